Context: an optimization exercise on an open-source flow, tuned for small area. The choices shown serve that exercise and are no tape-out recipe. The RTL was checked by simulation tests, not by an equivalence proof against the original design. Order is by start time. A run may have started before the one above it ended, and the first run may already hold edits. Some runs may be left out. An edit can pass the tests and still lose a function that they never use. No activity file was given, so power comes from the tool's default toggle rates.

File: flow/config.mk
export PLATFORM = sky130hd
export DESIGN_NAME = keyscan16
export DESIGN_NICKNAME = keyscan16
export VERILOG_FILES = /design/flow/design.v
export SDC_FILE = /design/flow/constraint.sdc
export NUM_CORES = 8
export LEC_CHECK = 0
export CAP_MARGIN = 20
export CORE_MARGIN = 2
export CORE_UTILIZATION = 40
export SLEW_MARGIN = 20
File: flow/constraint.sdc
create_clock -name core_clock -period 12.0 [get_ports {clk}]
set_input_delay 2.4000 -clock core_clock [delete_from_list [all_inputs] [get_ports {clk}]]
set_output_delay 2.4000 -clock core_clock [all_outputs]
set_load 0.01 [all_outputs]
File: flow/design.v
module keyscan_key (
    input  wire [34:0] rec,
    input  wire        sample,
    input  wire        init,       
    input  wire        step,       
    input  wire        force_ch,   
    input  wire [15:0] cfg_np,
    input  wire [15:0] cfg_nr,
    input  wire [15:0] cfg_l1,
    input  wire [15:0] cfg_l2,
    input  wire [15:0] cfg_l3,
    input  wire [15:0] cfg_ndc,
    output wire [34:0] rec_nx,
    output wire        is_held,    
    output wire        is_cand,    
    output wire        emit,
    output wire [2:0]  emit_kind,
    output wire [2:0]  emit_state
);
    localparam [1:0] M_PD = 2'd0, M_P = 2'd1, M_RD = 2'd2, M_WS = 2'd3;
    wire [2:0]  t     = rec[34:32];
    wire [15:0] cnt_a = rec[31:16];
    wire [15:0] cnt_b = rec[15:0];
    wire        pk = (t[1:0] == 2'b11);
    wire [1:0]  m  = pk ? cnt_b[4:3] : {t[2], ~t[2]};
    wire [2:0]  c  = pk ? cnt_b[2:0] : {1'b0, t[1:0]};
    wire        s  = sample;
    wire in_pd = (m == M_PD);
    wire in_p  = (m == M_P);
    wire in_rd = (m == M_RD);
    wire in_ws = (m == M_WS);
    wire c_idle = (c == 3'd7);    
    wire c_pdi  = (c == 3'd6);    
    wire c_lp   = ~c[2] & ~(c[1] & c[0]);   
    wire c_ch   = (c == 3'd5);
    wire [15:0] cnt  = in_p ? cnt_b : cnt_a;
    wire [15:0] inc  = cnt + 16'd1;
    reg [15:0] thr;
    always @* begin
        case (m)
            M_PD: thr = cfg_np;
            M_RD: thr = cfg_nr;
            M_WS: thr = cfg_ndc;
            default: thr = (c[1] ? cfg_l3 : (c[0] ? cfg_l2 : cfg_l1));
        endcase
    end
    wire reach = (inc >= thr);
    wire pd_cnt   = in_pd & ~c_idle & s;            
    wire confirm  = pd_cnt & reach;
    wire p_cnt    = in_p & s;
    wire p_up     = p_cnt & c_lp & reach;            
    wire idl_cnt  = (in_rd | in_ws) & ~s;             
    wire idl_end  = idl_cnt & reach;
    wire ws_emit  = in_ws & idl_end;
    reg [1:0] sm;
    reg [2:0] sc;
    always @* begin
        sm = m;
        sc = c;
        if (in_pd) begin
            if (c_idle) begin
                if (s) sc = 3'd6;
            end else if (s) begin
                if (reach) begin
                    sm = M_P;
                    sc = c_pdi ? 3'd0 : 3'd4;
                end
            end else if (c_pdi) begin
                sc = 3'd7;
            end else begin
                sm = M_WS;
            end
        end else if (in_p) begin
            if (s) begin
                if (p_up) sc = c + 3'd1;
            end else begin
                sm = M_RD;
            end
        end else if (in_rd) begin
            if (s) sm = M_P;
            else if (reach) begin
                if (c_ch) begin
                    sm = M_PD;
                    sc = 3'd7;
                end else begin
                    sm = M_WS;
                end
            end
        end else begin
            if (s) sm = M_PD;
            else if (reach) begin
                sm = M_PD;
                sc = 3'd7;
            end
        end
    end
    reg [1:0] n_m;
    reg [2:0] n_c;
    always @* begin
        n_m = m;
        n_c = c;
        if (init) begin
            n_m = M_PD;
            n_c = 3'd7;
        end else if (force_ch) begin
            if (in_p) n_c = 3'd5;
        end else if (step) begin
            n_m = sm;
            n_c = sc;
        end
    end
    wire clr_a = step & ((in_pd & c_idle & s) | (in_p & ~s) | idl_end | (in_ws & s));
    wire inc_a = step & (pd_cnt | idl_cnt);
    wire clr_b = step & confirm;
    wire inc_b = step & p_cnt;
    wire [15:0] n_a = clr_a ? 16'd0 : (inc_a ? inc : cnt_a);
    wire [15:0] n_b = clr_b ? 16'd0 : (inc_b ? inc : cnt_b);
    assign emit       = step & (confirm | p_up | ws_emit);
    assign emit_kind  = in_ws ? c + 3'd1 : (in_p ? c + 3'd2 : 3'd1);
    assign emit_state = in_p ? c + 3'd3 : (in_ws ? 3'd0 : 3'd2);
    assign is_held = (n_m == M_P);
    assign is_cand = is_held && (n_c != 3'd5);
    wire n_unpacked = (n_m[0] ^ n_m[1]) & ~n_c[2] & ~(n_c[1] & n_c[0]);
    assign rec_nx = n_unpacked ? {n_m[1], n_c[1:0], n_a, n_b}
                               : {3'b011, n_a, n_b[15:5], n_m, n_c};
endmodule
module keyscan16 (
    input  wire        clk,
    input  wire        rst,
    input  wire [15:0] cfg_np,
    input  wire [15:0] cfg_nr,
    input  wire [15:0] cfg_l1,
    input  wire [15:0] cfg_l2,
    input  wire [15:0] cfg_l3,
    input  wire [15:0] cfg_ndc,
    input  wire        scan,
    input  wire [15:0] keys,
    input  wire        clear,
    output wire        ready,
    output wire [7:0]  ev_key,
    output wire [2:0]  ev_kind,
    output wire [3:0]  ev_state,
    output reg  [15:0] ev_mask
);
    localparam integer RW = 35;
    localparam integer NT = 2;
    localparam integer W  = 16 / NT;
    localparam integer CW = 3;   
    localparam [1:0] MD_IDLE = 2'd0, MD_INIT = 2'd1, MD_PASS = 2'd2, MD_FORCE = 2'd3;
    reg [16*RW-1:0] ring;
    reg [3:0]       phase;
    reg [1:0]       mode;
    reg [CW-1:0]    cnt;
    reg [15:0]      samp;
    reg [1:0]       cands;
    reg             anyheld;
    reg             emitted;
    reg             active;
    reg             ev_none;
    reg [3:0]       ev_idx;
    reg [2:0]       ev_k;
    reg [2:0]       ev_s;
    assign ev_key   = {{4{ev_none}}, ev_idx};
    assign ev_kind  = ev_k;
    assign ev_state = {1'b0, ev_s};
    assign ready = (mode == MD_IDLE);
    wire accept_scan  = ready & scan;
    wire accept_clear = ready & clear;
    wire busy     = (mode == MD_PASS);
    wire win_last = (cnt == W - 1);
    wire [RW-1:0] tail   [0:NT-1];
    wire [NT-1:0] t_held, t_cand, t_emit;
    wire [2:0]    t_kind [0:NT-1];
    wire [2:0]    t_st   [0:NT-1];
    wire [3:0]    t_idx  [0:NT-1];
    genvar g;
    generate
        for (g = 0; g < NT; g = g + 1) begin : tap
            assign t_idx[g] = phase + g * W;
            keyscan_key u_step (
                .rec(ring[g*W*RW +: RW]), .sample(samp[t_idx[g]]),
                .init(mode == MD_INIT), .step(busy), .force_ch(mode == MD_FORCE),
                .cfg_np(cfg_np), .cfg_nr(cfg_nr), .cfg_l1(cfg_l1), .cfg_l2(cfg_l2),
                .cfg_l3(cfg_l3), .cfg_ndc(cfg_ndc),
                .rec_nx(tail[g]), .is_held(t_held[g]), .is_cand(t_cand[g]),
                .emit(t_emit[g]), .emit_kind(t_kind[g]), .emit_state(t_st[g])
            );
        end
    endgenerate
    reg [16*RW-1:0] ring_nx;
    integer j;
    always @* begin
        ring_nx = {ring[RW-1:0], ring[16*RW-1:RW]};
        for (j = 0; j < NT; j = j + 1)
            ring_nx[((j * W + 15) % 16) * RW +: RW] = tail[j];
    end
    reg [15:0] samp_nx;
    always @* begin
        samp_nx = samp;
        if (busy)
            for (j = 0; j < NT; j = j + 1)
                samp_nx[t_idx[j]] = t_held[j];
    end
    reg [1:0] cands_nx;
    reg       held_nx;
    reg       em_nx;
    reg [3:0] idx_nx;
    reg [2:0] k_nx, s_nx;
    always @* begin
        cands_nx = cands;
        held_nx  = anyheld;
        em_nx    = emitted;
        idx_nx   = ev_idx;
        k_nx     = ev_k;
        s_nx     = ev_s;
        for (j = 0; j < NT; j = j + 1) begin
            if (t_cand[j] && cands_nx != 2'd2) cands_nx = cands_nx + 2'd1;
            held_nx = held_nx | t_held[j];
            if (t_emit[j] && (!em_nx || t_idx[j] > idx_nx)) begin
                em_nx  = 1'b1;
                idx_nx = t_idx[j];
                k_nx   = t_kind[j];
                s_nx   = t_st[j];
            end
        end
    end
    wire combo_press   = (cands_nx == 2'd2);
    wire combo_release = !combo_press && active && !held_nx;
    always @(posedge clk) begin
        ring  <= ring_nx;
        phase <= rst ? 4'd0 : phase + 4'd1;
        if (accept_scan)
            samp <= keys;
        else
            samp <= samp_nx;
        if (accept_scan) begin
            cands   <= 2'd0;
            anyheld <= 1'b0;
            emitted <= 1'b0;
        end else begin
            cands   <= cands_nx;
            anyheld <= held_nx;
            emitted <= em_nx;
        end
    end
    always @(posedge clk) begin
        if (rst) begin
            mode     <= MD_INIT;
            cnt      <= {CW{1'b0}};
            active   <= 1'b0;
            ev_none  <= 1'b1;
            ev_idx   <= 4'hF;
            ev_k     <= 3'd0;
            ev_s     <= 3'd0;
            ev_mask  <= 16'd0;
        end else begin
            cnt <= (mode == MD_IDLE || win_last) ? {CW{1'b0}} : cnt + 1'b1;
            case (mode)
                MD_IDLE: if (accept_scan) mode <= MD_PASS;
                MD_PASS: if (win_last) mode <= combo_press ? MD_FORCE : MD_IDLE;
                default: if (win_last) mode <= MD_IDLE;
            endcase
            if (accept_clear) begin
                ev_none <= 1'b1;
                ev_idx  <= 4'hF;
                ev_k    <= 3'd0;
                ev_s    <= 3'd0;
                ev_mask <= 16'd0;
            end
            if (busy) begin
                if (win_last && combo_press) begin
                    active  <= 1'b1;
                    ev_none <= 1'b1;
                    ev_idx  <= 4'hF;
                    ev_k    <= 3'd6;
                    ev_s    <= 3'd6;
                    ev_mask <= samp_nx;
                end else if (win_last && combo_release) begin
                    active  <= 1'b0;
                    ev_none <= 1'b1;
                    ev_idx  <= 4'hF;
                    ev_k    <= 3'd7;
                    ev_s    <= 3'd0;
                    ev_mask <= 16'd0;
                end else if (em_nx) begin
                    ev_none <= 1'b0;
                    ev_idx  <= idx_nx;
                    ev_k    <= k_nx;
                    ev_s    <= s_nx;
                    ev_mask <= 16'd0;
                end
            end
        end
    end
endmodule
File: flow/run.sh
#!/bin/bash
# synth_recipe.tcl (not shown) runs the flow's synth.tcl, then flattens the netlist and writes it again
# the make line also repeats each setting of config.mk as NAME=value (left out here)
make -C /OpenROAD-flow-scripts/flow DESIGN_CONFIG=/design/flow/config.mk WORK_HOME=/design/flow/orfs CLKGATE_MAP_FILE= SYNTH_SCRIPT=/design/flow/synth_recipe.tcl finish
==> results of run 1 <==
==> worst reg2reg max path: cells and delay by family (launching register included) <==
family / cells / cell delay (ns)
compound gates: 14 / 3.77
simple gates: 15 / 3.57
fa+ha+maj: 3 / 0.84
flops: 1 / 0.56
mux: 1 / 0.43
xor+xnor: 1 / 0.21
==> cells in the mapped netlist, drive strengths merged, types with 10 or more instances <==
library cell	number
a211oi	14
a21boi	32
a21oi	118
a222oi	32
a22oi	11
a31oi	24
and2	16
buf	24
clkbuf	76
dfxtp	617
ha	66
inv	33
mux2i	84
nand2	209
nand2b	16
nand3	84
nor2	138
nor2b	10
nor3	16
o211ai	11
o21a	11
o21ai	98
o22ai	12
o31a	12
xnor2	21
xor2	15
==> logic make-up (layout without fill, tap and decap cells) <==
family | Yosys count | in the layout | synth area share, %
flip-flops | 617 | 617 | 60.1
AND/OR/NAND/NOR | 523 | 523 | 11.4
AO/OA/AOI/OAI | 453 | 453 | 15.2
buffers and inverters | 136 | 316 | 2.70
multiplexers | 93 | 93 | 4.95
adder cells (fa/ha/maj) | 67 | 67 | 4.07
XOR/XNOR | 36 | 36 | 1.54
other | 1 | 1 | 0.0183
==> how the worst min path moves through the flow <==
stage	slack, ns	end	depth (start not counted)
floorplan	0.31	ring[0]	0
global placement	0.31	ring[83]	0
detailed placement	0.31	ring[294]	0
CTS	0.31	ring[305]	0
global route	0.32	ring[203]	0
finish	0.31	ring[203]	0
==> metal layers <==
layer	routed length (um)	GRT usage, %	vias to the layer above
met2	25300	33.2	619
met4	1750	7.32	0
li1	-	-	7054
met5	0	0	-
met3	4530	4.53	98
met1	24800	28.1	7117
==> cells in the final DEF, fill, tap and decap left out, types with 8 or more instances in the layout <==
| cell | netlist | routed |
|---|---|---|
| sky130_fd_sc_hd__o21ai_0 | 89 | 89 |
| sky130_fd_sc_hd__nor3_1 | 16 | 14 |
| sky130_fd_sc_hd__o31a_1 | 12 | 12 |
| sky130_fd_sc_hd__a21o_1 | 9 | 9 |
| sky130_fd_sc_hd__o21a_1 | 11 | 10 |
| sky130_fd_sc_hd__clkbuf_8 | 0 | 8 |
| sky130_fd_sc_hd__nor2_1 | 138 | 134 |
| sky130_fd_sc_hd__bufinv_16 | 0 | 9 |
| sky130_fd_sc_hd__ha_1 | 66 | 66 |
| sky130_fd_sc_hd__nor2b_1 | 10 | 10 |
| sky130_fd_sc_hd__o211ai_1 | 8 | 8 |
| sky130_fd_sc_hd__o22ai_1 | 9 | 9 |
| sky130_fd_sc_hd__mux2i_1 | 81 | 81 |
| sky130_fd_sc_hd__dfxtp_1 | 617 | 617 |
| sky130_fd_sc_hd__and2_1 | 15 | 15 |
| sky130_fd_sc_hd__clkdlybuf4s50_1 | 0 | 146 |
| sky130_fd_sc_hd__xnor2_1 | 21 | 21 |
| sky130_fd_sc_hd__a211oi_1 | 13 | 12 |
| sky130_fd_sc_hd__clkbuf_16 | 0 | 58 |
| sky130_fd_sc_hd__a222oi_1 | 32 | 32 |
| sky130_fd_sc_hd__nand2b_1 | 16 | 16 |
| sky130_fd_sc_hd__nand3_1 | 83 | 82 |
| sky130_fd_sc_hd__xor2_1 | 15 | 15 |
| sky130_fd_sc_hd__a221oi_1 | 9 | 9 |
| sky130_fd_sc_hd__a21boi_0 | 31 | 31 |
| sky130_fd_sc_hd__a31oi_1 | 23 | 23 |
| sky130_fd_sc_hd__inv_1 | 30 | 30 |
| sky130_fd_sc_hd__clkinv_2 | 0 | 12 |
| sky130_fd_sc_hd__buf_4 | 6 | 28 |
| sky130_fd_sc_hd__a21oi_1 | 117 | 117 |
| sky130_fd_sc_hd__a22oi_1 | 11 | 11 |
| sky130_fd_sc_hd__nand2_1 | 207 | 207 |
| sky130_fd_sc_hd__and3_1 | 9 | 9 |
==> sequential cells by signal, summed over array words and instances (netlist names) <==
name	flops
ev_k	3
ev_mask	16
ev_none	1
samp	16
ring	560
phase	4
mode	2
ev_idx	4
cnt	3
anyheld	1
emitted	1
active	1
cands	2
ev_s	3
==> power groups by stage <==
stage | Sequential [W] | Combinational, W | Clock [W]
floorplan | 0.00211 | 0.0000803 | 0
global placement | 0.00211 | 0.000153 | 0
detailed placement | 0.00211 | 0.000154 | 0
CTS | 0.00207 | 0.000155 | 0.00197
global route | 0.00207 | 0.000169 | 0.00206
finish | 0.00207 | 0.000157 | 0.00193
==> stage by stage <==
stage / cells / hold slack, ns / instance area [um^2] / setup WS [ns] / power [W]
4_1_cts: 2786 / 0.314 / 24700 / 2.75 / 0.00419
6_report: 2786 / 0.313 / 24800 / 2.58 / 0.00415
2_1_floorplan: 1926 / 0.310 / 20500 / 3.92 / 0.00219
3_3_place_gp: 2680 / 0.310 / 22700 / 3.07 / 0.00227
5_1_grt: 2786 / 0.322 / 24800 / 1.93 / 0.00429
3_5_place_dp: 2680 / 0.312 / 22700 / 2.78 / 0.00227
==> layout make-up <==
type                       instances  area (um^2)
tap                              680          851
sequential                       617        12400
clock buffer                      70         1580
inverter                          36          135
clock inverter                    36          487
fill                            4664        26200
multi-input combinational       1173         7680
timing repair buffer             174         1670
==> out/summary.md, run 1 <==
- **path category of the worst min-delay check** reg -> reg
- **worst rel slew slack** 26.2%
- **Final #Nets** 2242
- **endpoint class of the critical path** register
- **relative contribution of sequential cells to total power** 49.8%
- **Clk pin slew, worst setup/hold paths** 0.06 ns
- **fraction of layout cells with a size suffix above 1** 8.59%
- **total die area** 53200 um^2
- **kind of cell with the highest combined delay on the critical path** compound AO/OA/AOI/OAI gates
- **outcome** finished clean
- **Initial Util** 40.3%
- **Max H-tree Level** 2
- **number of rows created at floorplan** 83
- **vertical extent of the die** 231 um
- **worst min-delay path startpoint** ring[238]
- **maximum root-to-sink buffer count** 3
- **P_leak** 10.0 nW
- **latest clock arrival within the worst-skew pair** 0.62 ns
- **unrepaired setup endpoints after global routing** no
- **number of stages on the worst setup path** 34
- **Synth Net Count** 2108
- **total gr overflow** 0
- **average wire per standard cell** 20.2 um
- **placeable core region** 51000 um^2
- **kind of start point of the critical path** register
- **number of global-route vias before repair** 14429
- **type of the setup path with the least slack** reg -> reg
- **power density cells** 168 nW/um^2
- **most area-consuming cells after synthesis** sky130_fd_sc_hd__dfxtp_1 (60%), sky130_fd_sc_hd__ha_1 (4.0%), sky130_fd_sc_hd__mux2i_1 (3.9%)
- **endpoint of the worst register-to-register path** ev_s[2]
- **Reg2Reg Launch Point** ring[3]
- **half-perimeter wire length after placement** 39.8 mm
- **number of buffers added by the clock tree synthesis step** 58
- **count of synthesis-stage warnings from yosys** 2
- **total I/O pin count** 148
- **commonest register cell after synthesis** sky130_fd_sc_hd__dfxtp_1
- **via count of the routed design** 14888
- **share of flip-flops with an asynchronous set or reset after synthesis** 0%
- **initial antenna violation count** 0
- **post-CTS setup buffer count** 0
- **Post-Synthesis Cells** 1926
- **post-route clock period utilization** 78.5%
- **final hold viol count** 0
- **internal power component** 0.00327 W
- **setup slack of the most critical reg-to-reg path** 2.58 ns
- **reported net switching power** 0.000879 W
- **total routed wirelength** 56.4 mm
- **Resize count post-CTS** 0
- **drt first pass iters** 6
- **die width** 231 um
- **number of max-slew violations in the final report** 0
- **antenna diode count** 0
- **mean instance size in the synthesized netlist** 10.7 um^2
- **Worst Setup SP** ring[3]
- **total number of clock tree sinks** 617
- **worst-case clock skew** 0.0249 ns
- **most common cell type on the critical path** sky130_fd_sc_hd__nand2_1
- **Crit Path Max Fanout** 24
- **cell type of the slowest stage on the worst timing path** sky130_fd_sc_hd__nand2_1
- **DRC marker count from the first detailed-route iteration** 1278
- **area overhead of the layout relative to synthesis** 20.5%
- **Critical Path Max Stage Delay** 0.85 ns
- **switching share of power** 21.2%
- **number of buffers inserted for hold repair after clock tree synthesis** 0
- **relative contribution of the clock network to total power** 46.4%
- **crit path buf inv count** 0
- **post-route minimum period** 9.42 ns
- **largest net degree at the start of global routing** 45
- **final routed DRC violation total** 0
- **setup TNS** 0 ns
- **number of distinct library cells after synthesis** 91
- **length in cells of the worst reg-to-reg path** 34
- **final core utilization** 48.5%
- **placer's final routability congestion estimate** 0.874
- **number of flops mapped to enable cells by yosys** 0
- **global-route total usage across every layer** 20.9%
- **sequential-to-total area share from yosys stat** 60.1%
- **data arrival at the endpoint of the critical path** 9.97 ns
- **number of synthesized register bits** 617
- **maximum achievable frequency** 0.106 GHz
- **synthesized cell area** 20500 um^2
- **Avg Vias per Cell** 5.34
- **slew at the pin closest to its max-slew limit** 1.10 ns
- **final setup violation count** 0
- **number of buffers inserted by port buffering** 146
- **maximum resistive drop on vdd** 0.118 mV
- **Critical path destination** ev_s[2]
- **Max Cap Violations** 0
- **most area-hungry cell type in the Yosys netlist** sky130_fd_sc_hd__dfxtp_1
- **proportion of power drawn by combinational gates** 3.8%
- **required time of the worst setup path** 12.55 ns
- **remaining number of nets flagged by the antenna check after routing** 0
- **area share of the leading cell type in the synthesized netlist** 60.1%
- **CTS Root Buffer Type** sky130_fd_sc_hd__clkbuf_16
- **first-pass GRT wire length** 84.7 mm
- **clock tree from TritonCTS** done
==> run 2, diff against run 1 <==
==> flow/design.v (replaced) <==
module keyscan_key (
    input  wire [33:0] rec,
    input  wire        sample,
    input  wire        init,       
    input  wire        force_ch,   
    input  wire        step,       
    input  wire [15:0] cfg_np,
    input  wire [15:0] cfg_nr,
    input  wire [15:0] cfg_l1,
    input  wire [15:0] cfg_l2,
    input  wire [15:0] cfg_l3,
    input  wire [15:0] cfg_ndc,
    output wire [33:0] rec_nx,
    output wire        is_held,    
    output wire        is_cand,    
    output wire        emit,
    output wire [2:0]  emit_kind,
    output wire        emit_idle    
);
    localparam [1:0] M_PD = 2'd0, M_P = 2'd1, M_RD = 2'd2, M_WS = 2'd3;
    wire [1:0]  t     = rec[33:32];
    wire [15:0] cnt_a = rec[31:16];
    wire [15:0] cnt_b = rec[15:0];
    wire        pk = (t == 2'b11);
    wire [1:0]  m0 = pk ? cnt_b[4:3] : ((&cnt_a) ? M_P : M_RD);
    wire [2:0]  c0 = pk ? cnt_b[2:0] : {1'b0, t};
    wire [1:0]  m  = init ? M_PD : m0;
    wire [2:0]  c  = init ? 3'd7 : ((force_ch && m0 == M_P) ? 3'd5 : c0);
    wire        s  = sample;
    wire in_pd = (m == M_PD);
    wire in_p  = (m == M_P);
    wire in_rd = (m == M_RD);
    wire in_ws = (m == M_WS);
    wire c_idle = (c == 3'd7);    
    wire c_pdi  = (c == 3'd6);    
    wire c_lp   = ~c[2] & ~(c[1] & c[0]);   
    wire c_ch   = (c == 3'd5);
    wire [15:0] cnt  = cnt_a & (cnt_b | {16{~in_p}});
    wire        adv;
    wire [15:0] incd = cnt + {15'd0, adv};
    reg [15:0] thr;
    always @* begin
        case (m)
            M_PD: thr = cfg_np;
            M_RD: thr = cfg_nr;
            M_WS: thr = cfg_ndc;
            default: thr = (c[1] ? cfg_l3 : (c[0] ? cfg_l2 : cfg_l1));
        endcase
    end
    wire reach = (incd >= thr);    
    wire pd_cnt   = in_pd & ~c_idle & s;            
    wire confirm  = pd_cnt & reach;
    wire p_cnt    = in_p & s;
    wire p_up     = p_cnt & c_lp & reach;            
    wire idl_cnt  = (in_rd | in_ws) & ~s;             
    wire idl_end  = idl_cnt & reach;
    wire ws_emit  = in_ws & idl_end;
    reg [1:0] sm;
    reg [2:0] sc;
    always @* begin
        sm = m;
        sc = c;
        if (in_pd) begin
            if (c_idle) begin
                if (s) sc = 3'd6;
            end else if (s) begin
                if (reach) begin
                    sm = M_P;
                    sc = c_pdi ? 3'd0 : 3'd4;
                end
            end else if (c_pdi) begin
                sc = 3'd7;
            end else begin
                sm = M_WS;
            end
        end else if (in_p) begin
            if (s) begin
                if (p_up) sc = c + 3'd1;
            end else begin
                sm = M_RD;
            end
        end else if (in_rd) begin
            if (s) sm = M_P;
            else if (reach) begin
                if (c_ch) begin
                    sm = M_PD;
                    sc = 3'd7;
                end else begin
                    sm = M_WS;
                end
            end
        end else begin
            if (s) sm = M_PD;
            else if (reach) begin
                sm = M_PD;
                sc = 3'd7;
            end
        end
    end
    wire [1:0] n_m = step ? sm : m;
    wire [2:0] n_c = step ? sc : c;
    assign adv  = step & (pd_cnt | p_cnt | idl_cnt);
    wire clr_a = step & ((in_pd & c_idle & s) | (in_p & ~s) | idl_end | (in_ws & s));
    wire clr_b = step & confirm;
    wire [15:0] n_a = clr_a ? 16'd0 : incd;    
    wire [15:0] n_b = in_p ? incd : (clr_b ? 16'd0 : cnt_b);
    assign emit       = step & (confirm | p_up | ws_emit);
    assign emit_kind  = in_ws ? c + 3'd1 : (in_p ? c + 3'd2 : 3'd1);
    assign emit_idle  = in_ws;
    assign is_held = (n_m == M_P);
    assign is_cand = is_held && (n_c != 3'd5);
    wire n_unpacked = (n_m[0] ^ n_m[1]) & ~n_c[2] & ~(n_c[1] & n_c[0]);
    wire n_in_p     = (n_m == M_P);
    assign rec_nx = n_unpacked ? {n_c[1:0], n_a | {16{n_in_p}}, n_b}
                               : {2'b11, n_a, n_b[15:5], n_m, n_c};
endmodule
module keyscan16 (
    input  wire        clk,
    input  wire        rst,
    input  wire [15:0] cfg_np,
    input  wire [15:0] cfg_nr,
    input  wire [15:0] cfg_l1,
    input  wire [15:0] cfg_l2,
    input  wire [15:0] cfg_l3,
    input  wire [15:0] cfg_ndc,
    input  wire        scan,
    input  wire [15:0] keys,
    input  wire        clear,
    output wire        ready,
    output wire [7:0]  ev_key,
    output wire [2:0]  ev_kind,
    output wire [3:0]  ev_state,
    output reg  [15:0] ev_mask
);
    localparam integer RW = 34;
    reg [16*RW-1:0] ring;
    reg [3:0]       phase;
    reg             busy;       
    reg             init;       
    reg             force_ch;   
    reg [7:0]       smp_lo;     
    reg [7:0]       smp_hi;     
    reg [1:0]       cands;
    reg             anyheld;
    reg             hi_em;      
    reg             active;
    reg             ev_none;
    reg [3:0]       ev_idx;
    reg [2:0]       ev_k;
    reg             ev_z;       
    assign ev_key   = {{4{ev_none}}, ev_idx};
    assign ev_kind  = ev_k;
    assign ev_state = ev_z ? 4'd0 : (ev_k == 3'd6 ? 4'd6 : {1'b0, ev_k} + 4'd1);
    wire first = (phase[2:0] == 3'd0);
    wire last  = (phase[2:0] == 3'd7);
    assign ready = first & ~busy;
    wire accept_scan  = ready & scan;
    wire accept_clear = ready & clear;
    wire step = busy | accept_scan;
    wire swap = phase[3];
    wire s_lo = accept_scan ? keys[0] : smp_lo[0];
    wire s_hi = accept_scan ? keys[8] : smp_hi[0];
    wire [RW-1:0] tail0, tail8;
    wire          held0, held8, cand0, cand8, emit0, emit8;
    wire [2:0]    kind0, kind8;
    wire          z0, z8;
    keyscan_key u_step0 (
        .rec(ring[0 +: RW]), .sample(swap ? s_hi : s_lo),
        .init(init), .force_ch(force_ch), .step(step),
        .cfg_np(cfg_np), .cfg_nr(cfg_nr), .cfg_l1(cfg_l1), .cfg_l2(cfg_l2),
        .cfg_l3(cfg_l3), .cfg_ndc(cfg_ndc),
        .rec_nx(tail0), .is_held(held0), .is_cand(cand0),
        .emit(emit0), .emit_kind(kind0), .emit_idle(z0)
    );
    keyscan_key u_step8 (
        .rec(ring[8*RW +: RW]), .sample(swap ? s_lo : s_hi),
        .init(init), .force_ch(force_ch), .step(step),
        .cfg_np(cfg_np), .cfg_nr(cfg_nr), .cfg_l1(cfg_l1), .cfg_l2(cfg_l2),
        .cfg_l3(cfg_l3), .cfg_ndc(cfg_ndc),
        .rec_nx(tail8), .is_held(held8), .is_cand(cand8),
        .emit(emit8), .emit_kind(kind8), .emit_idle(z8)
    );
    wire held_lo = swap ? held8 : held0;
    wire held_hi = swap ? held0 : held8;
    wire       em_hi   = swap ? emit0 : emit8;
    wire       em_lo   = swap ? emit8 : emit0;
    wire [2:0] kind_hi = swap ? kind0 : kind8;
    wire [2:0] kind_lo = swap ? kind8 : kind0;
    wire       z_hi    = swap ? z0 : z8;
    wire       z_lo    = swap ? z8 : z0;
    wire       hi_em_cur = accept_scan ? 1'b0 : hi_em;
    wire [1:0] cands_cur = accept_scan ? 2'd0 : cands;
    wire       held_cur  = accept_scan ? 1'b0 : anyheld;
    wire [1:0] cands_nx  = (cands_cur == 2'd2 || (cand0 && cand8)) ? 2'd2 :
                           cands_cur + {1'b0, cand0 | cand8};
    wire       held_nx   = held_cur | held0 | held8;
    wire [7:0] mask_lo   = {held_lo, smp_lo[7:1]};
    wire [7:0] mask_hi   = {held_hi, smp_hi[7:1]};
    wire combo_press   = (cands_nx == 2'd2);
    wire combo_release = !combo_press && active && !held_nx;
    always @(posedge clk) begin
        ring  <= {tail0, ring[16*RW-1:9*RW], tail8, ring[8*RW-1:RW]};
        phase <= rst ? 4'd0 : phase + 4'd1;
        if (accept_scan) begin
            smp_lo <= {held_lo, keys[7:1]};
            smp_hi <= {held_hi, keys[15:9]};
        end else begin
            smp_lo <= mask_lo;
            smp_hi <= mask_hi;
        end
        cands   <= cands_nx;
        anyheld <= held_nx;
        hi_em   <= hi_em_cur | em_hi;
    end
    always @(posedge clk) begin
        if (rst) begin
            busy     <= 1'b0;
            init     <= 1'b1;
            force_ch <= 1'b0;
            active   <= 1'b0;
            ev_none  <= 1'b1;
            ev_idx   <= 4'hF;
            ev_k     <= 3'd0;
            ev_z     <= 1'b1;
            ev_mask  <= 16'd0;
        end else begin
            if (first)
                busy <= accept_scan;
            if (last) begin
                busy     <= 1'b0;
                init     <= 1'b0;
                force_ch <= busy & combo_press;
            end
            if (accept_clear) begin
                ev_none <= 1'b1;
                ev_idx  <= 4'hF;
                ev_k    <= 3'd0;
                ev_z    <= 1'b1;
                ev_mask <= 16'd0;
            end
            if (step) begin
                if (last && combo_press) begin
                    active  <= 1'b1;
                    ev_none <= 1'b1;
                    ev_idx  <= 4'hF;
                    ev_k    <= 3'd6;
                    ev_z    <= 1'b0;
                    ev_mask <= {mask_hi, mask_lo};
                end else if (last && combo_release) begin
                    active  <= 1'b0;
                    ev_none <= 1'b1;
                    ev_idx  <= 4'hF;
                    ev_k    <= 3'd7;
                    ev_z    <= 1'b1;
                    ev_mask <= 16'd0;
                end else if (em_hi) begin
                    ev_none <= 1'b0;
                    ev_idx  <= {1'b1, phase[2:0]};
                    ev_k    <= kind_hi;
                    ev_z    <= z_hi;
                    ev_mask <= 16'd0;
                end else if (em_lo && !hi_em_cur) begin
                    ev_none <= 1'b0;
                    ev_idx  <= {1'b0, phase[2:0]};
                    ev_k    <= kind_lo;
                    ev_z    <= z_lo;
                    ev_mask <= 16'd0;
                end
            end
        end
    end
endmodule
--- a/flow/config.mk
+++ b/flow/config.mk
@@ -9,3 +9,6 @@
 export CORE_MARGIN = 2
 export CORE_UTILIZATION = 40
+export CTS_BUF_LIST = sky130_fd_sc_hd__clkbuf_16
+export CTS_CLUSTER_DIAMETER = 100
+export CTS_CLUSTER_SIZE = 30
 export SLEW_MARGIN = 20
==> out/summary.md, run 2 <==
- **total routed wirelength** 47.8 mm, -15%
- **crit path buf inv count** 2, +2
- **post-CTS setup buffer count** 0, unchanged
- **register ranked first by flip-flop count** ring
- **via count of the routed design** 12556, -16%
- **final setup violation count** 0, unchanged
- **number of buffers added by the clock tree synthesis step** 25, -57%
- **relative contribution of the clock network to total power** 29.4%, -17 points
- **sequential-to-total area share from yosys stat** 63.6%, +3.4 points
- **most common cell type on the critical path** sky130_fd_sc_hd__ha_1
- **global-route total usage across every layer** 19.0%, -1.9 points
- **drt first pass iters** 7, +1
- **half-perimeter wire length after placement** 34.9 mm, -12%
- **number of flip-flops in the largest register** 544, -2.9%
- **Max Cap Violations** 0, unchanged
- **library cell with the highest instance count after synthesis** sky130_fd_sc_hd__dfxtp_1
- **Critical Path Max Stage Delay** 0.79 ns, -0.06 ns
- **cell area after placement** 20800 um^2, -8.4%
- **proportion of power drawn by combinational gates** 7.3%, +3.5 points
- **type of the setup path with the least slack** in -> reg
- **setup TNS** 0 ns, unchanged
- **internal power component** 0.00260 W, -21%
- **maximum root-to-sink buffer count** 3, unchanged
- **cell total after placement** 2371, -12%
- **outcome** finished clean
- **CTS Root Buffer Type** sky130_fd_sc_hd__clkbuf_16
- **worst-case clock skew** 0.0208 ns, -0.00406 ns
- **total gr overflow** 0, unchanged
- **mean instance size in the synthesized netlist** 11.2 um^2, +4.6%
- **fraction of layout cells with a size suffix above 1** 5.91%, -2.7 points
- **largest net degree at the start of global routing** 64, +42%
- **switching share of power** 22.8%, +1.6 points
- **final hold viol count** 0, unchanged
- **placer's final routability congestion estimate** 0.868, -0.73%
- **die width** 221 um, -4.2%
- **data arrival at the endpoint of the critical path** 11.48 ns, +1.51 ns
- **initial antenna violation count** 1, +1
- **final core utilization** 46.3%, -2.2 points
- **biggest regs** ring: 544 flops, ev_mask: 16 flops
- **highest-count cells in the layout ignoring fill and taps** sky130_fd_sc_hd__dfxtp_1 (597), sky130_fd_sc_hd__o21ai_0 (188), sky130_fd_sc_hd__nand2_1 (154)
- **area overhead of the layout relative to synthesis** 14.4%
- **total number of clock tree sinks** 597, -3.2%
- **total I/O pin count** 148, unchanged
- **antenna diode count** 0, unchanged
- **kind of cell with the highest combined delay on the critical path** compound AO/OA/AOI/OAI gates
- **path category of the worst min-delay check** reg -> reg
- **Resize count post-CTS** 0, unchanged
- **cell type of the slowest stage on the worst timing path** sky130_fd_sc_hd__mux4_2
- **synthesized cell area** 18800 um^2, -8.4%
- **power density cells** 156 nW/um^2, -6.7%
- **area share of the leading cell type in the synthesized netlist** 63.6%, +3.4 points
- **slew at the pin closest to its max-slew limit** 1.11 ns, +0.00794 ns
- **vertical extent of the die** 221 um, -4.2%
- **maximum resistive drop on vdd** 0.128 mV, +8.7%
- **Crit Path Max Fanout** 20, -17%
- **Clk pin slew, worst setup/hold paths** 0.11 ns, +0.05 ns
- **hold slack** 0.318 ns, +0.00527 ns
- **count of synthesis-stage warnings from yosys** 2, unchanged
- **clock tree from TritonCTS** done
- **total die area** 48800 um^2, -8.3%
- **number of max-slew violations in the final report** 0, unchanged
- **kind of start point of the critical path** primary input
- **Post-Synthesis Cells** 1686, -12%
- **number of global-route vias before repair** 11629, -19%
- **final non-filler cell total** 2402, -14%
- **Avg Vias per Cell** 5.23, -2.2%
- **post-route clock period utilization** 91.2%, +13 points
- **endpoint class of the critical path** register
- **first-pass GRT wire length** 71.7 mm, -15%
- **average wire per standard cell** 19.9 um, -1.6%
- **worst rel slew slack** 25.6%, -0.63 points
- **final routed DRC violation total** 0, unchanged
- **top cells by instance count after synthesis** sky130_fd_sc_hd__dfxtp_1 (597), sky130_fd_sc_hd__o21ai_0 (188), sky130_fd_sc_hd__nand2_1 (154)
- **unrepaired setup endpoints after global routing** no
- **most area-consuming cells after synthesis** sky130_fd_sc_hd__dfxtp_1 (64%), sky130_fd_sc_hd__o21ai_0 (5.0%), sky130_fd_sc_hd__ha_1 (3.6%)
- **number of flops mapped to enable cells by yosys** 0, unchanged
- **most area-hungry cell type in the Yosys netlist** sky130_fd_sc_hd__dfxtp_1
- **remaining number of nets flagged by the antenna check after routing** 0, unchanged
- **post-route minimum period** 10.94 ns, +1.52 ns
- **reported net switching power** 0.000768 W, -13%
- **number of synthesized register bits** 597, -3.2%
- **Max H-tree Level** 1, -1
- **Initial Util** 40.5%, +0.20 points
- **latest clock arrival within the worst-skew pair** 0.59 ns, -0.03 ns
- **Synth Net Count** 1856, -12%
- **maximum achievable frequency** 0.0914 GHz, -14%
- **Design Area, Final** 21500 um^2, -13%
- **number of buffers inserted for hold repair after clock tree synthesis** 0, unchanged
- **DRC marker count from the first detailed-route iteration** 1414, +11%
- **number of distinct library cells after synthesis** 91, unchanged
- **number of rows created at floorplan** 79, -4.8%
- **required time of the worst setup path** 12.53 ns, -0.02 ns
- **share of flip-flops with an asynchronous set or reset after synthesis** 0%, unchanged
- **Final #Nets** 1961, -13%
- **relative contribution of sequential cells to total power** 63.3%, +14 points
- **number of buffers inserted by port buffering** 147, +0.68%
- **P_leak** 8.96 nW, -11%
- **commonest register cell after synthesis** sky130_fd_sc_hd__dfxtp_1
- **most common cell after layout, fill and taps aside** sky130_fd_sc_hd__dfxtp_1
- **placeable core region** 46500 um^2, -8.9%
-- run 2: cell count changes in the layout (fill, tap and decap cells not counted), moves of 20 or more --
| cell | change |
|---|---|
| sky130_fd_sc_hd__a21boi_0 | -28 |
| sky130_fd_sc_hd__a21oi_1 | -47 |
| sky130_fd_sc_hd__clkbuf_16 | -33 |
| sky130_fd_sc_hd__dfxtp_1 | -20 |
| sky130_fd_sc_hd__inv_1 | +26 |
| sky130_fd_sc_hd__mux2i_1 | -33 |
| sky130_fd_sc_hd__nand2_1 | -53 |
| sky130_fd_sc_hd__nand3_1 | -45 |
| sky130_fd_sc_hd__nor2_1 | -74 |
| sky130_fd_sc_hd__o21ai_0 | +99 |
-- run 2: final cells by class --
cell class	count	area (um^2)
Clock buffer	25	626
Inverter	55	206
Multi-Input combinational cell	949	6280
Fill cell	4359	24900
Clock inverter	6	96.3
Timing Repair Buffer	163	1590
Tap cell	607	759
Sequential cell	597	12000
-- run 2: power groups by stage --
stage,Clock (W),Sequential (W),Combinational [W]
CTS,0.00103,0.00213,0.000244
floorplan,0,0.00216,0.000149
detailed placement,0,0.00218,0.000242
global placement,0,0.00217,0.000242
finish,0.000991,0.00213,0.000245
global route,0.00109,0.00214,0.000266
-- run 2: per-stage QoR --
stage	setup slack [ns]	power, W
finish	1.06	0.00336
global route	0.435	0.00350
CTS	1.11	0.00340
detailed placement	0.527	0.00242
global placement	0.779	0.00241
floorplan	2.42	0.00231
-- run 2: final timing paths --
check                              start           to  slack [ns]  cells past startpoint
worst max-delay path                scan  ev_mask[14]        1.06                     31
worst min-delay path            ring[56]     ring[22]        0.32                      0
worst min register to register  ring[56]     ring[22]        0.32                      0
worst max register to register  force_ch  ev_mask[14]        1.91                     40
-- run 2: cells by family (layout without fill, tap and decap cells) --
group | count (synthesis) | after routing | share of synthesized area, %
flip-flops | 597 | 597 | 63.6
AO/OA/AOI/OAI | 430 | 430 | 14.8
AND/OR/NAND/NOR | 374 | 374 | 9.81
buffers and inverters | 140 | 249 | 3.26
multiplexers | 67 | 67 | 3.84
adder cells (fa/ha/maj) | 54 | 54 | 3.59
XOR/XNOR | 24 | 24 | 1.12
-- run 2: per-layer routing --
layer	vias to the layer above	part of all wire (%)	GRT usage, %
met1	5920	48	29.0
met2	516	42	28.1
met4	0	1.5	3.38
li1	6074	-	-
met5	-	0	0
met3	46	8.0	3.63
==> run 3, diff against run 2 <==
==> flow/flow/run.sh (new file) <==
#!/bin/bash
# Own layout flow: the standard flow, except that synthesis maps the
# logic with an area-oriented ABC script and without ORFS's adder maps.
# Registers come out exactly as in the standard synthesis.
set -euo pipefail
W=$(pwd)
export FLOW_FLOW_DIR="$W/flow"
make -C "$FLOW_HOME" DESIGN_CONFIG="$W/config.mk" WORK_HOME="$W/orfs" CLKGATE_MAP_FILE= \
  SYNTH_SCRIPT="$W/flow/synth.tcl" ADDER_MAP_FILE= synth > "$W/synth.log" 2>&1
bash "$W/standard.sh" > "$W/layout.log" 2>&1
==> flow/flow/area.abc (new file) <==
strash
&get -n
&st
&deepsyn -T 30
&dch -f
&nf -R 1000
&put
==> flow/flow/synth.tcl (new file) <==
# The standard synthesis (synth_recipe.tcl), with two changes to the
# combinational mapping only: no Kogge-Stone carry map, and ABC run with
# an area-oriented script (flow/area.abc) instead of ORFS's speed script.
proc synth {args} {
  set i [lsearch $args -extra-map]
  if {$i >= 0} { set args [lreplace $args $i [expr {$i + 1}]] }
  yosys synth -nofsm -noshare {*}$args
}
proc abc {args} {
  set out {}
  set skip 0
  foreach a $args {
    if {$skip} { set skip 0; continue }
    if {$a eq "-script" || $a eq "-D"} { set skip 1; continue }
    lappend out $a
  }
  yosys abc -script $::env(FLOW_FLOW_DIR)/area.abc {*}$out
}
source $::env(SCRIPTS_DIR)/synth.tcl
# left out here: clear keep_hierarchy, flatten, clean up, hide names made inside functions, write 1_2_yosys.v
==> flow/standard.sh (new file) <==
#!/bin/bash
# synth_recipe.tcl (not shown) runs the flow's synth.tcl, then flattens the netlist and writes it again
# the make line also repeats each setting of config.mk as NAME=value (left out here)
make -C /OpenROAD-flow-scripts/flow DESIGN_CONFIG=/design/flow/config.mk WORK_HOME=/design/flow/orfs CLKGATE_MAP_FILE= SYNTH_SCRIPT=/design/flow/synth_recipe.tcl "${@:-finish}"
removed: flow/run.sh
==> out/summary.md, run 3 <==
- **fraction of layout cells with a size suffix above 1** 3.74%, -2.2 points
- **remaining number of nets flagged by the antenna check after routing** 0, unchanged
- **Final #Nets** 1642, -16%
- **data arrival at the endpoint of the critical path** 11.50 ns, +0.02 ns
- **number of buffers inserted for hold repair after clock tree synthesis** 0, unchanged
- **latest clock arrival within the worst-skew pair** 0.57 ns, -0.02 ns
- **kind of cell with the highest combined delay on the critical path** simple AND/OR/NAND/NOR gates
- **sequential-to-total area share from yosys stat** 73.8%, +10 points
- **post-route clock period utilization** 92.0%, +0.76 points
- **endpoint class of the critical path** register
- **worst rel slew slack** 31.7%, +6.1 points
- **total gr overflow** 0, unchanged
- **initial antenna violation count** 1, unchanged
- **final setup violation count** 0, unchanged
- **average wire per standard cell** 20.7 um, +4.1%
- **Max Cap Violations** 0, unchanged
- **commonest register cell after synthesis** sky130_fd_sc_hd__dfxtp_1
- **Crit Path Max Fanout** 8, -60%
- **number of rows created at floorplan** 73, -7.6%
- **Initial Util** 40.7%, +0.21 points
- **Clk pin slew, worst setup/hold paths** 0.11 ns, about the same
- **cell area after placement** 18500 um^2, -11%
- **type of the setup path with the least slack** in -> reg
- **Design Area, Final** 19100 um^2, -11%
- **maximum achievable frequency** 0.0906 GHz, -0.83%
- **top cells by instance count after synthesis** sky130_fd_sc_hd__dfxtp_1 (597), sky130_fd_sc_hd__o21ai_0 (145), sky130_fd_sc_hd__nor2_1 (102)
- **power density cells** 163 nW/um^2, +4.3%
- **clock tree from TritonCTS** done
- **maximum root-to-sink buffer count** 3, unchanged
- **number of distinct library cells after synthesis** 49, -46%
- **Max H-tree Level** 1, unchanged
- **most area-hungry cell type in the Yosys netlist** sky130_fd_sc_hd__dfxtp_1
- **DRC marker count from the first detailed-route iteration** 1199, -15%
- **synthesized cell area** 16200 um^2, -14%
- **largest net degree at the start of global routing** 47, -27%
- **number of flip-flops in the largest register** 544, unchanged
- **most area-consuming cells after synthesis** sky130_fd_sc_hd__dfxtp_1 (74%), sky130_fd_sc_hd__o21ai_0 (4.5%), sky130_fd_sc_hd__nor2_1 (2.4%)
- **total I/O pin count** 148, unchanged
- **post-route minimum period** 11.04 ns, +0.0912 ns
- **number of global-route vias before repair** 10440, -10%
- **required time of the worst setup path** 12.47 ns, -0.06 ns
- **highest-count cells in the layout ignoring fill and taps** sky130_fd_sc_hd__dfxtp_1 (597), sky130_fd_sc_hd__clkdlybuf4s50_1 (147), sky130_fd_sc_hd__o21ai_0 (144)
- **Resize count post-CTS** 0, unchanged
- **placer's final routability congestion estimate** 0.948, +9.3%
- **number of flops mapped to enable cells by yosys** 0, unchanged
- **Reg2Reg Launch Point** ring[29]
- **count of synthesis-stage warnings from yosys** 2, unchanged
- **register ranked first by flip-flop count** ring
- **fill cell total of the finished layout** 3635, -17%
- **CTS Root Buffer Type** sky130_fd_sc_hd__clkbuf_16
- **Critical Path Max Stage Delay** 0.47 ns, -0.32 ns
- **slew at the pin closest to its max-slew limit** 1.02 ns, -0.0906 ns
- **global-route total usage across every layer** 20.1%, +1.0 points
- **number of synthesized register bits** 597, unchanged
- **number of buffers added by the clock tree synthesis step** 23, -8.0%
- **final core utilization** 48.0%, +1.7 points
- **maximum resistive drop on vdd** 0.0892 mV, -30%
- **setup slack of the most critical reg-to-reg path** 1.16 ns, -0.75 ns
- **number of stages on the worst setup path** 42, +35%
- **most common cell type on the critical path** sky130_fd_sc_hd__clkinv_1
- **via count of the routed design** 10701, -15%
- **vertical extent of the die** 205 um, -7.0%
- **hold slack** 0.319 ns, +0.000973 ns
- **unrepaired setup endpoints after global routing** no
- **post-CTS setup buffer count** 0, unchanged
- **area share of the leading cell type in the synthesized netlist** 73.8%, +10 points
- **area of the multi-input gates** 4140 um^2, -34%
- **crit path buf inv count** 8, +6
- **register cell area after layout** 12000 um^2, unchanged
- **Worst Setup SP** scan
- **mean instance size in the synthesized netlist** 12.2 um^2, +9.6%
- **length in cells of the worst reg-to-reg path** 46, +15%
- **Post-Synthesis Cells** 1326, -21%
- **die width** 205 um, -7.0%
- **outcome** finished clean
- **P_leak** 7.23 nW, -19%
- **area overhead of the layout relative to synthesis** 18.1%
- **total routed wirelength** 42.5 mm, -11%
- **worst-case clock skew** 0.0180 ns, -0.00283 ns
- **first-pass GRT wire length** 62.8 mm, -12%
- **total number of clock tree sinks** 597, unchanged
- **share of flip-flops with an asynchronous set or reset after synthesis** 0%, unchanged
- **cell type of the slowest stage on the worst timing path** sky130_fd_sc_hd__clkdlybuf4s50_1
- **library cell with the highest instance count after synthesis** sky130_fd_sc_hd__dfxtp_1
- **most common cell after layout, fill and taps aside** sky130_fd_sc_hd__dfxtp_1
- **placeable core region** 39800 um^2, -14%
- **final hold viol count** 0, unchanged
- **drt first pass iters** 7, unchanged
- **biggest regs** ring: 544 flops, ev_mask: 16 flops
- **Worst Hold Path Cells** 0, unchanged
- **path category of the worst min-delay check** reg -> reg
- **number of buffers inserted by port buffering** 147, unchanged
- **half-perimeter wire length after placement** 31.0 mm, -11%
- **setup TNS** 0 ns, unchanged
- **Avg Vias per Cell** 5.22, -0.19%
- **Critical path destination** ev_idx[2]
- **final routed DRC violation total** 0, unchanged
- **number of max-slew violations in the final report** 0, unchanged
- **kind of start point of the critical path** primary input
- **antenna diode count** 0, unchanged
- **Synth Net Count** 1442, -22%
- **endpoint of the worst register-to-register path** ev_idx[2]
- **total die area** 42100 um^2, -14%
==> run 3: cell count changes after synthesis, moves of 21 or more <==
cell                       delta
sky130_fd_sc_hd__inv_1       -55
sky130_fd_sc_hd__mux2i_1     -39
sky130_fd_sc_hd__ha_1        -54
sky130_fd_sc_hd__a21oi_1     -36
sky130_fd_sc_hd__nand2_1     -59
sky130_fd_sc_hd__o22ai_1     +30
sky130_fd_sc_hd__o21ai_0     -43
sky130_fd_sc_hd__nand3_1     -21
sky130_fd_sc_hd__nor2_1      +42
sky130_fd_sc_hd__clkbuf_1    -56
sky130_fd_sc_hd__clkinv_1    +22
==> run 3: worst min path at each step <==
| stage | slack [ns] | start | to |
|---|---|---|---|
| final | 0.32 | ring[514] | ring[480] |
| after global routing | 0.33 | ring[104] | ring[70] |
| after CTS | 0.33 | ring[50] | ring[16] |
| after detailed placement | 0.31 | ring[192] | ring[158] |
| after global placement | 0.31 | ring[402] | ring[368] |
| after floorplan | 0.31 | ring[34] | ring[0] |
==> run 3: kinds of logic after synthesis <==
| group | after synthesis | synth area share [%] |
|---|---|---|
| muxes | 24 | 1.60 |
| buffers and inverters | 26 | 0.695 |
| AOI/OAI and AO/OA | 338 | 13.3 |
| and+or+nand+nor | 297 | 8.18 |
| xor gates and xnor gates | 38 | 2.05 |
| adders and majority gates | 6 | 0.371 |
| DFF | 597 | 73.8 |
==> run 3: final cells by class <==
class	count	share of cell area (%)
Timing Repair Buffer	179	8.95
Multi-Input combinational cell	703	21.6
Sequential cell	597	62.5
Clock inverter	2	0.0719
Clock buffer	23	3.01
Inverter	22	0.432
Tap cell	525	3.43
==> run 3: layer usage <==
layer  global-route usage (%)  up-vias  share of wire [%]
met5                        0        -                  0
met4                     9.07        0                4.8
met3                     3.36      109                7.4
met2                     31.3      463                 43
met1                     27.3     5070                 45
li1                         -     5059                  -
==> run 3: metrics by stage <==
stage | total power, W | setup WS [ns] | cells
floorplan | 0.00218 | 1.15 | 1326
CTS | 0.00315 | 1.03 | 2051
finish | 0.00312 | 0.965 | 2051
global placement | 0.00227 | 0.664 | 2026
detailed placement | 0.00227 | 0.466 | 2026
global route | 0.00324 | 0.181 | 2051
==> run 3: worst register-to-register path, delay by kind of cell (launching register included) <==
| kind | cells | cell delay [ns] |
|---|---|---|
| simple gates | 28 | 7.08 |
| xor+xnor | 1 | 0.13 |
| flops | 1 | 0.41 |
| compound gates | 11 | 2.39 |
| buf+inv | 6 | 0.77 |
==> run 3: where the power goes <==
group / internal, W / switching [W] / leakage, nW
clock: 0.000349 / 0.000547 / 0.292
sequential: 0.00206 / 0.0000239 / 4.87
combinational: 0.0000683 / 0.0000708 / 2.06
==> run 4, diff against run 3 <==
==> flow/flow/run.sh (replaced) <==
#!/bin/bash
# Own layout flow: the standard flow, except that synthesis maps the
# logic with an area-oriented ABC script and without ORFS's adder maps
# (registers come out exactly as in the standard synthesis), and that the
# buffer placed on every input and output port is the smallest buffer cell.
set -euo pipefail
W=$(pwd)
export FLOW_FLOW_DIR="$W/flow"
make -C "$FLOW_HOME" DESIGN_CONFIG="$W/config.mk" WORK_HOME="$W/orfs" CLKGATE_MAP_FILE= \
  SYNTH_SCRIPT="$W/flow/synth.tcl" ADDER_MAP_FILE= synth > "$W/synth.log" 2>&1
bash "$W/standard.sh" "BUFFER_PORTS_ARGS=-buffer_cell sky130_fd_sc_hd__buf_1" finish > "$W/layout.log" 2>&1
==> out/summary.md, run 4 <==
- **total routed wirelength** 42.1 mm, -1.1%
- **global-route total usage across every layer** 19.6%, -0.41 points
- **final routed DRC violation total** 0, unchanged
- **Max Cap Violations** 0, unchanged
- **placer's final routability congestion estimate** 0.912, -3.8%
- **area overhead of the layout relative to synthesis** 12.4%
- **total die area** 42100 um^2, unchanged
- **DRC marker count from the first detailed-route iteration** 1160, -3.3%
- **biggest regs** ring: 544 flops, ev_mask: 16 flops
- **clock tree from TritonCTS** done
- **most area-consuming cells after synthesis** sky130_fd_sc_hd__dfxtp_1 (74%), sky130_fd_sc_hd__o21ai_0 (4.5%), sky130_fd_sc_hd__nor2_1 (2.4%)
- **placeable core region** 39800 um^2, unchanged
- **CTS Root Buffer Type** sky130_fd_sc_hd__clkbuf_16
- **number of buffers inserted for hold repair after clock tree synthesis** 0, unchanged
- **unrepaired setup endpoints after global routing** no
- **power density cells** 170 nW/um^2, +4.1%
- **largest net degree at the start of global routing** 47, unchanged
- **number of buffers inserted by port buffering** 147, unchanged
- **highest-count cells in the layout ignoring fill and taps** sky130_fd_sc_hd__dfxtp_1 (597), sky130_fd_sc_hd__buf_1 (147), sky130_fd_sc_hd__o21ai_0 (144)
- **half-perimeter wire length after placement** 31.0 mm, unchanged
- **Critical Path Max Stage Delay** 0.48 ns, about the same
- **Resize count post-CTS** 0, unchanged
- **outcome** finished clean
- **register ranked first by flip-flop count** ring
- **P_leak** 6.83 nW, -5.5%
- **mean instance size in the synthesized netlist** 12.2 um^2, unchanged
- **most area-hungry cell type in the Yosys netlist** sky130_fd_sc_hd__dfxtp_1
- **average wire per standard cell** 20.5 um, -1.1%
- **Synth Net Count** 1442, unchanged
- **total gr overflow** 0, unchanged
- **kind of start point of the critical path** primary input
- **post-route minimum period** 11.07 ns, +0.0377 ns
- **Crit Path Max Fanout** 11, +3
- **Max H-tree Level** 1, unchanged
- **remaining number of nets flagged by the antenna check after routing** 0, unchanged
- **required time of the worst setup path** 12.46 ns, about the same
- **worst-case clock skew** 0.0178 ns, -0.000136 ns
- **Avg Vias per Cell** 5.17, -0.88%
- **sequential-to-total area share from yosys stat** 73.8%, unchanged
- **fill cell total of the finished layout** 3719, +2.3%
- **final non-filler cell total** 2051, unchanged
- **Final #Nets** 1641, -0.061%
- **setup TNS** 0 ns, unchanged
- **Clk pin slew, worst setup/hold paths** 0.11 ns, about the same
- **Initial Util** 40.7%, unchanged
- **count of synthesis-stage warnings from yosys** 2, unchanged
- **path category of the worst min-delay check** reg -> reg
- **final hold viol count** 0, unchanged
- **first-pass GRT wire length** 61.2 mm, -2.6%
- **top cells by instance count after synthesis** sky130_fd_sc_hd__dfxtp_1 (597), sky130_fd_sc_hd__o21ai_0 (145), sky130_fd_sc_hd__nor2_1 (102)
- **number of buffers added by the clock tree synthesis step** 23, unchanged
- **maximum achievable frequency** 0.0903 GHz, -0.34%
- **post-route clock period utilization** 92.3%, +0.31 points
- **share of flip-flops with an asynchronous set or reset after synthesis** 0%, unchanged
- **maximum resistive drop on vdd** 0.110 mV, +23%
- **number of flops mapped to enable cells by yosys** 0, unchanged
- **latest clock arrival within the worst-skew pair** 0.56 ns, about the same
- **cell total after placement** 2025, -0.049%
- **post-CTS setup buffer count** 0, unchanged
- **slew at the pin closest to its max-slew limit** 1.13 ns, +0.113 ns
- **total I/O pin count** 148, unchanged
- **most common cell after layout, fill and taps aside** sky130_fd_sc_hd__dfxtp_1
- **area share of the leading cell type in the synthesized netlist** 73.8%, unchanged
- **maximum root-to-sink buffer count** 3, unchanged
- **number of rows created at floorplan** 73, unchanged
- **via count of the routed design** 10607, -0.88%
- **synthesized cell area** 16200 um^2, unchanged
- **number of global-route vias before repair** 9871, -5.5%
- **initial antenna violation count** 0, -1
- **drt first pass iters** 7, unchanged
- **final setup violation count** 0, unchanged
- **number of distinct library cells after synthesis** 49, unchanged
- **most common cell type on the critical path** sky130_fd_sc_hd__clkinv_1
- **worst rel slew slack** 24.1%, -7.5 points
- **commonest register cell after synthesis** sky130_fd_sc_hd__dfxtp_1
- **number of synthesized register bits** 597, unchanged
- **data arrival at the endpoint of the critical path** 11.53 ns, +0.03 ns
- **Post-Synthesis Cells** 1326, unchanged
- **number of max-slew violations in the final report** 0, unchanged
- **total number of clock tree sinks** 597, unchanged
- **endpoint class of the critical path** register
- **die width** 205 um, unchanged
- **library cell with the highest instance count after synthesis** sky130_fd_sc_hd__dfxtp_1
- **fraction of layout cells with a size suffix above 1** 3.74%, about the same
- **type of the setup path with the least slack** in -> reg
- **cell type of the slowest stage on the worst timing path** sky130_fd_sc_hd__or3_1
- **vertical extent of the die** 205 um, unchanged
- **number of flip-flops in the largest register** 544, unchanged
## run 4: per-layer routing
layer / GRT usage [%] / wire [um] / share of wire [%]
met1: 27.3 / 18700 / 45
met2: 31.2 / 18700 / 44
met3: 2.96 / 3120 / 7.4
met4: 7.01 / 1540 / 3.7
met5: 0 / 0 / 0
## run 4: through the flow
stage	instance area (um^2)	worst slack, ns	hold slack (ns)	utilization, %	total power [W]
after floorplan	16200	1.15	0.310	-	0.00218
after global placement	17600	0.684	0.310	44.2	0.00224
after detailed placement	17600	0.451	0.312	44.2	0.00224
after CTS	18200	1.02	0.323	45.7	0.00312
after global routing	18200	0.0308	0.324	45.7	0.00321
final	18200	0.927	0.320	45.7	0.00309
## run 4: power breakdown
group / switching (W) / total (W) / internal [W] / leakage, nW
Combinational: 0.0000718 / 0.000114 / 0.0000423 / 1.66
Clock: 0.000544 / 0.000893 / 0.000349 / 0.292
Sequential: 0.0000240 / 0.00209 / 0.00206 / 4.87
Total: 0.000640 / 0.00309 / 0.00245 / 6.83
## run 4: kinds of logic (layout without fill, tap and decap cells)
logic type / count (synthesis) / count (layout) / share of synthesized area, %
DFF: 597 / 597 / 73.8
AOI/OAI and AO/OA: 338 / 338 / 13.3
and+or+nand+nor: 297 / 297 / 8.18
xor gates and xnor gates: 38 / 38 / 2.05
buffers and inverters: 26 / 225 / 0.695
muxes: 24 / 24 / 1.60
adders and majority gates: 6 / 6 / 0.371
other: 0 / 1 / 0
## run 4: worst paths after layout
| path | cells past startpoint | from | slack (ns) | end |
|---|---|---|---|---|
| setup / recovery | 42 | scan | 0.93 | ev_idx[1] |
| hold / removal | 0 | ring[529] | 0.32 | ring[495] |
| setup reg to reg | 46 | ring[28] | 0.94 | ev_idx[1] |
| hold reg to reg | 0 | ring[529] | 0.32 | ring[495] |
## run 4: area by class of cell
class,instances,area [um^2],share of cell area (%)
Antenna cell,1,2.50,0.0137
Clock buffer,23,576,3.16
Clock inverter,2,13.8,0.0756
Inverter,22,82.6,0.453
Multi-Input combinational cell,703,4150,22.8
Sequential cell,597,12000,65.6
Tap cell,525,657,3.61
Timing Repair Buffer,178,785,4.31
## run 4: worst max-delay path: cells and delay by family
family	cells	cell delay [ns]
buffers and inverters	8	1.04
multiplexers	2	0.47
XOR/XNOR	2	0.25
AND/OR/NAND/NOR	20	5.10
AO/OA/AOI/OAI	10	2.25
==> run 5, diff against run 4 <==
--- a/flow/design.v
+++ b/flow/design.v
@@ -39,13 +39,13 @@
     wire        adv;
     wire [15:0] incd = cnt + {15'd0, adv};
-    reg [15:0] thr;
-    always @* begin
-        case (m)
-            M_PD: thr = cfg_np;
-            M_RD: thr = cfg_nr;
-            M_WS: thr = cfg_ndc;
-            default: thr = (c[1] ? cfg_l3 : (c[0] ? cfg_l2 : cfg_l1));
-        endcase
-    end
+    wire sel_np  = in_pd;
+    wire sel_nr  = in_rd;
+    wire sel_ndc = in_ws;
+    wire sel_l1  = in_p & ~c[1] & ~c[0];
+    wire sel_l2  = in_p & c[0];
+    wire sel_l3  = in_p & c[1];
+    wire [15:0] thr = ({16{sel_np}} & cfg_np) | ({16{sel_nr}} & cfg_nr) |
+                      ({16{sel_ndc}} & cfg_ndc) | ({16{sel_l1}} & cfg_l1) |
+                      ({16{sel_l2}} & cfg_l2) | ({16{sel_l3}} & cfg_l3);
     wire reach = (incd >= thr);    
     wire pd_cnt   = in_pd & ~c_idle & s;            
@@ -183,11 +183,10 @@
     wire held_lo = swap ? held8 : held0;
     wire held_hi = swap ? held0 : held8;
-    wire       em_hi   = swap ? emit0 : emit8;
-    wire       em_lo   = swap ? emit8 : emit0;
-    wire [2:0] kind_hi = swap ? kind0 : kind8;
-    wire [2:0] kind_lo = swap ? kind8 : kind0;
-    wire       z_hi    = swap ? z0 : z8;
-    wire       z_lo    = swap ? z8 : z0;
-    wire       hi_em_cur = accept_scan ? 1'b0 : hi_em;
+    wire hi_em_cur = accept_scan ? 1'b0 : hi_em;
+    wire w0 = emit0 & (swap | (~hi_em_cur & ~emit8));
+    wire w8 = emit8 & (~swap | (~hi_em_cur & ~emit0));
+    wire       w_idx3 = w0 ? swap : ~swap;
+    wire [2:0] w_kind = w0 ? kind0 : kind8;
+    wire       w_z    = w0 ? z0 : z8;
     wire [1:0] cands_cur = accept_scan ? 2'd0 : cands;
     wire       held_cur  = accept_scan ? 1'b0 : anyheld;
@@ -211,5 +210,5 @@
         cands   <= cands_nx;
         anyheld <= held_nx;
-        hi_em   <= hi_em_cur | em_hi;
+        hi_em   <= hi_em_cur | (swap ? emit0 : emit8);
     end
     always @(posedge clk) begin
@@ -254,15 +253,9 @@
                     ev_z    <= 1'b1;
                     ev_mask <= 16'd0;
-                end else if (em_hi) begin
+                end else if (w0 | w8) begin
                     ev_none <= 1'b0;
-                    ev_idx  <= {1'b1, phase[2:0]};
-                    ev_k    <= kind_hi;
-                    ev_z    <= z_hi;
-                    ev_mask <= 16'd0;
-                end else if (em_lo && !hi_em_cur) begin
-                    ev_none <= 1'b0;
-                    ev_idx  <= {1'b0, phase[2:0]};
-                    ev_k    <= kind_lo;
-                    ev_z    <= z_lo;
+                    ev_idx  <= {w_idx3, phase[2:0]};
+                    ev_k    <= w_kind;
+                    ev_z    <= w_z;
                     ev_mask <= 16'd0;
                 end
==> out/summary.md, run 5 <==
- **number of buffers added by the clock tree synthesis step** 23, unchanged
- **maximum root-to-sink buffer count** 3, unchanged
- **mean instance size in the synthesized netlist** 12.5 um^2, +2.2%
- **share of flip-flops with an asynchronous set or reset after synthesis** 0%, unchanged
- **average wire per standard cell** 18.6 um, -9.5%
- **area overhead of the layout relative to synthesis** 12.2%
- **area share of the leading cell type in the synthesized netlist** 74.5%, +0.78 points
- **most area-consuming cells after synthesis** sky130_fd_sc_hd__dfxtp_1 (75%), sky130_fd_sc_hd__o21ai_0 (4.2%), sky130_fd_sc_hd__nand2_1 (3.0%)
- **number of max-slew violations in the final report** 0, unchanged
- **remaining number of nets flagged by the antenna check after routing** 0, unchanged
- **Synth Net Count** 1400, -2.9%
- **placeable core region** 39600 um^2, -0.46%
- **most common cell after layout, fill and taps aside** sky130_fd_sc_hd__dfxtp_1
- **final routed DRC violation total** 0, unchanged
- **Final WS setup** 1.28 ns, +0.354 ns
- **worst rel slew slack** 30.5%, +6.4 points
- **total routed wirelength** 37.1 mm, -12%
- **power density cells** 173 nW/um^2, +2.1%
- **slew at the pin closest to its max-slew limit** 1.03 ns, -0.101 ns
- **P_leak** 6.77 nW, -0.83%
- **register ranked first by flip-flop count** ring
- **Pwr Total** 0.00312 W, +0.93%
- **post-route minimum period** 10.72 ns, -0.354 ns
- **Max Cap Violations** 0, unchanged
- **fill cell total of the finished layout** 3698, -0.56%
- **Max H-tree Level** 1, unchanged
- **first-pass GRT wire length** 54.6 mm, -11%
- **drt first pass iters** 7, unchanged
- **Resize count post-CTS** 0, unchanged
- **maximum resistive drop on vdd** 0.104 mV, -5.6%
- **commonest register cell after synthesis** sky130_fd_sc_hd__dfxtp_1
- **number of rows created at floorplan** 73, unchanged
- **fraction of layout cells with a size suffix above 1** 3.66%, -0.074 points
- **total number of clock tree sinks** 597, unchanged
- **vertical extent of the die** 204 um, -0.51%
- **count of synthesis-stage warnings from yosys** 2, unchanged
- **total I/O pin count** 148, unchanged
- **data arrival at the endpoint of the critical path** 11.17 ns, -0.36 ns
- **sequential-to-total area share from yosys stat** 74.5%, +0.78 points
- **endpoint class of the critical path** register
- **placer's final routability congestion estimate** 0.903, -1.1%
- **number of buffers inserted by port buffering** 147, unchanged
- **CTS Root Buffer Type** sky130_fd_sc_hd__clkbuf_16
- **Critical Path Max Stage Delay** 0.72 ns, +0.24 ns
- **number of distinct library cells after synthesis** 48, -2.0%
- **total gr overflow** 0, unchanged
- **library cell with the highest instance count after synthesis** sky130_fd_sc_hd__dfxtp_1
- **number of synthesized register bits** 597, unchanged
- **highest-count cells in the layout ignoring fill and taps** sky130_fd_sc_hd__dfxtp_1 (597), sky130_fd_sc_hd__buf_1 (147), sky130_fd_sc_hd__o21ai_0 (135)
- **Clk pin slew, worst setup/hold paths** 0.11 ns, about the same
- **Final #Nets** 1590, -3.1%
- **antenna diode count** 0, -1
- **Avg Vias per Cell** 5.15, -0.40%
- **latest clock arrival within the worst-skew pair** 0.56 ns, about the same
- **top cells by instance count after synthesis** sky130_fd_sc_hd__dfxtp_1 (597), sky130_fd_sc_hd__o21ai_0 (135), sky130_fd_sc_hd__nand2_1 (130)
- **DRC marker count from the first detailed-route iteration** 1171, +0.95%
- **half-perimeter wire length after placement** 26.6 mm, -14%
- **Post-Synthesis Cells** 1284, -3.2%
- **via count of the routed design** 10297, -2.9%
- **worst-case clock skew** 0.0174 ns, -0.000469 ns
- **total die area** 41700 um^2, -1.0%
- **most common cell type on the critical path** sky130_fd_sc_hd__or3_1
- **required time of the worst setup path** 12.45 ns, about the same
- **number of flops mapped to enable cells by yosys** 0, unchanged
- **Initial Util** 40.5%, -0.24 points
- **cell type of the slowest stage on the worst timing path** sky130_fd_sc_hd__a21oi_1
- **maximum achievable frequency** 0.0933 GHz, +3.3%
- **global-route total usage across every layer** 17.2%, -2.4 points
- **biggest regs** ring: 544 flops, ev_mask: 16 flops
- **number of buffers inserted for hold repair after clock tree synthesis** 0, unchanged
- **path category of the worst min-delay check** reg -> reg
- **final setup violation count** 0, unchanged
- **post-CTS setup buffer count** 0, unchanged
- **setup slack of the most critical reg-to-reg path** 1.77 ns, +0.83 ns
- **type of the setup path with the least slack** in -> reg
- **Crit Path Max Fanout** 17, +6
- **number of flip-flops in the largest register** 544, unchanged
- **most area-hungry cell type in the Yosys netlist** sky130_fd_sc_hd__dfxtp_1
- **unrepaired setup endpoints after global routing** no
- **initial antenna violation count** 0, unchanged
- **number of global-route vias before repair** 9554, -3.2%
- **outcome** finished clean
- **largest net degree at the start of global routing** 37, -21%
- **die width** 204 um, -0.51%
- **setup TNS** 0 ns, unchanged
- **Setup WS pre-CTS** 0.853 ns, +0.403 ns
- **kind of start point of the critical path** primary input
- **synthesized cell area** 16000 um^2, -1.0%
- **final hold viol count** 0, unchanged
- **post-route clock period utilization** 89.3%, -2.9 points
- **clock tree from TritonCTS** done
==> run 5: cell count changes after synthesis, moves of 7 or more <==
cell / before / now
sky130_fd_sc_hd__clkinv_1: 22 / 10
sky130_fd_sc_hd__or2_0: 10 / 3
sky130_fd_sc_hd__a221o_1: 1 / 13
sky130_fd_sc_hd__a222oi_1: 15 / 28
sky130_fd_sc_hd__a22oi_1: 8 / 23
sky130_fd_sc_hd__o221ai_1: 15 / 7
sky130_fd_sc_hd__nor2_1: 102 / 64
sky130_fd_sc_hd__o21ai_0: 145 / 135
sky130_fd_sc_hd__nand2_1: 95 / 130
sky130_fd_sc_hd__o22ai_1: 35 / 9
==> run 5: worst paths after layout <==
kind,from,endpoint,cells past startpoint
worst max-delay path,scan,ev_mask[14],34
worst min-delay path,ring[134],ring[100],0
worst max register to register,busy,ev_mask[14],34
worst min register to register,ring[134],ring[100],0
==> run 5: layer usage <==
| layer | part of all wire [%] | GRT usage [%] | wire, um |
|---|---|---|---|
| met3 | 6.7 | 2.85 | 2490 |
| met4 | 2.4 | 4.94 | 887 |
| met5 | 0 | 0 | 0 |
| met1 | 48 | 25.1 | 17700 |
| met2 | 43 | 26.2 | 16100 |
==> run 5: logic make-up after synthesis <==
kind of cell | count (synthesis) | synth area share, %
adder cells (fa/ha/maj) | 3 | 0.187
AND/OR/NAND/NOR | 292 | 8.22
buffers and inverters | 14 | 0.421
flip-flops | 597 | 74.5
XOR/XNOR | 40 | 2.18
multiplexers | 18 | 1.24
AO/OA/AOI/OAI | 320 | 13.2
==> run 5: power breakdown <==
part / internal [W] / switching, W / leakage [nW]
Sequential: 0.00209 / 0.0000308 / 4.87
Combinational: 0.0000436 / 0.0000725 / 1.61
Clock: 0.000349 / 0.000540 / 0.292
Total: 0.00248 / 0.000643 / 6.77
==> run 5: stage by stage <==
step	hold slack, ns	std cells	util [%]	area (um^2)
global placement	0.310	1974	43.9	17400
finish	0.320	1999	45.4	18000
global route	0.332	1999	45.4	18000
CTS	0.324	1999	45.4	18000
floorplan	0.310	1284	-	16000
detailed placement	0.312	1974	43.9	17400
==> run 5: layout make-up <==
type	instances	area, um^2	area share, %
clock inverter	2	13.8	0.0765
multi-input combinational	673	4050	22.5
inverter	10	37.5	0.209
timing repair buffer	169	717	3.98
sequential	597	12000	66.4
clock buffer	23	576	3.20
tap	525	657	3.65
==> run 5: critical path: cells and delay by family <==
kind / cells / cell delay, ns
simple gates: 14 / 4.47
buf+inv: 3 / 0.50
xor+xnor: 2 / 0.39
compound gates: 13 / 2.75
mux: 2 / 0.65
==> run 6, diff against run 5 <==
==> flow/flow/area.abc (replaced) <==
strash
&get -n
&st
&deepsyn -T 150
&st
&deepsyn -T 150
&dch -f
&nf -R 1000 -p -F 8 -C 32
&put
==> out/summary.md, run 6 <==
- **number of global-route vias before repair** 9711, +1.6%
- **Max Cap Violations** 0, unchanged
- **largest net degree at the start of global routing** 37, unchanged
- **via count of the routed design** 10227, -0.68%
- **share of flip-flops with an asynchronous set or reset after synthesis** 0%, unchanged
- **total die area** 41600 um^2, -0.27%
- **global-route total usage across every layer** 18.1%, +0.86 points
- **maximum achievable frequency** 0.0971 GHz, +4.1%
- **CTS Root Buffer Type** sky130_fd_sc_hd__clkbuf_16
- **final routed DRC violation total** 0, unchanged
- **number of buffers added by the clock tree synthesis step** 24, +4.3%
- **placer's final routability congestion estimate** 0.904, +0.14%
- **total number of clock tree sinks** 597, unchanged
- **type of the setup path with the least slack** in -> reg
- **first-pass GRT wire length** 56.8 mm, +3.9%
- **latest clock arrival within the worst-skew pair** 0.58 ns, +0.02 ns
- **worst-case clock skew** 0.0346 ns, +0.0172 ns
- **clock tree from TritonCTS** done
- **cell total after placement** 1952, -1.1%
- **total routed wirelength** 38.5 mm, +3.6%
- **sequential-to-total area share from yosys stat** 74.7%, +0.20 points
- **P_leak** 6.80 nW, +0.44%
- **most common cell after layout, fill and taps aside** sky130_fd_sc_hd__dfxtp_1
- **placeable core region** 39600 um^2, unchanged
- **register ranked first by flip-flop count** ring
- **post-CTS setup buffer count** 0, unchanged
- **post-route clock period utilization** 85.8%, -3.5 points
- **required time of the worst setup path** 12.41 ns, -0.04 ns
- **data arrival at the endpoint of the critical path** 10.70 ns, -0.47 ns
- **antenna diode count** 0, unchanged
- **final hold viol count** 0, unchanged
- **power density cells** 176 nW/um^2, +1.6%
- **post-route minimum period** 10.30 ns, -0.424 ns
- **average wire per standard cell** 19.4 um, +4.6%
- **hold slack** 0.328 ns, +0.00732 ns
- **Crit Path Max Fanout** 20, +3
- **Clk pin slew, worst setup/hold paths** 0.11 ns, about the same
- **biggest regs** ring: 544 flops, ev_mask: 16 flops
- **total gr overflow** 0, unchanged
- **synthesized cell area** 16000 um^2, -0.27%
- **Max H-tree Level** 1, unchanged
- **mean instance size in the synthesized netlist** 12.6 um^2, +1.1%
- **die width** 204 um, -0.13%
- **fraction of layout cells with a size suffix above 1** 3.71%, +0.048 points
- **commonest register cell after synthesis** sky130_fd_sc_hd__dfxtp_1
- **drt first pass iters** 6, -1
- **top cells by instance count after synthesis** sky130_fd_sc_hd__dfxtp_1 (597), sky130_fd_sc_hd__nand2_1 (127), sky130_fd_sc_hd__o21ai_0 (122)
- **Avg Vias per Cell** 5.17, +0.27%
- **maximum resistive drop on vdd** 0.103 mV, -0.49%
- **most area-hungry cell type in the Yosys netlist** sky130_fd_sc_hd__dfxtp_1
- **kind of start point of the critical path** primary input
- **area share of the leading cell type in the synthesized netlist** 74.7%, +0.20 points
- **area overhead of the layout relative to synthesis** 12.5%
- **final non-filler cell total** 1980, -0.95%
- **path category of the worst min-delay check** reg -> reg
- **half-perimeter wire length after placement** 27.7 mm, +4.1%
- **Initial Util** 40.3%, -0.11 points
- **kind of cell with the highest combined delay on the critical path** simple AND/OR/NAND/NOR gates
- **worst rel slew slack** 22.5%, -8.0 points
- **number of synthesized register bits** 597, unchanged
- **DRC marker count from the first detailed-route iteration** 1116, -4.7%
- **number of max-slew violations in the final report** 0, unchanged
- **Post-Synthesis Cells** 1266, -1.4%
- **number of flops mapped to enable cells by yosys** 0, unchanged
- **Resize count post-CTS** 0, unchanged
- **cell type of the slowest stage on the worst timing path** sky130_fd_sc_hd__o21ai_0
- **library cell with the highest instance count after synthesis** sky130_fd_sc_hd__dfxtp_1
- **vertical extent of the die** 204 um, -0.13%
- **outcome** finished clean
- **number of distinct library cells after synthesis** 51, +6.3%
- **number of buffers inserted for hold repair after clock tree synthesis** 0, unchanged
- **maximum root-to-sink buffer count** 3, unchanged
- **Synth Net Count** 1382, -1.3%
- **remaining number of nets flagged by the antenna check after routing** 0, unchanged
- **crit path buf inv count** 1, -2
- **unrepaired setup endpoints after global routing** no
- **number of flip-flops in the largest register** 544, unchanged
- **highest-count cells in the layout ignoring fill and taps** sky130_fd_sc_hd__dfxtp_1 (597), sky130_fd_sc_hd__buf_1 (147), sky130_fd_sc_hd__nand2_1 (127)
- **slew at the pin closest to its max-slew limit** 1.16 ns, +0.128 ns
- **setup TNS** 0 ns, unchanged
- **total I/O pin count** 148, unchanged
- **initial antenna violation count** 0, unchanged
- **Critical Path Max Stage Delay** 0.67 ns, -0.05 ns
- **number of buffers inserted by port buffering** 147, unchanged
- **number of rows created at floorplan** 73, unchanged
- **count of synthesis-stage warnings from yosys** 2, unchanged
- **most area-consuming cells after synthesis** sky130_fd_sc_hd__dfxtp_1 (75%), sky130_fd_sc_hd__o21ai_0 (3.8%), sky130_fd_sc_hd__nand2_1 (3.0%)
- **endpoint class of the critical path** register
- **final setup violation count** 0, unchanged
- **Final #Nets** 1569, -1.3%
run 6: cell types whose count changed after synthesis, sizes merged, moves of 7 or more:
cell,before,now
o22ai,9,17
o21ai,135,122
nand2b,5,15
a22oi,23,12
a221o,13,23
clkinv,10,19
nor2,64,50
nand4,17,10
or3,12,3
run 6: path summary, 6_finish.rpt:
| kind | from | endpoint | slack, ns | depth (start not counted) |
|---|---|---|---|---|
| worst max-delay path | scan | ev_idx[2] | 1.70 | 31 |
| worst min register to register | ring[307] | ring[273] | 0.33 | 0 |
| worst min-delay path | ring[307] | ring[273] | 0.33 | 0 |
| worst max register to register | ring[305] | ev_idx[2] | 2.32 | 35 |
run 6: layout make-up:
cell class,instances,area [um^2]
clock buffer,24,601
clock inverter,4,57.6
fill,3678,21600
inverter,19,71.3
multi-input combinational,646,3970
sequential,597,12000
tap,525,657
timing repair buffer,165,687
run 6: logic make-up after synthesis:
logic type | after synthesis | synth area share, %
multiplexers | 19 | 1.46
flip-flops | 597 | 74.7
buffers and inverters | 23 | 0.634
AO/OA/AOI/OAI | 307 | 13.0
XOR/XNOR | 35 | 1.92
AND/OR/NAND/NOR | 285 | 8.22
run 6: metal layers:
layer | share of wire (%) | global-route usage, % | vias to the layer above
li1 | - | - | 4860
met1 | 43 | 23.4 | 4832
met2 | 46 | 30.6 | 456
met3 | 6.8 | 2.77 | 79
met4 | 3.8 | 6.75 | 0
met5 | 0 | 0 | -
run 6: per-stage QoR:
step / setup slack, ns / total power (W) / utilization (%) / area (um^2)
floorplan: 2.45 / 0.00222 / - / 16000
global placement: 1.15 / 0.00228 / 43.7 / 17300
detailed placement: 1.29 / 0.00228 / 43.7 / 17300
CTS: 1.85 / 0.00321 / 45.4 / 18000
global route: 1.11 / 0.00329 / 45.4 / 18000
finish: 1.70 / 0.00317 / 45.4 / 18000
run 6: where the power goes:
part	internal, W	total (W)	switching (W)
Combinational	0.0000457	0.000118	0.0000720
Sequential	0.00208	0.00212	0.0000346
Clock	0.000369	0.000935	0.000566
==> run 7, diff against run 6 <==
==> flow/flow/run.sh (replaced) <==
#!/bin/bash
# Own layout flow: the standard flow, except that synthesis maps the
# logic with an area-oriented ABC script and without ORFS's adder maps
# (registers come out exactly as in the standard synthesis).
set -euo pipefail
W=$(pwd)
export FLOW_FLOW_DIR="$W/flow"
make -C "$FLOW_HOME" DESIGN_CONFIG="$W/config.mk" WORK_HOME="$W/orfs" CLKGATE_MAP_FILE= \
  SYNTH_SCRIPT="$W/flow/synth.tcl" ADDER_MAP_FILE= synth > "$W/synth.log" 2>&1
bash "$W/standard.sh" > "$W/layout.log" 2>&1
==> out/summary.md, run 7 <==
- **half-perimeter wire length after placement** 27.9 mm, +0.69%
- **remaining number of nets flagged by the antenna check after routing** 0, unchanged
- **Post-Synthesis Cells** 1266, unchanged
- **maximum achievable frequency** 0.0965 GHz, -0.69%
- **most common cell after layout, fill and taps aside** sky130_fd_sc_hd__dfxtp_1
- **reported net switching power** 0.000645 W, -4.1%
- **highest-count cells in the layout ignoring fill and taps** sky130_fd_sc_hd__dfxtp_1 (597), sky130_fd_sc_hd__clkdlybuf4s50_1 (147), sky130_fd_sc_hd__nand2_1 (127)
- **register ranked first by flip-flop count** ring
- **most area-hungry cell type in the Yosys netlist** sky130_fd_sc_hd__dfxtp_1
- **biggest regs** ring: 544 flops, ev_mask: 16 flops
- **maximum resistive drop on vdd** 0.0949 mV, -8.1%
- **cell type of the slowest stage on the worst timing path** sky130_fd_sc_hd__and3_1
- **Synth Net Count** 1382, unchanged
- **Final #Nets** 1571, +0.13%
- **total die area** 41600 um^2, unchanged
- **Initial Util** 40.3%, unchanged
- **relative contribution of the clock network to total power** 28.1%, -1.4 points
- **global-route total usage across every layer** 18.1%, +0.042 points
- **total number of clock tree sinks** 597, unchanged
- **data arrival at the endpoint of the critical path** 10.85 ns, +0.15 ns
- **total gr overflow** 0, unchanged
- **worst-case clock skew** 0.0408 ns, +0.00616 ns
- **endpoint class of the critical path** register
- **area share of the leading cell type in the synthesized netlist** 74.7%, unchanged
- **number of distinct library cells after synthesis** 51, unchanged
- **total routed wirelength** 39.0 mm, +1.4%
- **number of synthesized register bits** 597, unchanged
- **unrepaired setup endpoints after global routing** no
- **sequential-to-total area share from yosys stat** 74.7%, unchanged
- **register cell area after layout** 12000 um^2, unchanged
- **internal power component** 0.00250 W, +0.14%
- **placer's final routability congestion estimate** 0.911, +0.82%
- **outcome** finished clean
- **placeable core region** 39600 um^2, unchanged
- **post-CTS setup buffer count** 0, unchanged
- **P_leak** 7.18 nW, +5.6%
- **commonest register cell after synthesis** sky130_fd_sc_hd__dfxtp_1
- **post-route clock period utilization** 86.4%, +0.60 points
- **Max Cap Violations** 0, unchanged
- **relative contribution of sequential cells to total power** 67.3%, +0.5 points
- **CTS Root Buffer Type** sky130_fd_sc_hd__clkbuf_16
- **setup TNS** 0 ns, unchanged
- **number of flops mapped to enable cells by yosys** 0, unchanged
- **area of the multi-input gates** 3980 um^2, +0.22%
- **number of flip-flops in the largest register** 544, unchanged
- **first-pass GRT wire length** 56.9 mm, +0.27%
- **clock tree from TritonCTS** done
- **count of synthesis-stage warnings from yosys** 2, unchanged
- **top cells by instance count after synthesis** sky130_fd_sc_hd__dfxtp_1 (597), sky130_fd_sc_hd__nand2_1 (127), sky130_fd_sc_hd__o21ai_0 (122)
- **drt first pass iters** 9, +3
- **area overhead of the layout relative to synthesis** 18.0%
- **most area-consuming cells after synthesis** sky130_fd_sc_hd__dfxtp_1 (75%), sky130_fd_sc_hd__o21ai_0 (3.8%), sky130_fd_sc_hd__nand2_1 (3.0%)
- **Critical Path Max Stage Delay** 0.71 ns, +0.04 ns
- **switching share of power** 20.5%, -0.71 points
- **hold slack** 0.307 ns, -0.0210 ns
- **vertical extent of the die** 204 um, unchanged
- **average wire per standard cell** 19.7 um, +1.4%
- **kind of start point of the critical path** primary input
- **number of buffers inserted by port buffering** 147, unchanged
- **post-route minimum period** 10.37 ns, +0.0719 ns
- **latest clock arrival within the worst-skew pair** 0.57 ns, about the same
- **share of flip-flops with an asynchronous set or reset after synthesis** 0%, unchanged
- **DRC marker count from the first detailed-route iteration** 1055, -5.5%
- **number of buffers added by the clock tree synthesis step** 23, -4.2%
- **path category of the worst min-delay check** reg -> reg
- **Avg Vias per Cell** 5.19, +0.47%
- **number of global-route vias before repair** 9724, +0.13%
- **via count of the routed design** 10270, +0.42%
- **number of rows created at floorplan** 73, unchanged
- **proportion of power drawn by combinational gates** 4.6%, +0.9 points
- **power density cells** 167 nW/um^2, -5.4%
- **worst rel slew slack** 25.8%, +3.4 points
- **library cell with the highest instance count after synthesis** sky130_fd_sc_hd__dfxtp_1
- **final setup violation count** 0, unchanged
- **fill cell total of the finished layout** 3578, -2.7%
- **Clk pin slew, worst setup/hold paths** 0.12 ns, about the same
- **largest net degree at the start of global routing** 38, +2.7%
- **Max H-tree Level** 1, unchanged
- **final hold viol count** 0, unchanged
- **mean instance size in the synthesized netlist** 12.6 um^2, unchanged
- **synthesized cell area** 16000 um^2, unchanged
- **most common cell type on the critical path** sky130_fd_sc_hd__nand2b_1
- **number of max-slew violations in the final report** 0, unchanged
- **final routed DRC violation total** 0, unchanged
- **required time of the worst setup path** 12.49 ns, +0.08 ns
- **total I/O pin count** 148, unchanged
- **die width** 204 um, unchanged
- **number of buffers inserted for hold repair after clock tree synthesis** 0, unchanged
- **initial antenna violation count** 0, unchanged
- **type of the setup path with the least slack** in -> reg
- **maximum root-to-sink buffer count** 3, unchanged
- **fraction of layout cells with a size suffix above 1** 3.71%, about the same
- **antenna diode count** 0, unchanged
- **Crit Path Max Fanout** 20, unchanged
- **slew at the pin closest to its max-slew limit** 1.10 ns, -0.0576 ns
- **Resize count post-CTS** 0, unchanged
-- run 7: cell counts after synthesis --
No cell type changed its count.
-- run 7: power by group through the flow --
stage	Combinational [W]	Clock, W	Sequential [W]
after detailed placement	0.000143	0	0.00217
after CTS	0.000144	0.000916	0.00212
after floorplan	0.0000660	0	0.00215
after global placement	0.000142	0	0.00216
final	0.000145	0.000883	0.00212
after global routing	0.000155	0.000982	0.00213
-- run 7: worst max-delay path: cells and delay by family --
family	cells	cell delay, ns
AOI/OAI and AO/OA	11	2.48
xor gates and xnor gates	2	0.52
buffers and inverters	1	0.47
muxes	1	0.41
and+or+nand+nor	16	4.53
-- run 7: layer usage --
metal  GRT usage [%]  up-vias  share of wire, %
met4            5.20        0               2.7
met2            31.2      421                47
met1            23.6     4928                43
met3            2.77       64               7.4
li1                -     4857                 -
met5               0        -                 0
-- run 7: kinds of logic (layout without fill, tap and decap cells) --
group | Yosys count | after routing | share of synthesized area (%)
xor+xnor | 35 | 35 | 1.92
mux | 19 | 19 | 1.46
flops | 597 | 597 | 74.7
buf+inv | 23 | 211 | 0.634
simple gates | 285 | 285 | 8.22
compound gates | 307 | 307 | 13.0
-- run 7: area by class of cell --
class | count | share of cell area (%)
flip-flops and latches | 597 | 63.4
multi-input cells | 646 | 21.1
repair buffers | 168 | 8.64
well taps | 525 | 3.48
clock buffers | 23 | 3.05
inverters | 19 | 0.378
clock inverters | 1 | 0.0265
-- run 7: final timing paths --
path                  start    endpoint  slack (ns)  cells after the start
setup reg to reg  ring[296]  ev_mask[3]        2.45                     36
setup / recovery       scan  ev_mask[3]        1.63                     31
hold reg to reg   ring[270]   ring[236]        0.31                      0
hold / removal    ring[270]   ring[236]        0.31                      0
-- run 7: per-stage QoR --
| step | total power [W] | area [um^2] | utilization, % | worst slack (ns) | cells |
|---|---|---|---|---|---|
| finish | 0.00315 | 18900 | 47.6 | 1.63 | 1979 |
| global route | 0.00327 | 18900 | 47.6 | 0.970 | 1979 |
| CTS | 0.00318 | 18900 | 47.6 | 1.75 | 1979 |
| detailed placement | 0.00231 | 18300 | 46.1 | 1.20 | 1955 |
| global placement | 0.00230 | 18300 | 46.1 | 1.46 | 1955 |
| floorplan | 0.00222 | 16000 | - | 2.45 | 1266 |

## port drivers added, routing unchanged
The results above use ideal ports. As a check the final layouts listed here were re-extracted and re-timed, cells and wires unchanged.
Step 1: set_driving_cell puts a clkbuf_16 on clk and a buf_2 on each other input, an assumption about the parent block.
Step 2 times the ports against the registers' clock, not the clock port: input delays grow and output delays shrink by t, the midpoint of the rising clock arrivals with the driver on.
Three values: ideal, step 1, step 2; two values: the first two.
run	t, ns	slack for setup (ns)	hold slack, ns	worst setup path after step 2	cell pins on the clock port's net
run 1	0.665	2.581 / 2.581 / 2.581	0.313 / 0.313 / 0.313	register to register	1
run 2	0.641	1.056 / 1.090 / 0.449	0.318 / 0.318 / 0.318	input to register	1
run 3	0.609	0.965 / 0.974 / 0.365	0.319 / 0.319 / 0.319	input to register	1
run 4	0.606	0.927 / 0.936 / 0.346	0.320 / 0.320 / 0.320	input to register	1
run 5	0.607	1.281 / 1.306 / 0.699	0.320 / 0.320 / 0.320	input to register	1
run 6	0.613	1.705 / 1.732 / 1.119	0.328 / 0.328 / 0.328	input to register	1
run 7	0.599	1.633 / 1.643 / 1.044	0.307 / 0.307 / 0.307	input to register	1
After both steps setup and hold are still met in every run listed. For run 2, which loses most, drivers alone change the setup slack by +0.034 ns; drivers and shift together by -0.607 ns.
